Background: an optimization exercise with open tools, aiming at small area, a short achievable clock period and few clock cycles. Do not read the settings as production practice.
Function was checked by simulation only, so behaviour that the tests miss may differ from the original.
Order is by start time. A run may have started before the one above it ended, and the first run may already hold edits.
Not every run is shown, and edits may drop behaviour that the tests do not exercise.

$ cat config.mk
export PLATFORM = sky130hd
export DESIGN_NAME = csc_codec
export DESIGN_NICKNAME = csc_codec
export VERILOG_FILES = /design/flow/design.v
export SDC_FILE = /design/flow/constraint.sdc
export NUM_CORES = 4
export LEC_CHECK = 0
export CAP_MARGIN = 20
export CORE_MARGIN = 2
export CORE_UTILIZATION = 40
export SLEW_MARGIN = 20
$ cat constraint.sdc
create_clock -name core_clock -period 20.0 [get_ports {clk}]
set_input_delay 4.0000 -clock core_clock [delete_from_list [all_inputs] [get_ports {clk}]]
set_output_delay 4.0000 -clock core_clock [all_outputs]
set_load 0.01 [all_outputs]
$ cat design.v
module csc_codec (
    input  wire        clk,
    input  wire        rst,
    input  wire        req_valid,
    output wire        req_ready,
    input  wire        req_op,         
    input  wire        req_pol,        
    input  wire [3:0]  req_len,        
    input  wire [63:0] req_pay,        
    input  wire [63:0] req_val,        
    input  wire [5:0]  sig_start,
    input  wire [5:0]  sig_len_m1,     
    input  wire        sig_be,         
    input  wire        sig_signed,
    input  wire [15:0] sig_scale,      
    input  wire [31:0] sig_offset,     
    input  wire [63:0] sig_min,        
    input  wire [63:0] sig_max,        
    output reg         rsp_valid,
    output reg  [3:0]  rsp_st,
    output wire [95:0] rsp_v,
    output reg         rsp_oor,
    output reg  [63:0] rsp_pay,
    output reg         rsp_clamped,
    output reg         rsp_rovf
);
    localparam [3:0] ST_OK = 4'd0, ST_SHORT = 4'd2, ST_RANGE = 4'd3,
                     ST_INVALID = 4'd4, ST_BADLEN = 4'd8;
    function [63:0] byterev(input [63:0] x);
        integer k;
        begin
            for (k = 0; k < 8; k = k + 1)
                byterev[8*k +: 8] = x[8*(7-k) +: 8];
        end
    endfunction
    function [6:0] bitlen64(input [63:0] x);
        reg [5:0] r;
        begin
            r = 6'd0;
            if (x[63:32] != 0) begin r[5] = 1'b1; x = {32'd0, x[63:32]}; end
            if (x[31:16] != 0) begin r[4] = 1'b1; x = {48'd0, x[31:16]}; end
            if (x[15:8]  != 0) begin r[3] = 1'b1; x = {56'd0, x[15:8]};  end
            if (x[7:4]   != 0) begin r[2] = 1'b1; x = {60'd0, x[7:4]};   end
            if (x[3:2]   != 0) begin r[1] = 1'b1; x = {62'd0, x[3:2]};   end
            if (x[1])          r[0] = 1'b1;
            bitlen64 = (x[1:0] == 2'd0) ? 7'd0 : {1'b0, r} + 7'd1;
        end
    endfunction
    function [4:0] bitlen16(input [15:0] x);
        reg [3:0] r;
        begin
            r = 4'd0;
            if (x[15:8] != 0) begin r[3] = 1'b1; x = {8'd0, x[15:8]};  end
            if (x[7:4]  != 0) begin r[2] = 1'b1; x = {12'd0, x[7:4]};  end
            if (x[3:2]  != 0) begin r[1] = 1'b1; x = {14'd0, x[3:2]};  end
            if (x[1])         r[0] = 1'b1;
            bitlen16 = (x[1:0] == 2'd0) ? 5'd0 : {1'b0, r} + 5'd1;
        end
    endfunction
    function [33:0] bmul(input [16:0] a, input [15:0] s, input [31:0] off);
        reg [33:0] acc;
        reg [17:0] mag, pp;
        reg        one, two, neg, lo;
        integer k;
        begin
            acc = {2'b00, ~off[31], off[30:0]};
            for (k = 0; k < 8; k = k + 1) begin
                lo  = (k == 0) ? 1'b0 : s[2*k-1];
                one = s[2*k] ^ lo;
                two = (s[2*k+1] & ~s[2*k] & ~lo) | (~s[2*k+1] & s[2*k] & lo);
                neg = s[2*k+1];
                mag = one ? {a[16], a} : (two ? {a, 1'b0} : 18'd0);
                pp  = mag ^ {18{neg}};
                acc = acc + ({16'd0, ~pp[17], pp[16:0]} << (2*k)) + ({33'd0, neg} << (2*k));
            end
            bmul = acc - 34'h080000000 - 34'h0AAAA0000;
        end
    endfunction
    function [17:0] r4step(input [15:0] r, input [1:0] c, input [16:0] d, input [17:0] d3);
        reg [17:0] t;
        reg [18:0] s1, s2, s3;
        begin
            t  = {r, c};
            s1 = {1'b0, t} - {2'b00, d};
            s2 = {1'b0, t} - {1'b0, d, 1'b0};
            s3 = {1'b0, t} - {1'b0, d3};
            if (!s3[18])      r4step = {s3[15:0], 2'd3};
            else if (!s2[18]) r4step = {s2[15:0], 2'd2};
            else if (!s1[18]) r4step = {s1[15:0], 2'd1};
            else              r4step = {t[15:0], 2'd0};
        end
    endfunction
    reg        a_v, b_v, c_v;
    reg        rdy;               
    reg  [4:0] c_cnt;             
    reg        c_z;               
    wire       c_last = c_v && c_z;
    wire       c_take = !c_v || c_z;
    wire       b_take = !b_v || c_take;
    assign req_ready = rdy;
    reg        a_op, a_pol;
    reg [3:0]  a_len;
    reg [63:0] a_pay, a_val;
    reg [5:0]  a_start, a_lm1;
    reg        a_be, a_sgn;
    reg [15:0] a_scale;
    reg [31:0] a_off;
    reg [63:0] a_min, a_max;
    always @(posedge clk) begin
        if (rdy) begin
            a_op    <= req_op;
            a_pol   <= req_pol;
            a_len   <= req_len;
            a_pay   <= req_pay;
            a_val   <= req_val;
            a_start <= sig_start;
            a_lm1   <= sig_len_m1;
            a_be    <= sig_be;
            a_sgn   <= sig_signed;
            a_scale <= sig_scale;
            a_off   <= sig_offset;
            a_min   <= sig_min;
            a_max   <= sig_max;
        end
    end
    wire [6:0]  a_n    = {1'b0, a_lm1} + 7'd1;
    wire [6:0]  a_fend = {1'b0, a_start} + a_n;
    wire [3:0]  a_need = (a_fend + 7'd7) >> 3;
    wire signed [63:0] a_smin = a_min;
    wire signed [63:0] a_smax = a_max;
    wire signed [63:0] a_sval = a_val;
    wire a_ok   = (a_fend <= 7'd64) && (a_scale != 16'd0) && !(a_smin > a_smax);
    wire [63:0] a_src  = a_be ? byterev(a_pay) : a_pay;
    wire [5:0]  a_sh   = a_be ? (6'd0 - a_fend[5:0]) : a_start;
    wire [63:0] a_mask = {64{1'b1}} >> (6'd63 - a_lm1);
    wire [63:0] a_u    = (a_src >> a_sh) & a_mask;
    wire [5:0]  a_tpos = a_be ? {a_start[5:3], ~a_start[2:0]} : (a_fend[5:0] - 6'd1);
    wire        a_top  = a_pay[a_tpos];
    wire        a_neg  = a_sgn && a_top;
    wire [64:0] a_raw  = a_neg ? {1'b1, a_u | ~a_mask} : {1'b0, a_u};
    wire [1:0]  a_tm1  = (&a_raw[64:16] || ~|a_raw[64:16]) ? 2'd0 :
                         (&a_raw[64:32] || ~|a_raw[64:32]) ? 2'd1 :
                         (&a_raw[64:48] || ~|a_raw[64:48]) ? 2'd2 : 2'd3;
    reg  [3:0]  a_dec_st;
    always @(*) begin
        if (!a_ok)                a_dec_st = ST_INVALID;
        else if (a_len > 4'd8)    a_dec_st = ST_BADLEN;
        else if (a_len < a_need)  a_dec_st = ST_SHORT;
        else                      a_dec_st = ST_OK;
    end
    wire a_lo  = a_sval < a_smin;
    wire a_hi  = a_sval > a_smax;
    wire a_out = a_lo || a_hi;
    wire [3:0]  a_enc_st = !a_ok ? ST_INVALID : (a_pol && a_out) ? ST_RANGE : ST_OK;
    wire signed [31:0] a_soff = a_off;
    wire signed [64:0] a_nv = a_sval - a_soff;
    wire signed [64:0] a_nm = a_smin - a_soff;
    wire signed [64:0] a_nx = a_smax - a_soff;
    wire signed [64:0] a_num = a_lo ? a_nm : (a_hi ? a_nx : a_nv);
    wire        a_nneg = a_num[64];
    wire [63:0] a_a1   = a_num[63:0] ^ {64{a_nneg}};    
    wire [6:0]  a_bla  = bitlen64(a_a1) + {6'd0, a_nneg};  
    reg        b_op;
    reg [3:0]  b_st;
    reg [64:0] b_x;       
    reg [1:0]  b_tm1;     
    reg [15:0] b_scale;
    reg [31:0] b_off;     
    reg [63:0] b_min;     
    reg [63:0] b_max;     
    always @(posedge clk) begin
        if (b_take) begin
            b_op    <= a_op;
            b_st    <= a_op ? a_enc_st : a_dec_st;
            b_x     <= a_op ? {a_nneg, a_a1} : a_raw;
            b_tm1   <= a_tm1;
            b_scale <= a_scale;
            b_off   <= a_op ? {10'd0, a_bla, a_out, a_sgn, a_be, a_lm1, a_start} : a_off;
            b_min   <= a_op ? a_pay : a_min;
            b_max   <= a_max;
        end
    end
    reg        c_op;
    reg [3:0]  c_st;
    reg [63:0] c_acc;     
    reg [33:0] c_prod;    
    reg [47:0] c_lo;      
    reg [15:0] c_scale;   
    reg [31:0] c_off;     
    reg [63:0] c_min;     
    reg [63:0] c_max;     
    wire [1:0]  c_k    = c_cnt[1:0] - 2'd1;         
    reg  [16:0] m_a;
    always @(*) begin
        if (c_take) begin
            case (b_tm1)
                2'd0: m_a = b_x[16:0];
                2'd1: m_a = b_x[32:16];
                2'd2: m_a = b_x[48:32];
                default: m_a = b_x[64:48];
            endcase
        end else begin
            case (c_k)
                2'd0: m_a = {1'b0, c_lo[15:0]};
                2'd1: m_a = {1'b0, c_lo[31:16]};
                default: m_a = {1'b0, c_lo[47:32]};
            endcase
        end
    end
    wire [15:0] m_s    = c_take ? b_scale : c_scale;
    wire        m_last = c_take ? (b_tm1 == 2'd0) : (c_cnt == 5'd1);
    wire [31:0] m_off  = m_last ? (c_take ? b_off : c_off) : 32'd0;
    wire [33:0] m_p    = bmul(m_a, m_s, m_off);
    wire [63:0] m_acc  = {c_acc[47:0], 16'd0} + {{30{c_prod[33]}}, c_prod};
    wire        e_nneg = b_x[64];
    wire [63:0] e_a1   = b_x[63:0];
    wire [6:0]  e_bla  = b_off[21:15];
    wire        e_sneg = b_scale[15];
    wire [15:0] e_d    = e_sneg ? (16'd0 - b_scale) : b_scale;
    wire        e_rneg = e_nneg ^ e_sneg;
    wire [17:0] e_k    = {16'd0, e_nneg, 1'b0} + (e_rneg ? (18'd0 - {2'b00, e_d}) : {2'b00, e_d});
    wire [65:0] e_m    = {1'b0, e_a1, 1'b0} + {{48{e_k[17]}}, e_k};
    wire        e_mneg = e_m[65];
    wire        e_d1   = (e_d == 16'd1);
    wire [4:0]  e_bld  = bitlen16(e_d);
    wire [7:0]  e_span = {1'b0, e_bla} + 8'd2 - {3'd0, e_bld};    
    wire        e_j0   = e_d1 || e_mneg || ({1'b0, e_bla} + 8'd1 < {3'd0, e_bld});
    wire [4:0]  e_jc   = e_span[6:2] + {4'd0, |e_span[1:0]};
    wire [4:0]  e_j    = e_j0 ? 5'd0 : (e_jc > 5'd16 ? 5'd16 : e_jc);
    wire [143:0] e_mx  = {14'd0, e_m[64:0], 65'd0} >> {e_j, 2'b00};
    wire [15:0] e_r0   = e_mx[80:65];
    wire [63:0] e_x0   = e_mneg ? 64'd0 : (e_d1 ? e_m[64:1] : e_mx[64:1]);
    wire        e_rn0  = e_rneg && !e_mneg;
    wire [16:0] e_dd   = {e_d, 1'b0};                  
    wire [17:0] e_dd3  = {1'b0, e_dd} + {e_d, 2'b00};  
    wire [15:0] v_r   = c_prod[15:0];
    wire [63:0] v_x   = c_acc;
    wire [16:0] v_d   = c_lo[16:0];
    wire [17:0] v_d3  = c_lo[34:17];
    wire [17:0] v_s1  = r4step(v_r, v_x[63:62], v_d, v_d3);
    wire [17:0] v_s2  = r4step(v_s1[17:2], v_x[61:60], v_d, v_d3);
    wire [4:0] c_cnt_n = c_take ? ((b_st != ST_OK) ? 5'd0 : (b_op ? e_j : {3'd0, b_tm1}))
                                : c_cnt - 5'd1;
    always @(posedge clk) begin
        if (c_take) begin
            c_op <= b_op;
            c_st <= b_st;
            if (!b_op) begin
                c_acc   <= 64'd0;
                c_prod  <= m_p;
                c_lo    <= b_x[47:0];
                c_scale <= b_scale;
                c_off   <= b_off;
                c_min   <= b_min;
                c_max   <= b_max;
            end else begin
                c_acc   <= e_x0;
                c_prod  <= {17'd0, e_rn0, e_r0};
                c_lo    <= {13'd0, e_dd3, e_dd};
                c_off   <= b_off;
                c_min   <= b_min;
            end
        end else if (!c_op) begin
            c_acc  <= m_acc;
            c_prod <= m_p;
        end else begin
            c_acc  <= {v_x[59:0], v_s1[1:0], v_s2[1:0]};
            c_prod <= {c_prod[33:16], v_s2[17:2]};
        end
    end
    wire a_v_n  = rdy ? req_valid : a_v;
    wire b_v_n  = b_take ? a_v : b_v;
    wire c_v_n  = c_take ? b_v : c_v;
    wire c_z_n  = (c_cnt_n == 5'd0);
    wire rdy_n  = !a_v_n || !b_v_n || !c_v_n || c_z_n;
    always @(posedge clk) begin
        if (rst) begin
            a_v   <= 1'b0;
            b_v   <= 1'b0;
            c_v   <= 1'b0;
            c_cnt <= 5'd0;
            c_z   <= 1'b1;
            rdy   <= 1'b1;
        end else begin
            a_v   <= a_v_n;
            b_v   <= b_v_n;
            c_v   <= c_v_n;
            c_cnt <= c_cnt_n;
            c_z   <= c_z_n;
            rdy   <= rdy_n;
        end
    end
    wire [80:0] d_v   = {c_acc[63], c_acc, 16'd0} + {{47{c_prod[33]}}, c_prod};
    wire        d_oor = ($signed(d_v) < $signed(c_min)) || ($signed(d_v) > $signed(c_max));
    wire [5:0]  f_start = c_off[5:0];
    wire [5:0]  f_lm1   = c_off[11:6];
    wire        f_be    = c_off[12];
    wire        f_sgn   = c_off[13];
    wire        f_cl    = c_off[14];
    wire        f_rneg  = c_prod[16];
    wire [63:0] f_x     = c_acc;
    wire [63:0] f_r     = f_x ^ {64{f_rneg}};
    wire [6:0]  f_fend  = {1'b0, f_start} + {1'b0, f_lm1} + 7'd1;
    wire [5:0]  f_sh    = f_be ? (6'd0 - f_fend[5:0]) : f_start;
    wire [63:0] f_sv    = f_r << f_sh;
    wire [63:0] f_val   = f_be ? byterev(f_sv) : f_sv;
    reg  [63:0] f_fm, f_gt, f_ge, f_pay;
    integer b;
    always @(*) begin
        for (b = 0; b < 64; b = b + 1) begin
            f_fm[b]  = f_be ? (({1'b0, f_start} <= (8*(b/8) + 7 - b%8)) && ((8*(b/8) + 7 - b%8) < f_fend))
                            : (({1'b0, f_start} <= b) && (b < f_fend));
            f_gt[b]  = (b > f_lm1);
            f_ge[b]  = (b >= f_lm1);
            f_pay[b] = f_fm[b] ? f_val[b] : c_min[b];
        end
    end
    wire        f_fits  = f_sgn ? ~|(f_x & f_ge) : (!f_rneg && ~|(f_x & f_gt));
    reg  [80:0] rsp_v81;
    assign rsp_v = {{15{rsp_v81[80]}}, rsp_v81};
    wire c_ok = (c_st == ST_OK);
    always @(posedge clk) begin
        if (rst) rsp_valid <= 1'b0;
        else     rsp_valid <= c_last;
        rsp_st      <= c_st;
        rsp_v81     <= (c_ok && !c_op) ? d_v : 81'd0;
        rsp_oor     <= c_ok && !c_op && d_oor;
        rsp_pay     <= (c_ok && c_op) ? f_pay : 64'd0;
        rsp_clamped <= c_ok && c_op && f_cl;
        rsp_rovf    <= c_ok && c_op && !f_fits;
    end
endmodule
$ cat run.sh
#!/bin/bash
# synth_recipe.tcl (not shown) runs the flow's synth.tcl, then flattens the netlist and writes it again
# the make line also repeats each setting of config.mk as NAME=value (left out here)
make -C /OpenROAD-flow-scripts/flow DESIGN_CONFIG=/design/flow/config.mk WORK_HOME=/design/flow/orfs CLKGATE_MAP_FILE= SYNTH_SCRIPT=/design/flow/synth_recipe.tcl finish
==> results of run 1 <==
[cells by family after synthesis]
group | count (synthesis)
multiplexers | 699
AND/OR/NAND/NOR | 3142
buffers and inverters | 1314
flip-flops | 1062
adder cells (fa/ha/maj) | 964
AO/OA/AOI/OAI | 3423
XOR/XNOR | 460
[path summary, 6_finish.rpt]
path,end,depth (start not counted)
worst max register to register,b_off[19],48
worst min-delay path,c_max[59],0
worst max-delay path,b_off[19],48
worst min register to register,c_max[59],0
[cell type report]
cell class | count | share of cell area [%]
Inverter | 664 | 2.31
Timing Repair Buffer | 796 | 6.67
Tap cell | 3150 | 3.64
Clock inverter | 82 | 0.875
Sequential cell | 1062 | 26.9
Clock buffer | 148 | 3.03
Multi-Input combinational cell | 8688 | 56.5
Antenna cell | 17 | 0.0393
[routing by layer]
| layer | GRT usage, % | up-vias | share of wire (%) |
|---|---|---|---|
| li1 | - | 41200 | - |
| met5 | 0 | - | 0.027 |
| met1 | 55.3 | 46100 | 41 |
| met4 | 21.7 | 20 | 6.5 |
| met2 | 59.5 | 5699 | 41 |
| met3 | 10.3 | 1105 | 11 |
[Yosys cell counts (all sizes together) (102+ instances only)]
library cell  count
nand2          1149
o21ai           942
a21oi           898
ha              829
nor2            805
edfxtp          787
inv             659
mux2i           591
clkbuf          533
xnor2           319
dfxtp           275
a21o            260
nand3           200
a211oi          183
nor3            164
nor2b           145
nand4           143
xor2            139
o22ai           135
fa              133
nand2b          122
and2            119
buf             117
a31oi           116
o211ai          102
[metrics by stage]
step | util, % | setup WS [ns]
final | 46.0 | 5.63
after floorplan | - | 8.50
after detailed placement | 44.2 | 5.87
after global routing | 46.0 | 4.90
after CTS | 46.0 | 5.82
after global placement | 44.1 | 5.84
[sequential cells by signal, indices dropped and copies added (netlist names), 64 cells and up]
register  cells
a_max        64
rsp_pay      64
rsp_v81      81
a_pay        64
b_max        64
b_x          65
c_min        64
c_acc        64
a_min        64
a_val        64
c_max        64
b_min        64
==> impl_metrics.py, run 1 <==
metrics = {
    "status": {
        "outcome": "timing/DRC/antenna clean",
    },
    "worst_setup_path": {
        "arrival_ns": 14.96,
        "crit_top_cell": "a21oi_1",
        "crit_family": "compound AO/OA/AOI/OAI gates",
        "path_class": "reg2reg",
        "crit_start": "a_max[1]",
        "crit_required_ns": 20.60,
        "crit_path_end_kind": "flop",
        "slowest_stage": "a41oi_4",
        "slowest_delay_ns": 0.92,
        "path_max_fanout": 52,
        "critical_path_buf_inv_count": 7,
        "cp-start-kind": "flop",
        "r2r_slack_ns": 5.63,
        "r2r-start": "a_max[1]",
    },
    "synthesis": {
        "synth_xor_area_share_pct": 4.28,
        "muxShareOfSynthArea_pct": 7.87,
        "async_flop_share_pct": 0,
        "synth_flop_cell": "edfxtp_1",
        "yosys_warnings": 1,
        "synth_comb_area_leader": "compound AO/OA/AOI/OAI gates",
        "ys_ff_latch": 1062,
        "syn-mean-instance-area_um2": 8.58,
        "syn-cell-area_um2": 94900,
        "synthesis.nets": 12400,
        "ys_types": 111,
        "synthTopCellsByArea": "edfxtp_1, ha_1, mux2i_1",
        "seq_area_frac_synth_pct": 30.7,
        "synth_top_cell_by_area": "edfxtp_1",
        "synthCells": 11100,
        "synthAdderAreaFrac_pct": 13.8,
        "yosysTopAreaCellShare_pct": 24.9,
        "synth_compound_area_share_pct": 22.8,
        "synth_simple_gate_area_share_pct": 15.3,
        "synth_edf_count": 787,
    },
    "timing": {
        "timing.final.crit_share_pct": 71.8,
        "clock_skew_ns": 0.138,
        "setup_tns_ns": 0,
        "fmax_ghz": 0.0696,
        "hold_violations": 0,
        "fin_crit_ns": 14.37,
        "finalSetupViolCount": 0,
        "timing.hold.ws_ns": 0.417,
        "slew_headroom_pct": 8.89,
        "rsz0062_at_grt": "no",
        "worst_pin_slew_ns": 1.35,
        "slew_viol_final": 0,
    },
    "cts": {
        "clk_latency_ns": 0.89,
        "cts_resized": 0,
        "hold_buffers": 0,
        "clock-sinks": 1062,
        "cts_buffers": 121,
        "ctsHtreeMaxLevel": 3,
        "path_clk_slew_ns": 0.06,
        "clock_path_buffers": 3,
        "cts_tree": "done",
        "cts_root_buf": "clkbuf_16",
        "post_cts.repair.setup_buffers": 0,
    },
    "route": {
        "drc": 0,
        "drt.antenna.violating_nets": 0,
        "wl_per_cell_um": 35.1,
        "vias_per_cell": 6.45,
        "drt_iter0_markers": 14000,
        "num_vias": 94200,
        "totalWireLength_um": 512000,
        "dr.pass1.iters": 9,
    },
    "floorplanning": {
        "die_h_um": 491,
        "die_w_um": 491,
        "initial_core_util_pct": 40.3,
        "ios": 496,
        "core_area_um2": 236000,
        "core.rowCount": 178,
        "die_area_um2": 241000,
    },
    "job": {
        "maxCapViolations": 0,
    },
    "placement": {
        "place_congestion": 1.04,
        "portBuffers": 495,
        "dp_hpwl_um": 415000,
        "dp_cells": 14400,
        "place_area_um2": 104000,
    },
    "min_path": {
        "holdCritPathClass": "reg2reg",
        "hp-start": "b_max[59]",
    },
    "global_route": {
        "grt_max_degree": 150,
        "grt_use_total_pct": 40.8,
        "antenna_found_initial": 56,
        "grt_overflow": 0,
        "grt_pass1_wl_um": 700000,
        "grt_pass1_vias": 87400,
    },
    "finish": {
        "drive_gt1_share_pct": 6.76,
        "final_nets": 12600,
        "syn_to_final_growth_pct": 14.2,
        "fillCellCount": 23200,
        "seqCellArea_um2": 29100,
        "layout_commonest_cell": "nand2_1",
        "final_cells": 14600,
        "final_area_um2": 108000,
        "layout_common_cells": "nand2_1, o21ai_0, a21oi_1, ha_1, nor2_1",
        "multi_input_area_um2": 61300,
    },
}
Testbench counts, summed over its fixed seeds: cycles 14,012.
Power of run 1 is not shown: default switching activity piles up to over one toggle a cycle in this logic, so the estimate is an artifact.
==> inputs of run 2 (changes only) <==
--- a/design.v
+++ b/design.v
@@ -98,4 +98,5 @@
     wire       c_take = !c_v || c_z;
     wire       b_take = !b_v || c_take;
+    wire       a_take = !a_v || b_take;   
     assign req_ready = rdy;
     reg        a_op, a_pol;
@@ -108,5 +109,5 @@
     reg [63:0] a_min, a_max;
     always @(posedge clk) begin
-        if (rdy) begin
+        if (a_take) begin
             a_op    <= req_op;
             a_pol   <= req_pol;
@@ -160,10 +161,17 @@
     wire        a_nneg = a_num[64];
     wire [63:0] a_a1   = a_num[63:0] ^ {64{a_nneg}};    
-    wire [6:0]  a_bla  = bitlen64(a_a1) + {6'd0, a_nneg};  
+    wire [6:0]  a_blv  = bitlen64(a_nv[64:1] ^ a_nv[63:0]);
+    wire [6:0]  a_blm  = bitlen64(a_nm[64:1] ^ a_nm[63:0]);
+    wire [6:0]  a_blx  = bitlen64(a_nx[64:1] ^ a_nx[63:0]);
+    wire [6:0]  a_blz  = a_lo ? a_blm : (a_hi ? a_blx : a_blv);
+    wire        a_sneg = a_scale[15];
+    wire [15:0] a_d    = a_sneg ? (16'd0 - a_scale) : a_scale;
+    wire [16:0] a_nd   = a_sneg ? {1'b1, a_scale} : (17'd0 - {1'b0, a_scale});    
+    wire [4:0]  a_bld  = bitlen16(a_d);
     reg        b_op;
     reg [3:0]  b_st;
     reg [64:0] b_x;       
     reg [1:0]  b_tm1;     
-    reg [15:0] b_scale;
+    reg [15:0] b_scale;   
     reg [31:0] b_off;     
     reg [63:0] b_min;     
@@ -175,8 +183,8 @@
             b_x     <= a_op ? {a_nneg, a_a1} : a_raw;
             b_tm1   <= a_tm1;
-            b_scale <= a_scale;
-            b_off   <= a_op ? {10'd0, a_bla, a_out, a_sgn, a_be, a_lm1, a_start} : a_off;
+            b_scale <= a_op ? a_d : a_scale;
+            b_off   <= a_op ? {4'd0, a_blz, a_bld, a_sneg, a_out, a_sgn, a_be, a_lm1, a_start} : a_off;
             b_min   <= a_op ? a_pay : a_min;
-            b_max   <= a_max;
+            b_max   <= a_op ? {47'd0, a_nd} : a_max;
         end
     end
@@ -191,7 +199,8 @@
     reg [63:0] c_max;     
     wire [1:0]  c_k    = c_cnt[1:0] - 2'd1;         
+    reg         m_sel;                              
     reg  [16:0] m_a;
     always @(*) begin
-        if (c_take) begin
+        if (m_sel) begin
             case (b_tm1)
                 2'd0: m_a = b_x[16:0];
@@ -208,22 +217,26 @@
         end
     end
-    wire [15:0] m_s    = c_take ? b_scale : c_scale;
-    wire        m_last = c_take ? (b_tm1 == 2'd0) : (c_cnt == 5'd1);
-    wire [31:0] m_off  = m_last ? (c_take ? b_off : c_off) : 32'd0;
+    wire [15:0] m_s    = m_sel ? b_scale : c_scale;
+    wire        m_last = m_sel ? (b_tm1 == 2'd0) : (c_cnt == 5'd1);
+    wire [31:0] m_off  = m_last ? (m_sel ? b_off : c_off) : 32'd0;
     wire [33:0] m_p    = bmul(m_a, m_s, m_off);
     wire [63:0] m_acc  = {c_acc[47:0], 16'd0} + {{30{c_prod[33]}}, c_prod};
     wire        e_nneg = b_x[64];
     wire [63:0] e_a1   = b_x[63:0];
-    wire [6:0]  e_bla  = b_off[21:15];
-    wire        e_sneg = b_scale[15];
-    wire [15:0] e_d    = e_sneg ? (16'd0 - b_scale) : b_scale;
+    wire [6:0]  e_blz  = b_off[27:21];                     
+    wire        e_sneg = b_off[15];
+    wire [15:0] e_d    = b_scale;
+    wire [16:0] e_nd   = b_max[16:0];
+    wire [4:0]  e_bld  = b_off[20:16];
     wire        e_rneg = e_nneg ^ e_sneg;
-    wire [17:0] e_k    = {16'd0, e_nneg, 1'b0} + (e_rneg ? (18'd0 - {2'b00, e_d}) : {2'b00, e_d});
-    wire [65:0] e_m    = {1'b0, e_a1, 1'b0} + {{48{e_k[17]}}, e_k};
-    wire        e_mneg = e_m[65];
+    wire [17:0] e_kd   = e_rneg ? {e_nd[16], e_nd} : {2'b00, e_d};
+    wire [64:0] e_mh   = {1'b0, e_a1} + {{48{e_kd[17]}}, e_kd[17:1]} + {64'd0, e_nneg};
+    wire [65:0] e_m    = {e_mh, e_kd[0]};
+    wire        e_mneg = e_rneg && (e_a1[63:16] == 48'd0) &&
+                         ({1'b0, e_a1[15:0], 1'b0} + {16'd0, e_nneg, 1'b0} < {2'b00, e_d});
     wire        e_d1   = (e_d == 16'd1);
-    wire [4:0]  e_bld  = bitlen16(e_d);
-    wire [7:0]  e_span = {1'b0, e_bla} + 8'd2 - {3'd0, e_bld};    
-    wire        e_j0   = e_d1 || e_mneg || ({1'b0, e_bla} + 8'd1 < {3'd0, e_bld});
+    wire [7:0]  e_bla  = {1'b0, e_blz} + {7'd0, e_nneg};   
+    wire [7:0]  e_span = e_bla + 8'd2 - {3'd0, e_bld};    
+    wire        e_j0   = e_d1 || e_mneg || (e_bla + 8'd1 < {3'd0, e_bld});
     wire [4:0]  e_jc   = e_span[6:2] + {4'd0, |e_span[1:0]};
     wire [4:0]  e_j    = e_j0 ? 5'd0 : (e_jc > 5'd16 ? 5'd16 : e_jc);
@@ -274,4 +287,5 @@
     wire c_z_n  = (c_cnt_n == 5'd0);
     wire rdy_n  = !a_v_n || !b_v_n || !c_v_n || c_z_n;
+    wire m_sel_n = (!c_v_n || c_z_n) && b_v_n;
     always @(posedge clk) begin
         if (rst) begin
@@ -282,4 +296,5 @@
             c_z   <= 1'b1;
             rdy   <= 1'b1;
+            m_sel <= 1'b0;
         end else begin
             a_v   <= a_v_n;
@@ -289,4 +304,5 @@
             c_z   <= c_z_n;
             rdy   <= rdy_n;
+            m_sel <= m_sel_n;
         end
     end
==> run 2 against run 1 <==
Effect of this change: die area rose by 12%; final cell count rose by 12%; clock-buffer cell count fell by 1; setup slack improved by 4.9 ns; final area rose by 11%; wire length rose by 4.8%; sequential cell count rose by 1.
==> impl_metrics.py, run 2 <==
metrics = {
    "synthesis": {
        "synthCells": 12500,
        "syn-mean-instance-area_um2": 8.54,
        "synth_commonest_cells": "nand2_1, nor2_1, a21oi_1",
        "seq_area_frac_synth_pct": 27.7,
        "synth_flop_cell": "edfxtp_1",
        "yosysTopAreaCellShare_pct": 23.1,
        "syn-cell-area_um2": 107000,
        "async_flop_share_pct": 0,
        "synthTopCellsByArea": "edfxtp_1, ha_1, mux2i_1",
        "ys_types": 131,
        "yosys_warnings": 1,
        "yosys.cell_count.top_type": "nand2_1",
        "synth_edf_count": 819,
        "ys_ff_latch": 1063,
        "synth_top_cell_by_area": "edfxtp_1",
        "synthesis.nets": 13900,
    },
    "global_route": {
        "grt_overflow": 0,
        "grt_use_total_pct": 38.2,
        "grt_max_degree": 199,
        "antenna_found_initial": 51,
        "grt_pass1_wl_um": 741000,
        "grt_pass1_vias": 96900,
    },
    "worst_setup_path": {
        "r2r_slack_ns": 10.52,
        "crit_cells": 31,
        "path_max_fanout": 56,
        "crit_family": "compound AO/OA/AOI/OAI gates",
        "timing.rr.end": "c_prod[31]",
        "slowest_stage": "buf_4",
        "cp-start-kind": "flop",
        "r2r_cells": 31,
        "arrival_ns": 10.03,
        "critical_path_buf_inv_count": 2,
        "crit_required_ns": 20.55,
        "r2r-start": "m_sel",
        "endpoint": "c_prod[31]",
        "crit_path_end_kind": "flop",
        "slowest_delay_ns": 0.69,
        "crit_start": "m_sel",
        "path_class": "reg2reg",
    },
    "min_path": {
        "hp-start": "b_max[50]",
        "holdCritPathClass": "reg2reg",
    },
    "finish": {
        "layout_commonest_cell": "nand2_1",
        "final_area_um2": 120000,
        "layout_common_cells": "nand2_1, nor2_1, a21oi_1, ha_1, o21ai_0",
        "largest_reg_flops": 81,
        "regMostFlops": "rsp_v81",
        "syn_to_final_growth_pct": 13.0,
        "drive_gt1_share_pct": 6.78,
        "top_regs": "rsp_v81: 81 flops, b_x: 65 flops",
        "final_nets": 14200,
    },
    "timing": {
        "finalSetupViolCount": 0,
        "rsz0062_at_grt": "no",
        "fmax_ghz": 0.106,
        "finalWorstSetupSlack_ns": 10.52,
        "worst_pin_slew_ns": 1.26,
        "fin_crit_ns": 9.48,
        "slew_viol_final": 0,
        "setup_tns_ns": 0,
        "hold_violations": 0,
        "clock_skew_ns": 0.0643,
        "slew_headroom_pct": 15.0,
        "timing.final.crit_share_pct": 47.4,
        "timing.hold.ws_ns": 0.379,
    },
    "cts": {
        "path_clk_slew_ns": 0.07,
        "clk_latency_ns": 0.84,
        "clock-sinks": 1063,
        "cts_root_buf": "clkbuf_16",
        "post_cts.repair.setup_buffers": 0,
        "cts_tree": "done",
        "cts_resized": 0,
        "clock_path_buffers": 3,
        "cts_buffers": 119,
        "ctsHtreeMaxLevel": 3,
        "hold_buffers": 0,
    },
    "route": {
        "drt.antenna.violating_nets": 0,
        "drt_iter0_markers": 15200,
        "vias_per_cell": 6.42,
        "totalWireLength_um": 537000,
        "wl_per_cell_um": 32.8,
        "num_vias": 105000,
        "drc": 0,
        "dr.pass1.iters": 7,
    },
    "placement": {
        "dp_hpwl_um": 435000,
        "place_congestion": 1.09,
        "portBuffers": 495,
        "place_area_um2": 116000,
        "dp_slack_ns": 10.55,
    },
    "job": {
        "maxCapViolations": 0,
    },
    "floorplanning": {
        "ios": 496,
        "core_area_um2": 265000,
        "initial_core_util_pct": 40.2,
        "core.rowCount": 189,
        "die_area_um2": 271000,
        "die_w_um": 520,
        "die_h_um": 520,
    },
    "status": {
        "outcome": "timing/DRC/antenna clean",
    },
}
-- run 2: cell types whose count changed after synthesis, sizes merged, moves of 40 or more --
cell	delta
xor2	+172
nand4	+44
nor3	+91
ha	+134
o22ai	+47
o21ai	-73
mux2	+40
and3	+42
mux2i	+70
xnor2	+207
nor2	+248
a21oi	+149
nand2	-86
-- run 2: per-layer routing --
| layer | wire (um) | vias to the layer above | global-route usage (%) |
|---|---|---|---|
| li1 | - | 46600 | - |
| met1 | 209000 | 50500 | 48.8 |
| met2 | 227000 | 6584 | 57.0 |
| met3 | 56400 | 1455 | 8.65 |
| met4 | 45300 | 28 | 26.3 |
| met5 | 194 | - | 0 |
-- run 2: area by class of cell --
class / count / area (um2)
diodes: 13 / 32.5
clock buffers: 147 / 3240
clock inverters: 76 / 968
fillers: 26100 / 145000
inverters: 695 / 2620
multi-input cells: 10100 / 72500
flip-flops and latches: 1063 / 29500
well taps: 3533 / 4420
repair buffers: 782 / 7190
-- run 2: worst min path at each step --
| stage | cells after the start | endpoint | slack, ns |
|---|---|---|---|
| after global routing | 0 | c_max[50] | 0.40 |
| after floorplan | 0 | rsp_st[1] | 0.35 |
| final | 0 | c_max[50] | 0.38 |
| after global placement | 0 | c_max[47] | 0.40 |
| after detailed placement | 0 | c_max[50] | 0.40 |
| after CTS | 0 | c_max[50] | 0.35 |
-- run 2: cells by family (layout without fill, tap and decap cells) --
group	after synthesis	in the layout	share of synthesized area, %
AO/OA/AOI/OAI	3692	3692	22.2
AND/OR/NAND/NOR	3610	3610	16.0
buffers and inverters	1342	1700	4.84
adder cells (fa/ha/maj)	1116	1116	14.0
flip-flops	1063	1063	27.7
XOR/XNOR	839	839	6.92
multiplexers	820	820	8.32
other	0	13	0
-- run 2: metrics by stage --
step | instances | utilization, %
floorplan | 12500 | -
global placement | 16100 | 43.8
detailed placement | 16100 | 43.8
CTS | 16400 | 45.4
global route | 16400 | 45.4
finish | 16400 | 45.4
-- run 2: worst register-to-register path, delay by kind of cell, from the launching register on --
family	cells	cell delay (ns)
AO/OA/AOI/OAI	16	3.24
XOR/XNOR	1	0.17
adder cells (fa/ha/maj)	7	2.82
buffers and inverters	2	1.01
flip-flops	1	0.68
multiplexers	1	0.30
AND/OR/NAND/NOR	4	1.00
Testbench counts for the RTL of run 2, summed over its fixed seeds: cycles 14,012.
Power of run 2 is not shown: the default activity estimate is doubtful for this run.
==> inputs of run 3 (changes only) <==
--- a/design.v
+++ b/design.v
@@ -161,8 +161,4 @@
     wire        a_nneg = a_num[64];
     wire [63:0] a_a1   = a_num[63:0] ^ {64{a_nneg}};    
-    wire [6:0]  a_blv  = bitlen64(a_nv[64:1] ^ a_nv[63:0]);
-    wire [6:0]  a_blm  = bitlen64(a_nm[64:1] ^ a_nm[63:0]);
-    wire [6:0]  a_blx  = bitlen64(a_nx[64:1] ^ a_nx[63:0]);
-    wire [6:0]  a_blz  = a_lo ? a_blm : (a_hi ? a_blx : a_blv);
     wire        a_sneg = a_scale[15];
     wire [15:0] a_d    = a_sneg ? (16'd0 - a_scale) : a_scale;
@@ -184,5 +180,5 @@
             b_tm1   <= a_tm1;
             b_scale <= a_op ? a_d : a_scale;
-            b_off   <= a_op ? {4'd0, a_blz, a_bld, a_sneg, a_out, a_sgn, a_be, a_lm1, a_start} : a_off;
+            b_off   <= a_op ? {11'd0, a_bld, a_sneg, a_out, a_sgn, a_be, a_lm1, a_start} : a_off;
             b_min   <= a_op ? a_pay : a_min;
             b_max   <= a_op ? {47'd0, a_nd} : a_max;
@@ -200,4 +196,5 @@
     wire [1:0]  c_k    = c_cnt[1:0] - 2'd1;         
     reg         m_sel;                              
+    reg         m_sel2;                             
     reg  [16:0] m_a;
     always @(*) begin
@@ -217,12 +214,12 @@
         end
     end
-    wire [15:0] m_s    = m_sel ? b_scale : c_scale;
-    wire        m_last = m_sel ? (b_tm1 == 2'd0) : (c_cnt == 5'd1);
-    wire [31:0] m_off  = m_last ? (m_sel ? b_off : c_off) : 32'd0;
+    wire [15:0] m_s    = m_sel2 ? b_scale : c_scale;
+    wire        m_last = m_sel2 ? (b_tm1 == 2'd0) : (c_cnt == 5'd1);
+    wire [31:0] m_off  = m_last ? (m_sel2 ? b_off : c_off) : 32'd0;
     wire [33:0] m_p    = bmul(m_a, m_s, m_off);
     wire [63:0] m_acc  = {c_acc[47:0], 16'd0} + {{30{c_prod[33]}}, c_prod};
     wire        e_nneg = b_x[64];
     wire [63:0] e_a1   = b_x[63:0];
-    wire [6:0]  e_blz  = b_off[27:21];                     
+    wire [6:0]  e_blz  = bitlen64(e_a1);                   
     wire        e_sneg = b_off[15];
     wire [15:0] e_d    = b_scale;
@@ -288,4 +285,5 @@
     wire rdy_n  = !a_v_n || !b_v_n || !c_v_n || c_z_n;
     wire m_sel_n = (!c_v_n || c_z_n) && b_v_n;
+    wire m_sel2_n = !c_v_n || c_z_n;
     always @(posedge clk) begin
         if (rst) begin
@@ -297,4 +295,5 @@
             rdy   <= 1'b1;
             m_sel <= 1'b0;
+            m_sel2 <= 1'b1;
         end else begin
             a_v   <= a_v_n;
@@ -305,4 +304,5 @@
             rdy   <= rdy_n;
             m_sel <= m_sel_n;
+            m_sel2 <= m_sel2_n;
         end
     end
==> flow/run.sh (new file) <==
#!/bin/bash
# Layout flow: the standard ORFS layout (standard.sh, all stages), with two
# changes to how the layout is made:
#  - synthesis maps adders with ABC instead of pre-extracting full/half-adder
#    cells (ADDER_MAP_FILE empty), so ABC can restructure arithmetic for delay;
#  - the timing repair steps aim for more setup slack than the default.
# The clock period, SDC constraints, floorplan, power grid, tap cells, CTS and
# routing are the standard ones; registers are those of the standard synthesis.
set -euo pipefail
bash standard.sh ADDER_MAP_FILE= SETUP_SLACK_MARGIN=12.5 finish > run_standard.log 2>&1
==> standard.sh (new file) <==
#!/bin/bash
# synth_recipe.tcl (not shown) runs the flow's synth.tcl, then flattens the netlist and writes it again
# the make line also repeats each setting of config.mk as NAME=value (left out here)
make -C /OpenROAD-flow-scripts/flow DESIGN_CONFIG=/design/flow/config.mk WORK_HOME=/design/flow/orfs CLKGATE_MAP_FILE= SYNTH_SCRIPT=/design/flow/synth_recipe.tcl "${@:-finish}"
removed: run.sh
==> run 3 against run 2 <==
Effect of this change: utilization up 3.5 points; non-clock buffer count is 408 higher; hold slack better by 0.013 ns; clock skew grew 0.0048 ns; clock-buffer cell count decreased by 6; setup slack better by 1.9 ns; die area is 14% lower; final cell count shrank 12%; sequential cell count rose by 1.
==> impl_metrics.py, run 3 <==
metrics = {
    "worst_setup_path": {
        "cp-start-kind": "flop",
        "slowest_delay_ns": 0.60,
        "crit_family": "adder cells",
        "path_class": "reg2reg",
        "crit_path_end_kind": "flop",
        "crit_required_ns": 20.68,
        "path_max_fanout": 7,
        "crit_top_cell": "maj3_2",
        "slowest_stage": "edfxtp_1",
        "r2r_slack_ns": 12.45,
        "arrival_ns": 8.22,
        "critical_path_buf_inv_count": 2,
    },
    "route": {
        "drt_iter0_markers": 14400,
        "vias_per_cell": 6.54,
        "totalWireLength_um": 510000,
        "num_vias": 94700,
        "dr.pass1.iters": 8,
        "drt.antenna.violating_nets": 0,
        "drc": 0,
        "wl_per_cell_um": 35.2,
    },
    "synthesis": {
        "synthCells": 10800,
        "synthAdderAreaFrac_pct": 3.15,
        "yosys.cell_count.top_type": "nor2_1",
        "synth_xor_area_share_pct": 12.2,
        "yosysTopAreaCellShare_pct": 26.8,
        "ys_ff_latch": 1064,
        "synthTopCellsByArea": "edfxtp_1, xnor2_1, mux2i_1",
        "synthesis.nets": 11100,
        "synth_edf_count": 819,
        "seq_area_frac_synth_pct": 32.1,
        "syn-cell-area_um2": 91900,
        "synth_simple_gate_area_share_pct": 17.3,
        "synth_commonest_cells": "nor2_1, nand2_1, edfxtp_1",
        "syn-mean-instance-area_um2": 8.50,
        "async_flop_share_pct": 0,
        "synth_comb_area_leader": "compound AO/OA/AOI/OAI gates",
        "muxShareOfSynthArea_pct": 10.5,
        "ys_types": 124,
        "synth_compound_area_share_pct": 19.8,
        "synth_top_cell_by_area": "edfxtp_1",
        "synth_flop_cell": "edfxtp_1",
        "yosys_warnings": 1,
    },
    "timing": {
        "fin_crit_ns": 7.55,
        "timing.final.crit_share_pct": 37.7,
        "setup_tns_ns": 0,
        "worst_pin_slew_ns": 1.37,
        "slew_viol_final": 0,
        "clock_skew_ns": 0.0691,
        "hold_violations": 0,
        "rsz0062_at_grt": "yes",
        "fmax_ghz": 0.133,
        "finalSetupViolCount": 0,
        "slew_headroom_pct": 7.83,
    },
    "finish": {
        "fillCellCount": 21700,
        "layout_common_cells": "nor2_1, nand2_1, edfxtp_1, xnor2_1, o21ai_0",
        "top_regs": "rsp_v81: 81 flops, b_x: 65 flops",
        "layout_commonest_cell": "nor2_1",
        "final_nets": 11700,
        "largest_reg_flops": 81,
        "final_cells": 14500,
        "syn_to_final_growth_pct": 21.4,
        "drive_gt1_share_pct": 15.7,
        "regMostFlops": "rsp_v81",
    },
    "global_route": {
        "grt_pass1_vias": 86700,
        "antenna_found_initial": 91,
        "grt_pass1_wl_um": 690000,
        "grt_use_total_pct": 41.3,
        "grt_overflow": 0,
        "grt_max_degree": 145,
    },
    "cts": {
        "cts_buffers": 116,
        "clock-sinks": 1064,
        "path_clk_slew_ns": 0.07,
        "clk_latency_ns": 0.84,
        "cts_root_buf": "clkbuf_16",
        "clock_path_buffers": 3,
        "ctsHtreeMaxLevel": 3,
        "cts_tree": "done",
    },
    "floorplanning": {
        "die_h_um": 483,
        "ios": 496,
        "initial_core_util_pct": 40.3,
        "die_area_um2": 233000,
        "core_area_um2": 228000,
        "die_w_um": 483,
        "core.rowCount": 175,
    },
    "status": {
        "outcome": "timing/DRC/antenna clean",
    },
    "placement": {
        "dp_cells": 13800,
        "dp_hpwl_um": 388000,
        "portBuffers": 495,
        "place_congestion": 1.10,
    },
    "min_path": {
        "holdCritPathClass": "reg2reg",
    },
    "job": {
        "maxCapViolations": 0,
    },
}
[run 3: cell types whose count changed in the layout (fill, tap and decap cells not counted), moves of 232 or more]
cell     change
ha_1       -963
a21oi_1    -426
inv_1      -371
buf_4      +331
a21o_1     -240
maj3_1     +232
[run 3: layout make-up]
class | count | area (um2) | share of cell area (%)
diodes | 40 | 100 | 0.0898
clock buffers | 141 | 3080 | 2.76
clock inverters | 75 | 928 | 0.833
inverters | 325 | 1240 | 1.11
multi-input cells | 8633 | 61800 | 55.4
flip-flops and latches | 1064 | 29500 | 26.5
well taps | 3009 | 3760 | 3.38
repair buffers | 1190 | 11100 | 9.95
[run 3: timing repair]
item | in CTS | in global routing
cloned | 23 | 13
hold buffers | 0 | 0
endpoints found under the setup margin | 166 | 156
setup buffers | 179 | 171
gates resized for setup | 374 | 404
pin swaps | 79 | 175
[run 3: through the flow]
| step | utilization (%) | instance area, um2 | hold slack (ns) | worst slack [ns] |
|---|---|---|---|---|
| after floorplan | - | 91900 | 0.348 | 12.68 |
| after global placement | 44.0 | 100000 | 0.385 | 10.26 |
| after detailed placement | 44.0 | 100000 | 0.378 | 10.31 |
| after CTS | 47.4 | 108000 | 0.393 | 12.47 |
| after global routing | 48.9 | 111000 | 0.409 | 12.37 |
| final | 48.9 | 112000 | 0.392 | 12.45 |
[run 3: worst reg2reg max path, stage by stage (launching register included)]
cell and delay, ns:
edfxtp_1 0.60, buf_4 0.25, maj3_2 0.32, maj3_2 0.35, maj3_2 0.40, a21boi_4 0.33, buf_4 0.18, o31ai_1 0.08
o21a_1 0.25, mux2_4 0.36, o31ai_4 0.32, a211oi_2 0.14, a211oi_2 0.29, o41a_1 0.28, o41ai_4 0.10, o21ai_2 0.19
maj3_2 0.26, a21oi_4 0.07, maj3_2 0.34, maj3_2 0.33, maj3_2 0.31, maj3_2 0.34, maj3_4 0.45, or3_4 0.36
o211ai_1 0.15, xnor2_2 0.27, a21oi_1 0.12
[run 3: layer usage]
layer  GRT usage, %  part of all wire (%)
met5              0                 0.074
met4           25.5                   7.6
met3           11.1                    12
met2           59.6                    41
met1           54.9                    40
[run 3: cell families (layout without fill, tap and decap cells)]
logic type / count (synthesis) / after routing
buffers and inverters: 1130 / 1731
other: 0 / 40
AOI/OAI and AO/OA: 2833 / 2836
and+or+nand+nor: 3451 / 3459
DFF: 1064 / 1064
muxes: 853 / 857
adders and majority gates: 287 / 289
xor gates and xnor gates: 1192 / 1192
[run 3: final timing paths]
kind	from	cells past startpoint	endpoint
max	c_lo[1]	26	c_prod[4]
min reg2reg	c_st[3]	0	rsp_st[3]
min	c_st[3]	0	rsp_st[3]
max reg2reg	c_lo[1]	26	c_prod[4]
Testbench counts for the RTL of run 3, summed over its fixed seeds: cycles 14,012.
Power of run 3 is not shown: the default activity estimate is doubtful for this run.
==> inputs of run 4 (changes only) <==
--- a/design.v
+++ b/design.v
@@ -58,11 +58,11 @@
         end
     endfunction
-    function [33:0] bmul(input [16:0] a, input [15:0] s, input [31:0] off);
-        reg [33:0] acc;
-        reg [17:0] mag, pp;
+    function [49:0] bmul(input [32:0] a, input [15:0] s, input [31:0] off);
+        reg [49:0] acc;
+        reg [33:0] mag, pp;
         reg        one, two, neg, lo;
         integer k;
         begin
-            acc = {2'b00, ~off[31], off[30:0]};
+            acc = {18'd0, ~off[31], off[30:0]};
             for (k = 0; k < 8; k = k + 1) begin
                 lo  = (k == 0) ? 1'b0 : s[2*k-1];
@@ -70,9 +70,9 @@
                 two = (s[2*k+1] & ~s[2*k] & ~lo) | (~s[2*k+1] & s[2*k] & lo);
                 neg = s[2*k+1];
-                mag = one ? {a[16], a} : (two ? {a, 1'b0} : 18'd0);
-                pp  = mag ^ {18{neg}};
-                acc = acc + ({16'd0, ~pp[17], pp[16:0]} << (2*k)) + ({33'd0, neg} << (2*k));
+                mag = one ? {a[32], a} : (two ? {a, 1'b0} : 34'd0);
+                pp  = mag ^ {34{neg}};
+                acc = acc + ({16'd0, ~pp[33], pp[32:0]} << (2*k)) + ({49'd0, neg} << (2*k));
             end
-            bmul = acc - 34'h080000000 - 34'h0AAAA0000;
+            bmul = acc - 50'h0AAAA80000000;
         end
     endfunction
@@ -140,7 +140,5 @@
     wire        a_neg  = a_sgn && a_top;
     wire [64:0] a_raw  = a_neg ? {1'b1, a_u | ~a_mask} : {1'b0, a_u};
-    wire [1:0]  a_tm1  = (&a_raw[64:16] || ~|a_raw[64:16]) ? 2'd0 :
-                         (&a_raw[64:32] || ~|a_raw[64:32]) ? 2'd1 :
-                         (&a_raw[64:48] || ~|a_raw[64:48]) ? 2'd2 : 2'd3;
+    wire        a_tm1  = !(&a_raw[64:32] || ~|a_raw[64:32]);
     reg  [3:0]  a_dec_st;
     always @(*) begin
@@ -168,5 +166,5 @@
     reg [3:0]  b_st;
     reg [64:0] b_x;       
-    reg [1:0]  b_tm1;     
+    reg        b_tm1;     
     reg [15:0] b_scale;   
     reg [31:0] b_off;     
@@ -188,35 +186,18 @@
     reg [3:0]  c_st;
     reg [63:0] c_acc;     
-    reg [33:0] c_prod;    
-    reg [47:0] c_lo;      
+    reg [49:0] c_prod;    
+    reg [34:0] c_lo;      
     reg [15:0] c_scale;   
     reg [31:0] c_off;     
     reg [63:0] c_min;     
     reg [63:0] c_max;     
-    wire [1:0]  c_k    = c_cnt[1:0] - 2'd1;         
     reg         m_sel;                              
     reg         m_sel2;                             
-    reg  [16:0] m_a;
-    always @(*) begin
-        if (m_sel) begin
-            case (b_tm1)
-                2'd0: m_a = b_x[16:0];
-                2'd1: m_a = b_x[32:16];
-                2'd2: m_a = b_x[48:32];
-                default: m_a = b_x[64:48];
-            endcase
-        end else begin
-            case (c_k)
-                2'd0: m_a = {1'b0, c_lo[15:0]};
-                2'd1: m_a = {1'b0, c_lo[31:16]};
-                default: m_a = {1'b0, c_lo[47:32]};
-            endcase
-        end
-    end
+    wire [32:0] m_a    = m_sel ? (b_tm1 ? b_x[64:32] : b_x[32:0]) : {1'b0, c_lo[31:0]};
     wire [15:0] m_s    = m_sel2 ? b_scale : c_scale;
-    wire        m_last = m_sel2 ? (b_tm1 == 2'd0) : (c_cnt == 5'd1);
+    wire        m_last = m_sel2 ? !b_tm1 : (c_cnt == 5'd1);
     wire [31:0] m_off  = m_last ? (m_sel2 ? b_off : c_off) : 32'd0;
-    wire [33:0] m_p    = bmul(m_a, m_s, m_off);
-    wire [63:0] m_acc  = {c_acc[47:0], 16'd0} + {{30{c_prod[33]}}, c_prod};
+    wire [49:0] m_p    = bmul(m_a, m_s, m_off);
+    wire [63:0] m_acc  = {{14{c_prod[49]}}, c_prod};
     wire        e_nneg = b_x[64];
     wire [63:0] e_a1   = b_x[63:0];
@@ -233,6 +214,7 @@
                          ({1'b0, e_a1[15:0], 1'b0} + {16'd0, e_nneg, 1'b0} < {2'b00, e_d});
     wire        e_d1   = (e_d == 16'd1);
-    wire [7:0]  e_bla  = {1'b0, e_blz} + {7'd0, e_nneg};   
-    wire [7:0]  e_span = e_bla + 8'd2 - {3'd0, e_bld};    
+    wire        e_a1m  = &(~e_a1[63:1] | e_a1[62:0]);
+    wire [7:0]  e_bla  = {1'b0, e_blz} + {7'd0, e_nneg && e_a1m};   
+    wire [7:0]  e_span = e_bla + (e_rneg ? 8'd1 : 8'd2) - {3'd0, e_bld};    
     wire        e_j0   = e_d1 || e_mneg || (e_bla + 8'd1 < {3'd0, e_bld});
     wire [4:0]  e_jc   = e_span[6:2] + {4'd0, |e_span[1:0]};
@@ -250,5 +232,5 @@
     wire [17:0] v_s1  = r4step(v_r, v_x[63:62], v_d, v_d3);
     wire [17:0] v_s2  = r4step(v_s1[17:2], v_x[61:60], v_d, v_d3);
-    wire [4:0] c_cnt_n = c_take ? ((b_st != ST_OK) ? 5'd0 : (b_op ? e_j : {3'd0, b_tm1}))
+    wire [4:0] c_cnt_n = c_take ? ((b_st != ST_OK) ? 5'd0 : (b_op ? e_j : {4'd0, b_tm1}))
                                 : c_cnt - 5'd1;
     always @(posedge clk) begin
@@ -259,5 +241,5 @@
                 c_acc   <= 64'd0;
                 c_prod  <= m_p;
-                c_lo    <= b_x[47:0];
+                c_lo    <= {3'd0, b_x[31:0]};
                 c_scale <= b_scale;
                 c_off   <= b_off;
@@ -266,6 +248,6 @@
             end else begin
                 c_acc   <= e_x0;
-                c_prod  <= {17'd0, e_rn0, e_r0};
-                c_lo    <= {13'd0, e_dd3, e_dd};
+                c_prod  <= {33'd0, e_rn0, e_r0};
+                c_lo    <= {e_dd3, e_dd};
                 c_off   <= b_off;
                 c_min   <= b_min;
@@ -276,5 +258,5 @@
         end else begin
             c_acc  <= {v_x[59:0], v_s1[1:0], v_s2[1:0]};
-            c_prod <= {c_prod[33:16], v_s2[17:2]};
+            c_prod <= {c_prod[49:16], v_s2[17:2]};
         end
     end
@@ -307,5 +289,5 @@
         end
     end
-    wire [80:0] d_v   = {c_acc[63], c_acc, 16'd0} + {{47{c_prod[33]}}, c_prod};
+    wire [80:0] d_v   = {c_acc[48:0], 32'd0} + {{31{c_prod[49]}}, c_prod};
     wire        d_oor = ($signed(d_v) < $signed(c_min)) || ($signed(d_v) > $signed(c_max));
     wire [5:0]  f_start = c_off[5:0];
==> flow/run.sh (replaced) <==
#!/bin/bash
# Layout flow: the standard ORFS layout (standard.sh, all stages), with two
# changes to how the layout is made:
#  - the timing repair steps (floorplan, CTS, global route) aim for more setup
#    slack than the default, which sizes and buffers the critical paths.
# The clock period, SDC constraints, floorplan, power grid, tap cells, CTS and
# routing are the standard ones; registers are those of the standard synthesis.
set -euo pipefail
bash standard.sh ADDER_MAP_FILE= SETUP_SLACK_MARGIN=14 finish > run_standard.log 2>&1
--- a/config.mk
+++ b/config.mk
@@ -6,4 +6,5 @@
 export NUM_CORES = 4
 export LEC_CHECK = 0
+export ABC_AREA = 1
 export CAP_MARGIN = 20
 export CORE_MARGIN = 2
==> run 4 against run 3 <==
Effect of this change: wire length rose by 16%; highest routed layer unchanged; die area is 12% higher; global-route usage rose by 0.91 points; final area grew 16%; largest cell class unchanged; utilization up 1.6 points; first-iteration DRC count is 24% higher; synthesized cell count increased by 53%; hold slack better by 0.024 ns; via count increased by 30%; area after synthesis up 12%; final cell count increased by 44%.
==> impl_metrics.py, run 4 <==
metrics = {
    "finish": {
        "fillCellCount": 26200,
        "seqCellArea_um2": 29600,
        "layout_commonest_cell": "nand2_1",
        "layout_common_cells": "nand2_1, inv_1, nor2_1, o21ai_0, edfxtp_1",
        "multi_input_area_um2": 69900,
        "utilization_pct": 50.5,
        "syn_to_final_growth_pct": 25.7,
        "final_nets": 17600,
        "top_regs": "rsp_v81: 81 flops, b_x: 65 flops",
        "final_cells": 20800,
        "drive_gt1_share_pct": 15.3,
        "largest_reg_flops": 81,
        "regMostFlops": "rsp_v81",
    },
    "route": {
        "vias_per_cell": 5.91,
        "wl_per_cell_um": 28.3,
        "top_layer": "met5",
        "totalWireLength_um": 590000,
        "met2_wirelength_um": 240000,
        "dr.pass1.iters": 7,
        "wl_met3_um": 70600,
        "num_vias": 123000,
        "drc": 0,
        "drt.antenna.violating_nets": 0,
        "drt_iter0_markers": 17900,
        "met1Wirelength_um": 222000,
    },
    "floorplanning": {
        "core.rowCount": 186,
        "die_h_um": 512,
        "ios": 496,
        "die_w_um": 512,
        "initial_core_util_pct": 40.2,
        "die_area_um2": 262000,
        "core_area_um2": 257000,
    },
    "timing": {
        "setup_tns_ns": 0,
        "hold_violations": 0,
        "rsz0062_at_grt": "yes",
        "clock_skew_ns": 0.0676,
        "finalWorstSetupSlack_ns": 13.49,
        "slew_viol_final": 0,
        "fmax_ghz": 0.154,
        "finalSetupViolCount": 0,
        "fin_crit_ns": 6.51,
        "slew_headroom_pct": 9.24,
        "worst_pin_slew_ns": 1.35,
        "timing.final.crit_share_pct": 32.6,
    },
    "synthesis": {
        "synth_edf_count": 821,
        "ys_types": 78,
        "synth_top_cell_by_area": "edfxtp_1",
        "syn-mean-instance-area_um2": 6.23,
        "yosys_warnings": 1,
        "async_flop_share_pct": 0,
        "yosysTopAreaCellShare_pct": 23.9,
        "seq_area_frac_synth_pct": 28.7,
        "synthesis.nets": 16900,
        "synthCells": 16500,
        "ys_ff_latch": 1066,
        "yosys.cell_count.top_type": "nand2_1",
        "synthTopCellsByArea": "edfxtp_1, nand2_1, o21ai_0",
        "synth_flop_cell": "edfxtp_1",
        "syn-cell-area_um2": 103000,
        "synth_commonest_cells": "nand2_1, inv_1, nor2_1",
    },
    "worst_setup_path": {
        "crit_path_end_kind": "flop",
        "slowest_delay_ns": 0.42,
        "crit_family": "simple AND/OR/NAND/NOR gates",
        "arrival_ns": 7.22,
        "slowest_stage": "edfxtp_1",
        "path_max_fanout": 8,
        "path_class": "reg2reg",
        "cp-start-kind": "flop",
        "r2r-start": "b_x[52]",
        "crit_required_ns": 20.70,
        "critical_path_buf_inv_count": 12,
        "crit_top_cell": "nand2_2",
        "crit_start": "b_x[52]",
    },
    "global_route": {
        "grt_pass1_vias": 108000,
        "antenna_found_initial": 69,
        "grt_use_total_pct": 42.3,
        "grt_pass1_wl_um": 799000,
        "grt_overflow": 0,
        "grt_max_degree": 124,
    },
    "cts": {
        "cts_tree": "done",
        "clock-sinks": 1066,
        "path_clk_slew_ns": 0.08,
        "clk_latency_ns": 0.87,
        "ctsHtreeMaxLevel": 3,
        "clock_path_buffers": 3,
        "cts_buffers": 120,
        "cts_root_buf": "clkbuf_16",
        "hold_buffers": 0,
    },
    "status": {
        "outcome": "timing/DRC/antenna clean",
    },
    "placement": {
        "portBuffers": 495,
        "dp_cells": 19900,
        "dp_slack_ns": 11.44,
        "place_congestion": 1.06,
        "dp_hpwl_um": 446000,
    },
    "min_path": {
        "holdCritPathClass": "reg2reg",
        "hp-start": "b_min[48]",
    },
    "job": {
        "maxCapViolations": 0,
    },
}
==> run 4: changes by cell type after synthesis, sizes merged, moves of 144 or more <==
cell | previous run | this run
nand2 | 1056 | 4631
inv | 319 | 2069
nand3 | 212 | 1125
o21ai | 795 | 1631
nor2 | 1099 | 1822
xnor2 | 820 | 143
mux2i | 659 | 50
xor2 | 317 | 691
maj3 | 287 | 39
or2 | 74 | 317
nor2b | 146 | 2
==> run 4: path summary, 6_finish.rpt <==
kind	slack, ns	end	cells after the start
max	13.49	c_acc[34]	55
min	0.42	c_min[48]	0
max reg2reg	13.49	c_acc[34]	55
min reg2reg	0.42	c_min[48]	0
==> run 4: per-stage QoR <==
| step | area, um2 | hold slack, ns |
|---|---|---|
| 2_1_floorplan | 103000 | 0.348 |
| 3_3_place_gp | 111000 | 0.402 |
| 3_5_place_dp | 111000 | 0.405 |
| 4_1_cts | 123000 | 0.408 |
| 5_1_grt | 130000 | 0.422 |
| 6_report | 130000 | 0.416 |
==> run 4: layout make-up <==
cell class,count,share of cell area (%)
Timing Repair inverter,3,0.0174
Clock buffer,151,2.53
Clock inverter,74,0.600
Tap cell,3384,3.27
Timing Repair Buffer,1296,10.5
Antenna cell,30,0.0579
Sequential cell,1066,22.8
Multi-Input combinational cell,12700,54.0
Inverter,2090,6.25
==> run 4: cells by family (layout without fill, tap and decap cells) <==
logic type / Yosys count / after routing / share of synthesized area [%]
AND/OR/NAND/NOR: 8387 / 8416 / 34.0
AO/OA/AOI/OAI: 3349 / 3349 / 18.5
buffers and inverters: 2789 / 3614 / 10.5
flip-flops: 1066 / 1066 / 28.7
XOR/XNOR: 834 / 834 / 7.08
multiplexers: 80 / 80 / 0.813
adder cells (fa/ha/maj): 39 / 39 / 0.379
other: 0 / 30 / 0
==> run 4: repair_timing <==
action	CTS	global route
hold endpoints to repair	0	0
cloned	66	27
pin swaps	243	299
endpoints found under the setup margin	226	231
resized for setup	1017	967
setup buffers	248	282
==> run 4: per-layer routing <==
metal | vias up | track usage [%]
li1 | 56200 | -
met1 | 56500 | 52.9
met2 | 8014 | 61.8
met3 | 2155 | 11.6
met4 | 46 | 31.7
met5 | - | 0.146
Testbench counts for the RTL of run 4, summed over its fixed seeds: cycles 12,823.
Power of run 4 is not shown: default switching activity piles up to over one toggle a cycle in this logic, so the estimate is an artifact.
==> inputs of run 5 (changes only) <==
--- a/design.v
+++ b/design.v
@@ -58,11 +58,11 @@
         end
     endfunction
-    function [49:0] bmul(input [32:0] a, input [15:0] s, input [31:0] off);
-        reg [49:0] acc;
-        reg [33:0] mag, pp;
+    function [33:0] bmul(input [16:0] a, input [15:0] s, input [31:0] off);
+        reg [33:0] acc;
+        reg [17:0] mag, pp;
         reg        one, two, neg, lo;
         integer k;
         begin
-            acc = {18'd0, ~off[31], off[30:0]};
+            acc = {2'b00, ~off[31], off[30:0]};
             for (k = 0; k < 8; k = k + 1) begin
                 lo  = (k == 0) ? 1'b0 : s[2*k-1];
@@ -70,9 +70,9 @@
                 two = (s[2*k+1] & ~s[2*k] & ~lo) | (~s[2*k+1] & s[2*k] & lo);
                 neg = s[2*k+1];
-                mag = one ? {a[32], a} : (two ? {a, 1'b0} : 34'd0);
-                pp  = mag ^ {34{neg}};
-                acc = acc + ({16'd0, ~pp[33], pp[32:0]} << (2*k)) + ({49'd0, neg} << (2*k));
+                mag = one ? {a[16], a} : (two ? {a, 1'b0} : 18'd0);
+                pp  = mag ^ {18{neg}};
+                acc = acc + ({16'd0, ~pp[17], pp[16:0]} << (2*k)) + ({33'd0, neg} << (2*k));
             end
-            bmul = acc - 50'h0AAAA80000000;
+            bmul = acc - 34'h080000000 - 34'h0AAAA0000;
         end
     endfunction
@@ -140,5 +140,7 @@
     wire        a_neg  = a_sgn && a_top;
     wire [64:0] a_raw  = a_neg ? {1'b1, a_u | ~a_mask} : {1'b0, a_u};
-    wire        a_tm1  = !(&a_raw[64:32] || ~|a_raw[64:32]);
+    wire [1:0]  a_tm1  = (&a_raw[64:16] || ~|a_raw[64:16]) ? 2'd0 :
+                         (&a_raw[64:32] || ~|a_raw[64:32]) ? 2'd1 :
+                         (&a_raw[64:48] || ~|a_raw[64:48]) ? 2'd2 : 2'd3;
     reg  [3:0]  a_dec_st;
     always @(*) begin
@@ -166,5 +168,5 @@
     reg [3:0]  b_st;
     reg [64:0] b_x;       
-    reg        b_tm1;     
+    reg [1:0]  b_tm1;     
     reg [15:0] b_scale;   
     reg [31:0] b_off;     
@@ -186,18 +188,35 @@
     reg [3:0]  c_st;
     reg [63:0] c_acc;     
-    reg [49:0] c_prod;    
-    reg [34:0] c_lo;      
+    reg [33:0] c_prod;    
+    reg [47:0] c_lo;      
     reg [15:0] c_scale;   
     reg [31:0] c_off;     
     reg [63:0] c_min;     
     reg [63:0] c_max;     
+    wire [1:0]  c_k    = c_cnt[1:0] - 2'd1;         
     reg         m_sel;                              
     reg         m_sel2;                             
-    wire [32:0] m_a    = m_sel ? (b_tm1 ? b_x[64:32] : b_x[32:0]) : {1'b0, c_lo[31:0]};
+    reg  [16:0] m_a;
+    always @(*) begin
+        if (m_sel) begin
+            case (b_tm1)
+                2'd0: m_a = b_x[16:0];
+                2'd1: m_a = b_x[32:16];
+                2'd2: m_a = b_x[48:32];
+                default: m_a = b_x[64:48];
+            endcase
+        end else begin
+            case (c_k)
+                2'd0: m_a = {1'b0, c_lo[15:0]};
+                2'd1: m_a = {1'b0, c_lo[31:16]};
+                default: m_a = {1'b0, c_lo[47:32]};
+            endcase
+        end
+    end
     wire [15:0] m_s    = m_sel2 ? b_scale : c_scale;
-    wire        m_last = m_sel2 ? !b_tm1 : (c_cnt == 5'd1);
+    wire        m_last = m_sel2 ? (b_tm1 == 2'd0) : (c_cnt == 5'd1);
     wire [31:0] m_off  = m_last ? (m_sel2 ? b_off : c_off) : 32'd0;
-    wire [49:0] m_p    = bmul(m_a, m_s, m_off);
-    wire [63:0] m_acc  = {{14{c_prod[49]}}, c_prod};
+    wire [33:0] m_p    = bmul(m_a, m_s, m_off);
+    wire [63:0] m_acc  = {c_acc[47:0], 16'd0} + {{30{c_prod[33]}}, c_prod};
     wire        e_nneg = b_x[64];
     wire [63:0] e_a1   = b_x[63:0];
@@ -232,5 +251,5 @@
     wire [17:0] v_s1  = r4step(v_r, v_x[63:62], v_d, v_d3);
     wire [17:0] v_s2  = r4step(v_s1[17:2], v_x[61:60], v_d, v_d3);
-    wire [4:0] c_cnt_n = c_take ? ((b_st != ST_OK) ? 5'd0 : (b_op ? e_j : {4'd0, b_tm1}))
+    wire [4:0] c_cnt_n = c_take ? ((b_st != ST_OK) ? 5'd0 : (b_op ? e_j : {3'd0, b_tm1}))
                                 : c_cnt - 5'd1;
     always @(posedge clk) begin
@@ -241,5 +260,5 @@
                 c_acc   <= 64'd0;
                 c_prod  <= m_p;
-                c_lo    <= {3'd0, b_x[31:0]};
+                c_lo    <= b_x[47:0];
                 c_scale <= b_scale;
                 c_off   <= b_off;
@@ -248,6 +267,6 @@
             end else begin
                 c_acc   <= e_x0;
-                c_prod  <= {33'd0, e_rn0, e_r0};
-                c_lo    <= {e_dd3, e_dd};
+                c_prod  <= {17'd0, e_rn0, e_r0};
+                c_lo    <= {13'd0, e_dd3, e_dd};
                 c_off   <= b_off;
                 c_min   <= b_min;
@@ -258,5 +277,5 @@
         end else begin
             c_acc  <= {v_x[59:0], v_s1[1:0], v_s2[1:0]};
-            c_prod <= {c_prod[49:16], v_s2[17:2]};
+            c_prod <= {c_prod[33:16], v_s2[17:2]};
         end
     end
@@ -289,5 +308,5 @@
         end
     end
-    wire [80:0] d_v   = {c_acc[48:0], 32'd0} + {{31{c_prod[49]}}, c_prod};
+    wire [80:0] d_v   = {c_acc[63], c_acc, 16'd0} + {{47{c_prod[33]}}, c_prod};
     wire        d_oor = ($signed(d_v) < $signed(c_min)) || ($signed(d_v) > $signed(c_max));
     wire [5:0]  f_start = c_off[5:0];
--- a/config.mk
+++ b/config.mk
@@ -9,4 +9,4 @@
 export CAP_MARGIN = 20
 export CORE_MARGIN = 2
-export CORE_UTILIZATION = 40
+export CORE_UTILIZATION = 55
 export SLEW_MARGIN = 20
==> run 5 against run 4 <==
Effect of this change: the run now fails in global routing (5_1_grt); synthesized cell count fell by 4.3%; area after synthesis fell by 4.7%.
==> impl_metrics.py, run 5 <==
metrics = {
    "floorplanning": {
        "core.rowCount": 155,
        "die_w_um": 427,
        "die_h_um": 427,
        "initial_core_util_pct": 55.2,
        "ios": 496,
    },
    "synthesis": {
        "synth_edf_count": 819,
        "synthCells": 15800,
        "syn-mean-instance-area_um2": 6.21,
        "synth_top_cell_by_area": "edfxtp_1",
        "synthesis.nets": 16200,
        "seq_area_frac_synth_pct": 30.0,
        "yosysTopAreaCellShare_pct": 25.0,
        "async_flop_share_pct": 0,
        "syn-cell-area_um2": 98200,
        "yosys.cell_count.top_type": "nand2_1",
        "synthTopCellsByArea": "edfxtp_1, nand2_1, o21ai_0",
        "synth_commonest_cells": "nand2_1, inv_1, nor2_1",
        "ys_types": 83,
        "synth_flop_cell": "edfxtp_1",
        "yosys_warnings": 1,
        "ys_ff_latch": 1064,
    },
    "global_route": {
        "grt_use_total_pct": 57.1,
        "grt_overflow": 1,
        "grt_max_degree": 198,
    },
    "placement": {
        "dp_hpwl_um": 404000,
        "place_congestion": 1.27,
        "portBuffers": 495,
    },
    "cts": {
        "clock_path_buffers": 3,
        "cts_buffers": 116,
        "clock-sinks": 1064,
        "cts_root_buf": "clkbuf_16",
        "ctsHtreeMaxLevel": 3,
    },
    "status": {
        "haltStage": "global routing (5_1_grt)",
        "firstError": "[ERROR GRT-0232] Routing congestion too high. Check the congestion heatmap in the GUI.",
        "outcome": "aborted with a tool error",
    },
}
==> run 5: changes by cell type after synthesis, sizes merged, moves of 69 or more <==
cell	delta
or2	-69
nor2	+132
nand2	-150
buf	-86
xor2	-228
a21oi	-130
==> run 5: cells by family after synthesis <==
family	after synthesis	share of synthesized area, %
XOR/XNOR	602	5.37
flip-flops	1064	30.0
AND/OR/NAND/NOR	8182	34.6
buffers and inverters	2736	10.7
adder cells (fa/ha/maj)	17	0.173
multiplexers	76	0.810
AO/OA/AOI/OAI	3152	18.3
==> run 5: worst max path at each step <==
stage,startpoint,end,slack (ns),depth (start not counted)
after floorplan,c_v,b_max[0],14.14,6
after detailed placement,a_max[15],b_x[33],12.26,33
after global placement,a_max[63],b_x[33],12.47,33
after CTS,b_scale[7],c_prod[28],13.98,33
==> run 5: metal layers <==
layer / overflow / GRT usage [%]
met3: 0 / 29.8
met2: 1 / 78.0
met4: 0 / 51.0
met1: 0 / 63.6
met5: 0 / 7.57
==> run 5: metrics by stage <==
stage               instances  area (um2)  setup WS [ns]
global placement        18200      105000          12.47
floorplan               15800       98300          14.14
CTS                     18600      112000          13.98
detailed placement      18200      105000          12.26
==> run 5: timing repair <==
item / CTS
gates resized for setup: 398
pin swaps: 57
hold buffers: 0
setup buffers: 144
cloned: 32
endpoints found under the setup margin: 218
Testbench counts for the RTL of run 5, summed over its fixed seeds: cycles 13,770.
==> inputs of run 6 (changes only) <==
--- a/flow/run.sh
+++ b/flow/run.sh
@@ -7,3 +7,3 @@
 # routing are the standard ones; registers are those of the standard synthesis.
 set -euo pipefail
-bash standard.sh ADDER_MAP_FILE= SETUP_SLACK_MARGIN=14 finish > run_standard.log 2>&1
+bash standard.sh ADDER_MAP_FILE= SETUP_SLACK_MARGIN=13 finish > run_standard.log 2>&1
--- a/config.mk
+++ b/config.mk
@@ -7,6 +7,6 @@
 export LEC_CHECK = 0
 export ABC_AREA = 1
-export CAP_MARGIN = 20
+export CAP_MARGIN = 35
 export CORE_MARGIN = 2
-export CORE_UTILIZATION = 55
-export SLEW_MARGIN = 20
+export CORE_UTILIZATION = 40
+export SLEW_MARGIN = 35
==> run 6 against run 5 <==
Effect of this change: the run now finishes clean; area after synthesis is the same; synthesized cell count did not move.
==> impl_metrics.py, run 6 <==
metrics = {
    "global_route": {
        "antenna_found_initial": 60,
        "grt-busiest-layer": "met2",
        "use_met3_pct": 10.6,
        "use_met1_pct": 52.9,
        "grt_use_total_pct": 41.0,
        "grt_max_degree": 158,
        "grt_overflow": 0,
        "grt_pass1_vias": 99700,
        "grt_pass1_wl_um": 737000,
        "use_met2_pct": 58.9,
    },
    "worst_setup_path": {
        "path_class": "reg2reg",
        "crit_path_end_kind": "flop",
        "crit_top_cell": "nand2_1",
        "slowest_delay_ns": 0.65,
        "path_max_fanout": 33,
        "slowest_stage": "xor2_1",
        "r2r_slack_ns": 13.21,
        "r2r-start": "b_x[64]",
        "cp-start-kind": "flop",
        "arrival_ns": 7.55,
        "r2r_cells": 34,
        "crit_required_ns": 20.76,
        "timing.rr.end": "c_acc[15]",
    },
    "synthesis": {
        "synth_top_cell_by_area": "edfxtp_1",
        "syn-mean-instance-area_um2": 6.21,
        "synthTopCellsByArea": "edfxtp_1, nand2_1, o21ai_0",
        "yosys_warnings": 1,
        "yosysTopAreaCellShare_pct": 25.0,
        "yosys.cell_count.top_type": "nand2_1",
        "async_flop_share_pct": 0,
        "seq_area_frac_synth_pct": 30.0,
        "ys_types": 83,
        "synth_commonest_cells": "nand2_1, inv_1, nor2_1",
        "syn-cell-area_um2": 98200,
        "synthCells": 15800,
        "ys_ff_latch": 1064,
        "synth_edf_count": 819,
        "synthesis.nets": 16200,
        "synth_flop_cell": "edfxtp_1",
    },
    "cts": {
        "clock_path_buffers": 3,
        "cts_buffers": 117,
        "ctsHtreeMaxLevel": 3,
        "cts_tree": "done",
        "cts_root_buf": "clkbuf_16",
        "clock-sinks": 1064,
        "clk_latency_ns": 0.83,
        "path_clk_slew_ns": 0.07,
    },
    "min_path": {
        "holdPathStages": 0,
        "min_to": "c_min[24]",
        "hp-start": "b_min[24]",
        "holdCritPathClass": "reg2reg",
    },
    "finish": {
        "layout_commonest_cell": "nand2_1",
        "regMostFlops": "rsp_v81",
        "final_cells": 19500,
        "utilization_pct": 46.2,
        "largest_reg_flops": 81,
        "top_regs": "rsp_v81: 81 flops, b_x: 65 flops",
        "fillCellCount": 26000,
        "final_nets": 16400,
        "drive_gt1_share_pct": 6.37,
        "layout_common_cells": "nand2_1, inv_1, nor2_1, o21ai_0, nand3_1",
        "syn_to_final_growth_pct": 14.6,
    },
    "timing": {
        "slew_headroom_pct": 15.6,
        "hold_violations": 0,
        "fmax_ghz": 0.147,
        "timing.final.crit_share_pct": 33.9,
        "worst_pin_slew_ns": 1.26,
        "setup_tns_ns": 0,
        "finalSetupViolCount": 0,
        "finalWorstSetupSlack_ns": 13.21,
        "rsz0062_at_grt": "no",
        "fin_crit_ns": 6.79,
        "slew_viol_final": 0,
        "clock_skew_ns": 0.0633,
    },
    "floorplanning": {
        "core_area_um2": 244000,
        "die_area_um2": 250000,
        "initial_core_util_pct": 40.3,
        "core.rowCount": 181,
        "die_h_um": 500,
        "ios": 496,
        "die_w_um": 500,
    },
    "route": {
        "drc": 0,
        "vias_per_cell": 5.81,
        "drt.antenna.violating_nets": 0,
        "totalWireLength_um": 539000,
        "wl_per_cell_um": 27.7,
        "num_vias": 113000,
        "dr.pass1.iters": 13,
        "drt_iter0_markers": 17100,
    },
    "placement": {
        "dp_hpwl_um": 438000,
        "dp_cells": 19100,
        "portBuffers": 495,
        "place_congestion": 1.14,
        "dp_slack_ns": 11.59,
    },
    "status": {
        "outcome": "timing/DRC/antenna clean",
    },
    "job": {
        "maxCapViolations": 0,
    },
}
[run 6: cell counts after synthesis]
Identical to the previous run, type by type.
[run 6: repair_timing]
item,in CTS,in global routing
setup endpoints to repair,165,170
pin swaps,6,22
hold buffers,0,0
cloned,10,17
setup buffers,6,107
gates resized for setup,58,211
[run 6: worst max-delay path by stage]
stage	startpoint	to	slack, ns	cells after the start
after floorplan	c_v	b_max[0]	13.67	6
after global placement	a_max[63]	b_x[51]	11.65	32
after detailed placement	a_max[63]	b_x[51]	11.59	32
after CTS	m_sel2	c_prod[28]	13.00	39
after global routing	b_scale[5]	c_prod[32]	12.99	34
final	b_x[64]	c_acc[15]	13.21	34
[run 6: logic make-up after synthesis]
| kind of cell | count (synthesis) | synth area share (%) |
|---|---|---|
| AO/OA/AOI/OAI | 3152 | 18.3 |
| XOR/XNOR | 602 | 5.37 |
| adder cells (fa/ha/maj) | 17 | 0.173 |
| multiplexers | 76 | 0.810 |
| AND/OR/NAND/NOR | 8182 | 34.6 |
| buffers and inverters | 2736 | 10.7 |
| flip-flops | 1064 | 30.0 |
[run 6: stage by stage]
stage / instance area (um2) / hold WS, ns
final: 113000 / 0.404
after global routing: 113000 / 0.407
after CTS: 110000 / 0.411
after detailed placement: 106000 / 0.405
after global placement: 106000 / 0.401
after floorplan: 98300 / 0.348
[run 6: routing by layer]
metal  share of wire, %  vias up
li1                   -    52600
met1                 39    51600
met2                 40     7163
met3                 12     1661
met4                9.2       28
met5              0.068        -
[run 6: worst max-delay path, delay by kind of cell (launching register included)]
family | cells | cell delay [ns]
AOI/OAI and AO/OA | 10 | 2.47
xor gates and xnor gates | 1 | 0.65
buffers and inverters | 6 | 0.98
DFF | 1 | 0.53
and+or+nand+nor | 17 | 2.08
[run 6: final cells by class]
class / instances / area, um2 / area share (%)
diodes: 26 / 65.1 / 0.0578
well taps: 3202 / 4010 / 3.56
clock buffers: 137 / 3040 / 2.70
repair buffers: 774 / 7690 / 6.83
clock inverters: 84 / 910 / 0.808
multi-input cells: 12000 / 59300 / 52.7
inverters: 2120 / 8050 / 7.14
repair inverters: 5 / 35.0 / 0.0311
flip-flops and latches: 1064 / 29500 / 26.2
Power of run 6 is not shown: the default activity estimate is doubtful for this run.
==> inputs of run 7 (changes only) <==
==> flow/run.sh (replaced) <==
#!/bin/bash
# Layout flow: the standard ORFS layout (standard.sh, all stages), with two
# changes to how the layout is made:
#  - synthesis maps adders with ABC instead of pre-extracting full/half-adder
#    cells (ADDER_MAP_FILE empty), so ABC can restructure arithmetic for delay;
#  - the timing repair steps aim for more setup slack than the default.
# The clock period, SDC constraints, floorplan, power grid, tap cells, CTS and
# routing are the standard ones; registers are those of the standard synthesis.
set -euo pipefail
bash standard.sh ADDER_MAP_FILE= SETUP_SLACK_MARGIN=12.5 finish > run_standard.log 2>&1
--- a/config.mk
+++ b/config.mk
@@ -6,7 +6,6 @@
 export NUM_CORES = 4
 export LEC_CHECK = 0
-export ABC_AREA = 1
-export CAP_MARGIN = 35
+export CAP_MARGIN = 30
 export CORE_MARGIN = 2
 export CORE_UTILIZATION = 40
-export SLEW_MARGIN = 35
+export SLEW_MARGIN = 30
==> run 7 against run 6 <==
Effect of this change: critical path depth decreased by 12; critical endpoint is now c_prod[8]; final area decreased by 1.8%; wire length is 9.5% lower; via count down 17%; sequential cell count is the same; still clean; global-route usage decreased by 1.6 points; utilization increased by 1.8 points; area after synthesis shrank 5.5%; critical path type unchanged; non-clock buffer count up 310; largest cell class unchanged.
==> impl_metrics.py, run 7 <==
metrics = {
    "floorplanning": {
        "die_h_um": 486,
        "core_area_um2": 230000,
        "initial_core_util_pct": 40.3,
        "die_area_um2": 236000,
        "ios": 496,
        "die_w_um": 486,
        "core.rowCount": 176,
    },
    "finish": {
        "final_cells": 14400,
        "syn_to_final_growth_pct": 19.1,
        "seqCellArea_um2": 29500,
        "final_nets": 11500,
        "layout_common_cells": "nand2_1, nor2_1, edfxtp_1, xnor2_1, o21ai_0",
        "layout_commonest_cell": "nand2_1",
        "fillCellCount": 22100,
        "top_regs": "rsp_v81: 81 flops, b_x: 65 flops",
        "largest_reg_flops": 81,
        "regMostFlops": "rsp_v81",
        "final_area_um2": 111000,
        "drive_gt1_share_pct": 14.2,
        "multi_input_area_um2": 61900,
    },
    "synthesis": {
        "synthCells": 10800,
        "yosysTopAreaCellShare_pct": 26.5,
        "yosys_warnings": 1,
        "async_flop_share_pct": 0,
        "synth_edf_count": 819,
        "synthesis.nets": 11100,
        "yosys.cell_count.top_type": "nand2_1",
        "syn-cell-area_um2": 92900,
        "syn-mean-instance-area_um2": 8.61,
        "synth_top_cell_by_area": "edfxtp_1",
        "seq_area_frac_synth_pct": 31.8,
        "synthTopCellsByArea": "edfxtp_1, xnor2_1, mux2i_1",
        "ys_types": 138,
        "ys_ff_latch": 1064,
        "synth_flop_cell": "edfxtp_1",
        "synth_commonest_cells": "nand2_1, nor2_1, edfxtp_1",
    },
    "timing": {
        "slew_headroom_pct": 19.6,
        "worst_pin_slew_ns": 1.19,
        "rsz0062_at_grt": "yes",
        "finalSetupViolCount": 0,
        "hold_violations": 0,
        "fin_crit_ns": 7.61,
        "setup_tns_ns": 0,
        "clock_skew_ns": 0.0799,
        "fmax_ghz": 0.131,
        "slew_viol_final": 0,
        "finalWorstSetupSlack_ns": 12.39,
        "timing.final.crit_share_pct": 38.0,
    },
    "route": {
        "num_vias": 93800,
        "drc": 0,
        "totalWireLength_um": 488000,
        "drt.antenna.violating_nets": 0,
        "drt_iter0_markers": 12400,
        "vias_per_cell": 6.53,
        "wl_per_cell_um": 33.9,
        "dr.pass1.iters": 10,
    },
    "placement": {
        "place_area_um2": 101000,
        "dp_slack_ns": 10.22,
        "dp_hpwl_um": 374000,
        "dp_cells": 13800,
        "place_congestion": 1.11,
        "portBuffers": 495,
    },
    "global_route": {
        "grt_pass1_wl_um": 669000,
        "grt_pass1_vias": 86800,
        "grt_use_total_pct": 39.4,
        "grt_overflow": 0,
        "grt_max_degree": 186,
        "antenna_found_initial": 59,
    },
    "cts": {
        "cts_root_buf": "clkbuf_16",
        "clock_path_buffers": 3,
        "path_clk_slew_ns": 0.06,
        "hold_buffers": 0,
        "cts_tree": "done",
        "clock-sinks": 1064,
        "ctsHtreeMaxLevel": 3,
        "clk_latency_ns": 0.85,
        "cts_buffers": 119,
    },
    "worst_setup_path": {
        "r2r_slack_ns": 12.39,
        "cp-start-kind": "flop",
        "timing.rr.end": "c_prod[8]",
        "arrival_ns": 8.34,
        "path_class": "reg2reg",
        "r2r-start": "b_x[52]",
        "r2r_cells": 22,
        "crit_required_ns": 20.73,
        "path_max_fanout": 32,
        "crit_path_end_kind": "flop",
    },
    "min_path": {
        "holdPathStages": 0,
        "holdCritPathClass": "reg2reg",
        "hp-start": "c_st[3]",
        "min_to": "rsp_st[3]",
    },
    "status": {
        "outcome": "timing/DRC/antenna clean",
    },
    "job": {
        "maxCapViolations": 0,
    },
}
run 7: cell count changes after synthesis, moves of 629 or more:
cell,change
inv_1,-1810
nand2_1,-3403
nand3_1,-834
nor2_1,-915
o21ai_0,-927
xnor2_1,+629
run 7: kinds of logic (layout without fill, tap and decap cells):
kind of cell	after synthesis	in the layout	share of synthesized area (%)
adders and majority gates	329	330	3.58
DFF	1064	1064	31.8
other	0	27	0
xor gates and xnor gates	1216	1216	12.3
muxes	850	851	10.4
and+or+nand+nor	3413	3416	17.2
buffers and inverters	1056	1581	4.72
AOI/OAI and AO/OA	2865	2866	20.0
run 7: what timing repair did:
| item | CTS | global route |
|---|---|---|
| endpoints found under the setup margin | 164 | 157 |
| gates cloned | 13 | 6 |
| pin swaps | 54 | 78 |
| setup buffers | 105 | 203 |
| gates resized for setup | 252 | 249 |
run 7: how the worst max path moves through the flow:
stage / endpoint / depth (start not counted) / slack (ns) / startpoint
finish: c_prod[8] / 22 / 12.39 / b_x[52]
global route: b_x[61] / 27 / 12.32 / a_val[28]
CTS: b_x[59] / 24 / 12.50 / a_val[28]
detailed placement: b_x[38] / 25 / 10.22 / a_max[11]
global placement: b_x[38] / 25 / 10.24 / a_max[11]
floorplan: b_max[0] / 5 / 12.62 / c_v
run 7: per-stage QoR:
| step | utilization, % | hold slack, ns |
|---|---|---|
| 2_1_floorplan | - | 0.348 |
| 3_3_place_gp | 43.7 | 0.385 |
| 3_5_place_dp | 43.7 | 0.379 |
| 4_1_cts | 46.6 | 0.392 |
| 5_1_grt | 48.0 | 0.416 |
| 6_report | 48.0 | 0.393 |
run 7: worst max-delay path, cell delays in order (launching register included):
cell and delay [ns]:
edfxtp_1 0.64, nor4_2 0.41, and4_1 0.32, and3_1 0.22, buf_8 0.24, nor2_1 0.12
a221oi_2 0.48, o21a_1 0.24, a41oi_1 0.19, or3_1 0.39, a211oi_4 0.38, o211ai_1 0.18
o2bb2a_1 0.33, o32a_1 0.19, nand2_2 0.18, nand2_1 0.12, xor2_2 0.53, and3_1 0.24
buf_4 0.42, nand2_1 0.73, nor3_2 0.66, a221oi_1 0.11, nand3_1 0.13
run 7: area by class of cell:
type / instances / area share [%]
inverters: 270 / 0.936
repair buffers: 1084 / 9.33
clock buffers: 146 / 2.90
flip-flops and latches: 1064 / 26.7
diodes: 27 / 0.0611
clock inverters: 81 / 0.725
multi-input cells: 8679 / 55.9
well taps: 3026 / 3.42
run 7: layer usage:
metal / part of all wire [%] / GRT usage, % / vias up
met2: 42 / 58.8 / 6278
met3: 11 / 9.53 / 1532
met1: 38 / 50.2 / 45500
li1: - / - / 40500
met5: 0.059 / 0 / -
met4: 8.7 / 26.9 / 34
Power of run 7 is not shown: the default activity estimate is doubtful for this run.
==> inputs of run 8 (changes only) <==
==> design.v: back to that of run 4 <==
==> flow/run.sh (replaced) <==
#!/bin/bash
# Layout flow: the standard ORFS layout (standard.sh, all stages), with two
# changes to how the layout is made:
#  - the timing repair steps (floorplan, CTS, global route) aim for more setup
#    slack than the default, which sizes and buffers the critical paths.
# The clock period, SDC constraints, floorplan, power grid, tap cells, CTS and
# routing are the standard ones; registers are those of the standard synthesis.
set -euo pipefail
bash standard.sh ADDER_MAP_FILE= SETUP_SLACK_MARGIN=13 finish > run_standard.log 2>&1
--- a/config.mk
+++ b/config.mk
@@ -6,6 +6,7 @@
 export NUM_CORES = 4
 export LEC_CHECK = 0
-export CAP_MARGIN = 30
+export ABC_AREA = 1
+export CAP_MARGIN = 35
 export CORE_MARGIN = 2
 export CORE_UTILIZATION = 40
-export SLEW_MARGIN = 30
+export SLEW_MARGIN = 35
==> run 8 against run 7 <==
Effect of this change: final cell count grew 41%; first-iteration DRC count grew 37%; die area grew 11%; clock skew grew 0.016 ns; wire length grew 14%; setup slack gained 0.70 ns; global-route usage grew 1.2 points; maximum frequency grew 10%; synthesized cell count grew 53%; critical path depth grew 8; non-clock buffer count shrank 280; hold slack gained 0.012 ns; still clean; highest routed layer unchanged.
==> impl_metrics.py, run 8 <==
metrics = {
    "timing": {
        "fmax_ghz": 0.145,
        "setup_tns_ns": 0,
        "slew_viol_final": 0,
        "finalSetupViolCount": 0,
        "timing.final.crit_share_pct": 34.5,
        "slew_headroom_pct": 23.6,
        "clock_skew_ns": 0.0957,
        "fin_crit_ns": 6.91,
        "rsz0062_at_grt": "yes",
        "hold_violations": 0,
        "worst_pin_slew_ns": 1.13,
    },
    "finish": {
        "final_cells": 20300,
        "layout_common_cells": "nand2_1, inv_1, nor2_1, o21ai_0, nand3_1",
        "fillCellCount": 27300,
        "regMostFlops": "rsp_v81",
        "final_nets": 17100,
        "syn_to_final_growth_pct": 14.2,
        "largest_reg_flops": 81,
        "top_regs": "rsp_v81: 81 flops, b_x: 65 flops",
        "layout_commonest_cell": "nand2_1",
        "drive_gt1_share_pct": 6.35,
    },
    "cts": {
        "clock-sinks": 1066,
        "cts_root_buf": "clkbuf_16",
        "path_clk_slew_ns": 0.07,
        "cts_buffers": 119,
        "clk_latency_ns": 0.86,
        "cts_tree": "done",
        "clock_path_buffers": 3,
        "hold_buffers": 0,
        "ctsHtreeMaxLevel": 3,
    },
    "synthesis": {
        "synth_edf_count": 821,
        "synth_commonest_cells": "nand2_1, inv_1, nor2_1",
        "synthesis.nets": 16900,
        "synth_flop_cell": "edfxtp_1",
        "synthCells": 16500,
        "yosys.cell_count.top_type": "nand2_1",
        "ys_types": 78,
        "async_flop_share_pct": 0,
        "yosys_warnings": 1,
        "syn-cell-area_um2": 103000,
        "ys_ff_latch": 1066,
        "synth_top_cell_by_area": "edfxtp_1",
        "yosysTopAreaCellShare_pct": 23.9,
        "synthTopCellsByArea": "edfxtp_1, nand2_1, o21ai_0",
        "seq_area_frac_synth_pct": 28.7,
        "syn-mean-instance-area_um2": 6.23,
    },
    "route": {
        "totalWireLength_um": 558000,
        "drc": 0,
        "num_vias": 118000,
        "dr.pass1.iters": 7,
        "drt_iter0_markers": 16900,
        "vias_per_cell": 5.82,
        "wl_per_cell_um": 27.5,
        "drt.antenna.violating_nets": 0,
    },
    "floorplanning": {
        "die_h_um": 512,
        "die_w_um": 512,
        "core_area_um2": 257000,
        "ios": 496,
        "die_area_um2": 262000,
        "core.rowCount": 186,
        "initial_core_util_pct": 40.2,
    },
    "worst_setup_path": {
        "slowest_delay_ns": 0.61,
        "path_class": "reg2reg",
        "crit_path_end_kind": "flop",
        "crit_required_ns": 20.64,
        "cp-start-kind": "flop",
        "path_max_fanout": 27,
        "slowest_stage": "a2111oi_0",
        "crit_top_cell": "nand2_1",
        "r2r_slack_ns": 13.09,
        "arrival_ns": 7.55,
    },
    "min_path": {
        "holdCritPathClass": "reg2reg",
    },
    "status": {
        "outcome": "timing/DRC/antenna clean",
    },
    "placement": {
        "dp_hpwl_um": 448000,
        "place_congestion": 1.09,
        "portBuffers": 495,
        "dp_cells": 19900,
    },
    "global_route": {
        "grt_overflow": 0,
        "grt_max_degree": 180,
        "grt_pass1_vias": 105000,
        "grt_use_total_pct": 40.6,
        "antenna_found_initial": 61,
        "grt_pass1_wl_um": 771000,
    },
    "job": {
        "maxCapViolations": 0,
    },
}
==> run 8: cell type report <==
class	instances	area [um2]	area share, %
Multi-Input combinational cell	12700	63900	54.2
Sequential cell	1066	29600	25.1
Timing Repair Buffer	804	8010	6.80
Inverter	2090	7980	6.77
Tap cell	3384	4230	3.59
Clock buffer	154	3340	2.83
Clock inverter	70	709	0.602
Antenna cell	26	65.1	0.0552
==> run 8: routing by layer <==
metal | vias up | track usage [%] | part of all wire [%]
li1 | 55100 | - | -
met1 | 54200 | 52.2 | 39
met2 | 7119 | 59.9 | 42
met3 | 1597 | 9.39 | 11
met4 | 24 | 28.2 | 8.4
met5 | - | 0 | 0.029
==> run 8: timing repair <==
item                       in CTS  in global routing
gates cloned                   11                 14
pin swaps                      10                 23
setup endpoints to repair     185                183
gates resized for setup        93                186
setup buffers                  25                 86
==> run 8: path summary, 6_finish.rpt <==
check	to	cells past startpoint	start
setup / recovery	c_prod[2]	30	c_prod[9]
hold / removal	c_max[20]	0	b_max[20]
setup reg to reg	c_prod[2]	30	c_prod[9]
hold reg to reg	c_max[20]	0	b_max[20]
==> run 8: logic make-up (layout without fill, tap and decap cells) <==
group | after synthesis | in the layout | share of synthesized area [%]
and+or+nand+nor | 8387 | 8399 | 34.0
AOI/OAI and AO/OA | 3349 | 3349 | 18.5
buffers and inverters | 2789 | 3118 | 10.5
DFF | 1066 | 1066 | 28.7
xor gates and xnor gates | 834 | 834 | 7.08
muxes | 80 | 80 | 0.813
adders and majority gates | 39 | 39 | 0.379
other | 0 | 26 | 0
==> run 8: per-stage QoR <==
stage | worst slack (ns) | cell area [um2] | utilization [%] | hold WS, ns
2_1_floorplan | 13.60 | 103000 | - | 0.348
3_3_place_gp | 11.57 | 111000 | 43.3 | 0.401
3_5_place_dp | 11.59 | 111000 | 43.3 | 0.405
4_1_cts | 13.00 | 116000 | 45.2 | 0.416
5_1_grt | 12.95 | 118000 | 45.9 | 0.421
6_report | 13.09 | 118000 | 45.9 | 0.404
==> run 8: critical path: cells and delay by family, from the launching register on <==
| family | cells | cell delay, ns |
|---|---|---|
| buffers and inverters | 7 | 1.80 |
| and+or+nand+nor | 16 | 2.87 |
| AOI/OAI and AO/OA | 7 | 1.78 |
| DFF | 1 | 0.31 |
Testbench counts for the RTL of run 8, summed over its fixed seeds: cycles 12,823.
Power of run 8 is left out: the tool's default activity adds up to more than one toggle a clock period on the data nets, which glitch-free logic cannot reach.

[re-timing with driven ports]
The flow's constraints put no driver on any port. The routed layouts listed below were extracted and timed again, unchanged, in two steps. Step 1, drivers: a clkbuf_16 drives clk and a buf_2 each remaining input, both assumed. Step 2 adds t to the input delays and takes it off the output delays; t is the mean of the earliest and latest rising clock arrival at the registers after step 1. Input paths then give back, and output paths get back, about the clock's delay inside the block. Slacks: ideal ports / drivers / drivers and shift; pairs: ideal ports / drivers.
| run | shift t [ns] | setup WS [ns] | worst setup path after step 2 |
|---|---|---|---|
| run 1 | 0.939 | 5.633 / 5.633 / 5.633 | register to register |
| run 2 | 0.924 | 10.525 / 10.525 / 10.525 | register to register |
| run 3 | 0.910 | 12.453 / 12.453 / 12.453 | register to register |
| run 4 | 0.938 | 13.486 / 13.486 / 13.486 | register to register |
| run 6 | 0.908 | 13.210 / 13.210 / 13.210 | register to register |
| run 7 | 0.908 | 12.392 / 12.392 / 12.392 | register to register |
| run 8 | 0.932 | 13.092 / 13.092 / 13.092 | register to register |
After both steps every run listed still meets setup and hold.
